What follows belongs to an exercise in optimizing a design on an open flow for small area and a short achievable clock period; a production flow would make more cautious choices. Function was checked by simulation only, so behaviour that the tests miss may differ from the original. Runs are listed by start time; runs that overlapped did not see each other's results, and the first one shown may already differ from the original design. Not every run is shown, and edits may drop behaviour that the tests do not exercise. No activity file was given, so power comes from the tool's default toggle rates.

### design.v
module proj3_core (
    input  wire        clk,
    input  wire        rst,             
    input  wire [16:0] prog_len,        
    input  wire        pred_update,     
    output wire [15:0] imem_addr,       
    input  wire [31:0] imem_rdata,
    output wire [15:0] dmem_raddr,      
    input  wire [31:0] dmem_rdata,
    output wire        dmem_we,         
    output wire [15:0] dmem_waddr,
    output wire [31:0] dmem_wdata,
    input  wire [3:0]  dbg_rsel,        
    output wire [31:0] dbg_rdata,
    output wire        done,
    output wire        halted,
    output wire        stall,
    output reg  [2:0]  fault_cause,
    output reg  [3:0]  fault_stage,
    output reg  [31:0] fault_fpc,
    output reg         illegal,
    output reg  [63:0] illegal_count,
    output reg  [63:0] cycles,
    output reg  [63:0] stalls,
    output reg  [63:0] commits
);
    localparam [7:0] OP_SET = 8'd0, OP_ADD = 8'd1, OP_SUB = 8'd2, OP_MUL = 8'd3,
                     OP_DIV = 8'd4, OP_LD  = 8'd5, OP_ST  = 8'd6, OP_BEZ = 8'd7,
                     OP_BGEZ = 8'd8, OP_BLEZ = 8'd9, OP_BGTZ = 8'd10, OP_BLTZ = 8'd11;
    localparam [2:0] F_DIV_ZERO = 3'd1, F_REG_INDEX = 3'd2, F_MEM_INDEX = 3'd3;
    localparam SW = 113;
    localparam V  = 112;
    reg [SW-1:0] s_if, s_id, s_ia, s_rr, s_add, s_mul, s_div, s_br, s_mem1, s_mem2, s_wb;
    reg [31:0] pc;
    reg [31:0] x   [0:15];
    reg [1:0]  pt  [0:15];
    reg [31:0] btb [0:15];
    integer i;
    wire        wb_v     = s_wb[V];
    wire [7:0]  wb_op    = s_wb[111:104];
    wire [7:0]  wb_dest  = s_wb[103:96];
    wire [31:0] wb_right = s_wb[63:32];
    wire [31:0] wb_fpc   = s_wb[31:0];
    wire        m2_v     = s_mem2[V];
    wire [7:0]  m2_op    = s_mem2[111:104];
    wire [31:0] m2_right = s_mem2[63:32];
    wire [31:0] m2_fpc   = s_mem2[31:0];
    wire        m1_v     = s_mem1[V];
    wire [7:0]  m1_op    = s_mem1[111:104];
    wire [31:0] m1_left  = s_mem1[95:64];
    wire [31:0] m1_right = s_mem1[63:32];
    wire [31:0] m1_fpc   = s_mem1[31:0];
    wire        br_v     = s_br[V];
    wire [7:0]  br_op    = s_br[111:104];
    wire [31:0] br_left  = s_br[95:64];
    wire [31:0] br_right = s_br[63:32];
    wire [31:0] br_fpc   = s_br[31:0];
    wire        dv_v     = s_div[V];
    wire [7:0]  dv_op    = s_div[111:104];
    wire [31:0] dv_left  = s_div[95:64];
    wire [31:0] dv_right = s_div[63:32];
    wire [31:0] dv_fpc   = s_div[31:0];
    wire        ml_v     = s_mul[V];
    wire [7:0]  ml_op    = s_mul[111:104];
    wire [31:0] ml_left  = s_mul[95:64];
    wire [31:0] ml_right = s_mul[63:32];
    wire        ad_v     = s_add[V];
    wire [7:0]  ad_op    = s_add[111:104];
    wire [31:0] ad_left  = s_add[95:64];
    wire [31:0] ad_right = s_add[63:32];
    wire        rr_v     = s_rr[V];
    wire [7:0]  rr_op    = s_rr[111:104];
    wire [7:0]  rr_dest  = s_rr[103:96];
    wire [31:0] rr_left  = s_rr[95:64];
    wire [31:0] rr_right = s_rr[63:32];
    wire [31:0] rr_fpc   = s_rr[31:0];
    wire        ia_v     = s_ia[V];
    wire [7:0]  ia_op    = s_ia[111:104];
    wire [7:0]  ia_dest  = s_ia[103:96];
    wire [31:0] ia_left  = s_ia[95:64];
    wire        id_v     = s_id[V];
    wire [7:0]  id_op    = s_id[111:104];
    wire [32:0] limit      = {14'd0, prog_len, 2'b00};       
    wire        pc_exh     = ({1'b0, pc} >= limit);
    wire        pipe_empty = ~(s_if[V] | s_id[V] | s_ia[V] | s_rr[V] | s_add[V] | s_mul[V] |
                               s_div[V] | s_br[V] | s_mem1[V] | s_mem2[V] | s_wb[V]);
    assign done   = pc_exh & pipe_empty;
    assign halted = (fault_cause != 3'd0);
    wire   run    = ~done & ~halted;
    wire wb_writes = wb_v & (wb_op <= OP_LD);
    wire wb_fault  = wb_writes & (wb_dest > 8'd15);
    wire m2_ld    = m2_v & (m2_op == OP_LD);
    wire m2_fault = m2_ld & (m2_right[31:16] != 16'd0);
    wire [SW-1:0] n_wb = m2_ld ? {s_mem2[SW-1:64], dmem_rdata, m2_fpc} : s_mem2;
    wire m1_st    = m1_v & (m1_op == OP_ST);
    wire m1_fault = m1_st & (m1_left[31:16] != 16'd0);
    wire [SW-1:0] n_mem2 = s_mem1;
    wire br_is = br_v & (br_op >= OP_BEZ) & (br_op <= OP_BLTZ);
    reg  br_cond;
    always @(*) begin
        case (br_op)
            OP_BEZ:  br_cond = (br_right == 32'd0);
            OP_BGEZ: br_cond = ~br_right[31];
            OP_BLEZ: br_cond = br_right[31] | (br_right == 32'd0);
            OP_BGTZ: br_cond = ~br_right[31] & (br_right != 32'd0);
            OP_BLTZ: br_cond = br_right[31];
            default: br_cond = 1'b0;
        endcase
    end
    wire br_taken = br_is & br_cond;
    wire [SW-1:0] n_mem1 = s_br;
    wire        pr_upd = br_is & pred_update;
    wire [3:0]  pr_idx = br_fpc[5:2];
    wire [1:0]  pt_old = pt[pr_idx];
    wire [1:0]  pt_upd = br_cond ? ((pt_old == 2'd3) ? 2'd3 : pt_old + 2'd1)
                                 : ((pt_old == 2'd0) ? 2'd0 : pt_old - 2'd1);
    wire dv_is    = dv_v & (dv_op == OP_DIV);
    wire dv_fault = dv_is & (dv_right == 32'd0);
    wire [31:0] dv_ua = dv_left[31]  ? (32'd0 - dv_left)  : dv_left;
    wire [31:0] dv_ub = dv_right[31] ? (32'd0 - dv_right) : dv_right;
    wire [31:0] dv_uq = dv_ua / dv_ub;
    wire [31:0] dv_q  = (dv_left[31] ^ dv_right[31]) ? (32'd0 - dv_uq) : dv_uq;
    wire [SW-1:0] n_br = dv_is ? {s_div[SW-1:64], dv_q, dv_fpc} : s_div;
    wire        ml_is = ml_v & (ml_op == OP_MUL);
    wire [31:0] ml_p  = ml_left * ml_right;
    wire [SW-1:0] n_div = ml_is ? {s_mul[SW-1:64], ml_p, s_mul[31:0]} : s_mul;
    wire        ad_add = ad_v & (ad_op == OP_ADD);
    wire        ad_sub = ad_v & (ad_op == OP_SUB);
    wire [31:0] ad_r   = ad_sub ? (ad_left - ad_right) : (ad_left + ad_right);
    wire [SW-1:0] n_mul = (ad_add | ad_sub) ? {s_add[SW-1:64], ad_r, s_add[31:0]} : s_add;
    wire rr_arith = rr_v & (rr_op >= OP_ADD) & (rr_op <= OP_DIV);
    wire rr_br    = rr_v & (rr_op >= OP_BEZ) & (rr_op <= OP_BLTZ);
    wire rr_fault = (rr_arith & ((rr_left[31:4] != 28'd0) | (rr_right[31:4] != 28'd0))) |
                    (rr_br & (rr_dest > 8'd15));
    wire [3:0]  rr_ia = rr_left[3:0];
    wire [3:0]  rr_ib = rr_br ? rr_dest[3:0] : rr_right[3:0];
    wire [31:0] rr_xa = (wb_writes & (wb_dest[3:0] == rr_ia)) ? wb_right : x[rr_ia];
    wire [31:0] rr_xb = (wb_writes & (wb_dest[3:0] == rr_ib)) ? wb_right : x[rr_ib];
    reg [SW-1:0] n_add;
    always @(*) begin
        n_add = s_rr;
        if (rr_arith)
            n_add = {s_rr[SW-1:96], rr_xa, rr_xb, rr_fpc};
        else if (rr_br)
            n_add = {s_rr[SW-1:64], rr_xb, rr_fpc};
    end
    wire ia_set = ia_v & (ia_op == OP_SET);
    wire [SW-1:0] n_rr = ia_set ? {s_ia[SW-1:64], ia_left, s_ia[31:0]} : s_ia;
    wire id_ill = id_v & (id_op > 8'd12);
    wire [SW-1:0] n_ia = id_ill ? {SW{1'b0}} : s_id;
    wire [31:0] f_pc  = br_taken ? br_left : pc;              
    wire        f_exh = ({1'b0, f_pc} >= limit);
    wire [15:0] f_idx = f_pc[17:2];
    wire [31:0] f_word = (m1_st & (m1_left[15:0] == f_idx)) ? m1_right : imem_rdata;
    wire [7:0]  f_op   = f_word[31:24];
    wire [7:0]  f_dest = f_word[23:16];
    wire [31:0] f_left = {{24{f_word[15]}}, f_word[15:8]};
    wire [31:0] f_rght = {{24{f_word[7]}},  f_word[7:0]};
    wire f_br  = (f_op >= OP_BEZ) & (f_op <= OP_BLTZ);
    wire f_mem = (f_op == OP_LD) | (f_op == OP_ST);
    wire f_haz = f_mem & ia_v & (f_left == {24'd0, ia_dest});
    wire [3:0]  p_idx   = f_pc[5:2];
    wire        p_fwd   = pr_upd & (pr_idx == p_idx);
    wire [1:0]  p_pt    = p_fwd ? pt_upd : pt[p_idx];
    wire [31:0] p_btb   = (p_fwd & br_cond) ? br_left : btb[p_idx];
    wire        p_taken = p_pt[1];
    wire        f_stall = ~f_exh & ~f_br & f_haz;
    wire        f_admit = ~f_exh & ~f_stall;
    wire [31:0] f_pc4   = f_pc + 32'd4;
    wire [31:0] n_pc    = (f_exh | f_stall) ? f_pc :
                          (f_br & p_taken)  ? p_btb : f_pc4;
    wire [SW-1:0] n_if  = f_admit ? {1'b1, f_op, f_dest, f_left, f_rght, f_pc} : {SW{1'b0}};
    wire any_fault = wb_fault | m2_fault | m1_fault | dv_fault | rr_fault;
    wire step      = run & ~any_fault;
    reg [2:0]  nf_cause;
    reg [3:0]  nf_stage;
    reg [31:0] nf_fpc;
    always @(*) begin
        if (wb_fault)      begin nf_cause = F_REG_INDEX; nf_stage = 4'd10; nf_fpc = wb_fpc; end
        else if (m2_fault) begin nf_cause = F_MEM_INDEX; nf_stage = 4'd9;  nf_fpc = m2_fpc; end
        else if (m1_fault) begin nf_cause = F_MEM_INDEX; nf_stage = 4'd8;  nf_fpc = m1_fpc; end
        else if (dv_fault) begin nf_cause = F_DIV_ZERO;  nf_stage = 4'd6;  nf_fpc = dv_fpc; end
        else               begin nf_cause = F_REG_INDEX; nf_stage = 4'd3;  nf_fpc = rr_fpc; end
    end
    assign imem_addr  = (~halted & ~f_exh) ? f_idx : 16'd0;
    assign dmem_raddr = (~halted & m2_ld) ? m2_right[15:0] : 16'd0;
    assign dmem_we    = ~rst & step & m1_st;
    assign dmem_waddr = dmem_we ? m1_left[15:0] : 16'd0;
    assign dmem_wdata = dmem_we ? m1_right : 32'd0;
    assign dbg_rdata  = x[dbg_rsel];
    assign stall      = step & f_stall;
    always @(posedge clk) begin
        if (rst) begin
            pc <= 32'd0;
            s_if <= {SW{1'b0}}; s_id <= {SW{1'b0}}; s_ia <= {SW{1'b0}}; s_rr <= {SW{1'b0}};
            s_add <= {SW{1'b0}}; s_mul <= {SW{1'b0}}; s_div <= {SW{1'b0}}; s_br <= {SW{1'b0}};
            s_mem1 <= {SW{1'b0}}; s_mem2 <= {SW{1'b0}}; s_wb <= {SW{1'b0}};
            for (i = 0; i < 16; i = i + 1) begin
                x[i]   <= 32'd0;
                pt[i]  <= 2'd0;
                btb[i] <= 32'd0;
            end
            fault_cause   <= 3'd0;
            fault_stage   <= 4'd0;
            fault_fpc     <= 32'd0;
            illegal       <= 1'b0;
            illegal_count <= 64'd0;
            cycles        <= 64'd0;
            stalls        <= 64'd0;
            commits       <= 64'd0;
        end else if (run) begin
            if (any_fault) begin
                fault_cause <= nf_cause;
                fault_stage <= nf_stage;
                fault_fpc   <= nf_fpc;
            end else begin
                if (wb_writes)
                    x[wb_dest[3:0]] <= wb_right;
                if (wb_v)
                    commits <= commits + 64'd1;
                if (pr_upd) begin
                    pt[pr_idx] <= pt_upd;
                    if (br_cond)
                        btb[pr_idx] <= br_left;
                end
                if (id_ill) begin
                    illegal       <= 1'b1;
                    illegal_count <= illegal_count + 64'd1;
                end
                s_wb   <= n_wb;
                s_mem2 <= n_mem2;
                s_mem1 <= n_mem1;
                s_br   <= n_br;
                s_div  <= n_div;
                s_mul  <= n_mul;
                s_add  <= n_add;
                s_rr   <= n_rr;
                s_ia   <= n_ia;
                s_id   <= s_if;
                s_if   <= n_if;
                pc     <= n_pc;
                cycles <= cycles + 64'd1;
                if (f_stall)
                    stalls <= stalls + 64'd1;
            end
        end
    end
endmodule
### constraint.sdc
create_clock -name core_clock -period 80.0 [get_ports {clk}]
set_input_delay 16.0000 -clock core_clock [delete_from_list [all_inputs] [get_ports {clk}]]
set_output_delay 16.0000 -clock core_clock [all_outputs]
set_load 0.01 [all_outputs]
### config.mk
export PLATFORM = sky130hd
export DESIGN_NAME = proj3_core
export DESIGN_NICKNAME = proj3_core
export VERILOG_FILES = /design/flow/design.v
export SDC_FILE = /design/flow/constraint.sdc
export NUM_CORES = 4
export LEC_CHECK = 0
export CAP_MARGIN = 20
export CORE_MARGIN = 2
export CORE_UTILIZATION = 40
export SLEW_MARGIN = 20
### run.sh
#!/bin/bash
# synth_recipe.tcl (not shown) runs the flow's synth.tcl, then flattens the netlist and writes it again
# the make line also repeats each setting of config.mk as NAME=value (left out here)
make -C /OpenROAD-flow-scripts/flow DESIGN_CONFIG=/design/flow/config.mk WORK_HOME=/design/flow/orfs CLKGATE_MAP_FILE= SYNTH_SCRIPT=/design/flow/synth_recipe.tcl finish
==> results of run 1 <==
placed cells by master (no fill, tap or decap), types with 71 or more instances in the layout:
master	instances
nor2_1	1135
o211ai_1	81
and2_1	1125
nand3_1	534
buf_4	1090
inv_1	728
dfxtp_1	1308
xnor2_1	382
o21a_1	169
a22o_1	80
xor2_1	348
o31ai_1	71
a31oi_1	140
nor3_1	468
o21ai_0	396
clkbuf_16	277
and3_1	169
clkdlybuf4s50_1	493
mux4_2	463
ha_1	726
mux2i_1	120
or3_1	138
fa_1	409
a21o_1	198
a311oi_1	187
nand4_1	153
nand2_1	3188
nor2b_1	73
a211oi_1	174
edfxtp_1	1056
a21oi_1	1371
mux2_2	104
critical path: cells and delay by family, from the launching register on:
family	cells	cell delay, ns
mux	4	1.12
fa+ha+maj	32	9.90
compound gates	172	36.87
simple gates	96	18.86
flops	1	0.30
xor+xnor	3	0.74
buf+inv	46	8.09
cells by family (layout without fill, tap and decap cells):
group,Yosys count,in the layout,share of synthesized area
xor gates and xnor gates,750,750,0.0414
adders and majority gates,1137,1137,0.109
other,1,17,0.0000236
DFF,2377,2377,0.366
and+or+nand+nor,7418,7418,0.218
AOI/OAI and AO/OA,3400,3400,0.136
buffers and inverters,1998,2837,0.0477
muxes,699,699,0.0814
area by class of cell:
cell class,count,area [um^2]
fill,37800,211000
sequential,2377,58200
clock inverter,114,1130
timing repair buffer,1609,13500
inverter,741,2800
tap,5242,6560
multi-input combinational,13400,94800
clock buffer,373,7660
antenna,16,40.0
registers in the layout, summed over array words and instances (netlist names), 32 cells and up, named ones only:
| signal | flops |
|---|---|
| s_div | 113 |
| pt | 32 |
| pc | 32 |
| s_br | 113 |
| s_wb | 80 |
| cycles | 64 |
| s_id | 65 |
| fault_fpc | 32 |
| s_mul | 113 |
| stalls | 64 |
| s_mem1 | 113 |
| s_if | 65 |
| s_add | 113 |
| x | 512 |
| illegal_count | 64 |
| btb | 512 |
| s_rr | 65 |
| s_ia | 65 |
| s_mem2 | 81 |
| commits | 64 |
what timing repair did:
item,4_1_cts,5_1_grt
setup buffers,0,29
pin swaps,0,31
endpoints found under the setup margin,24,32
resized for setup,6,139
hold endpoints to repair,0,0
routing by layer:
metal  vias up  routed length [um]  share of wire
li1      63800                   -              -
met1     69600              256000           0.40
met4        32               37300          0.058
met3      1513               59600          0.093
met5         -                 190        0.00030
met2      7106              285000           0.45
stage by stage:
step	TNS, ns	worst slack (ns)
floorplan	0	1.54
global placement	0	0.917
detailed placement	-0.0809	-0.0809
CTS	0	0.0658
global route	0	0.0396
finish	0	3.88
worst paths after layout:
check | startpoint | endpoint | slack (ns) | cells after the start
worst max-delay path | s_div[65] | s_br[53] | 3.88 | 353
worst min-delay path | s_br[29] | s_mem1[29] | 0.44 | 2
worst max register to register | s_div[65] | s_br[53] | 3.88 | 353
worst min register to register | s_br[29] | s_mem1[29] | 0.44 | 2
==> results by group, run 1 <==
Setup path
  • Setup crit start kind: flip-flop
  • WP data required: 80.81 ns
  • Slowest CP cell: nor4b_2
  • Setup CP Type: flip-flop to flip-flop
  • Critical path peak fanout: 17
  • Worst path arrival time: roughly 77 ns
  • CP peak stage delay: 0.67 ns
  • CP dominant cell by count: buf_4
  • Crit. End Element: flip-flop

STA
  • Hold_ws: 0.438 ns
  • Final Cycle Share: 0.952
  • Final setup viols: 0
  • Layout Skew: 0.0930 ns
  • Fin. max-slew vios: 0
  • Fin crit period: 76.12 ns
  • Slew at the pin closest to its max-slew limit: between 1 and 1.5 ns
  • Hold Vio Cnt, Final: 0
  • Slew HR: 0.126
  • RSZ-0062 raised after global routing: no
  • Fmax: ~0.013 GHz

GRT
  • Global routing met1 resource utilization: 0.402
  • GR Util met3: 0.0621
  • First-pass GRT wire length: ~920000 um
  • Largest net degree at the start of global routing: 204
  • M2 GR Usage: 0.484
  • Global Route Usage Sum: 0.308
  • Vias in the first global route: 135000
  • GR peak layer: met2
  • GR Overflow Total: 0
  • Initial antenna violation count: 44

Synthesis
  • Synth top area share: 0.200
  • Commonest cells post-synth: 3196 x nand2_1, 1387 x a21oi_1, 1321 x dfxtp_1
  • Async SR Flop Fraction: 0
  • Mapped Cells: roughly 18000
  • Seq/Total Area, Yosys: 0.366
  • Synthesized area per cell: 8.93 um^2
  • FF+latch count, synth: 2377
  • Leading register cell type out of synthesis: dfxtp_1
  • Largest cells by area after synthesis: edfxtp_1 20%, dfxtp_1 17%, nand2_1 7.6%
  • Post-Synthesis Cell Area: roughly 160000 um^2
  • Count leader, synth: nand2_1
  • Largest area contributor in the netlist: edfxtp_1
  • Post-synth EDFFs: 1056
  • Yosys warns: 1
  • Synth unique cells: 118

Finish
  • Fraction of layout cells with a size suffix above 1: 0.133
  • Cell Count, Final, Fillers Out: 23900
  • Layout area overhead: 16.3%
  • Final core utilization: 0.467
  • Final #Nets: 19600
  • Design area: 185000 um^2

Place
  • Placed Cells: 23300
  • DP Area: ~170000 um^2
  • Hpwl dp: 448000 um
  • Port bufs: 498
  • Routability cong.: 0.987

Clock tree
  • Max H-tree Level: 5
  • Root Driver: clkbuf_16
  • Hold-fix buffers, CTS: 0
  • Sink Count: 2377
  • CTS Buf Count: 273
  • Register clock-pin slew on the reported worst setup and hold paths: 0.07 ns
  • TritonCTS clock tree: done
  • Clock Latency Late Sink: 0.97 ns
  • Clock Path Buffers: 4

Routing
  • Drt via density: 5.95
  • Final ANT Viol Nets: 0
  • DR WL/cell: 26.7 um
  • DRC errors left: 0
  • Vias after detailed routing: 142000
  • Initial DRC count: approximately 16000
  • DRT Pass-1 Iters: 6
  • Routed Wire Length: 638000 um

Worst hold path
  • Hold/Removal Path Class: flip-flop to flip-flop

Outcome
  • Run status: finished clean

Floorplanning
  • Die Ht: 634 um
  • Top-level I/O count: 500
  • Die width: 634 um
  • Core ar.: 396000 um^2
  • Starting Density: 0.401
  • Total die area: 402000 um^2
  • Row count: 231

Job
  • Max Cap Violations: 0
Power of run 1 is not shown: default switching activity piles up to over one toggle a cycle in this logic, so the estimate is an artifact.
==> run 2, diff against run 1 <==
==> design.v (replaced) <==
module proj3_rows #(parameter JH = 31, parameter JL = 0) (
    input  wire [31:0] l_in,      
    input  wire [31:0] o_in,      
    input  wire [31:0] r_in,      
    input  wire        dv,
    input  wire        as,        
    input  wire        sub,
    output wire [31:0] l_out,
    output wire [31:0] r_out
);
    wire [31:0] rr [JL:JH+1];
    wire [31:0] ll [JL:JH+1];
    assign rr[JH+1] = r_in;
    assign ll[JH+1] = l_in;
    genvar j;
    generate for (j = JH; j >= JL; j = j - 1) begin : row
        localparam W = 32 - j;
        wire [W-1:0] x;
        wire         xl = dv & ll[j+1][j];
        if (W == 1) begin : w1
            assign x = xl;
        end else if (j == 0) begin : w32
            assign x = as ? ll[j+1] : {rr[j+1][W-2:0], xl};
        end else begin : wn
            assign x = {rr[j+1][W-2:0], xl};
        end
        wire         en  = dv | ll[j+1][j] | ((j == 0) ? as : 1'b0);
        wire [W-1:0] y   = o_in[W-1:0] & {W{en}};
        wire         ci  = dv | ((j == 0) ? sub : 1'b0);
        wire [W:0]   s   = {1'b0, x} + {1'b0, y} + {{W{1'b0}}, ci};
        wire         hi0;
        if (W == 32) begin : h32
            assign hi0 = 1'b1;
        end else begin : hn
            assign hi0 = &o_in[31:W];
        end
        wire         q   = s[W] & hi0;
        wire         sel = ~dv | q;
        wire [W-1:0] rn  = sel ? s[W-1:0] : x;
        if (W == 32) begin : r32
            assign rr[j] = rn;
        end else begin : rnw
            assign rr[j] = {{(32-W){1'b0}}, rn};
        end
        if (j == 31) begin : l31
            assign ll[j] = {dv ? q : ll[j+1][31], ll[j+1][30:0]};
        end else if (j == 0) begin : l0
            assign ll[j] = {ll[j+1][31:1], dv ? q : ll[j+1][0]};
        end else begin : ln
            assign ll[j] = {ll[j+1][31:j+1], dv ? q : ll[j+1][j], ll[j+1][j-1:0]};
        end
    end endgenerate
    assign l_out = ll[JL];
    assign r_out = rr[JL];
endmodule
module proj3_core (
    input  wire        clk,
    input  wire        rst,             
    input  wire [16:0] prog_len,        
    input  wire        pred_update,     
    output wire [15:0] imem_addr,       
    input  wire [31:0] imem_rdata,
    output wire [15:0] dmem_raddr,      
    input  wire [31:0] dmem_rdata,
    output wire        dmem_we,         
    output wire [15:0] dmem_waddr,
    output wire [31:0] dmem_wdata,
    input  wire [3:0]  dbg_rsel,        
    output wire [31:0] dbg_rdata,
    output wire        done,
    output wire        halted,
    output wire        stall,
    output wire [2:0]  fault_cause,
    output wire [3:0]  fault_stage,
    output wire [31:0] fault_fpc,
    output reg         illegal,
    output reg  [63:0] illegal_count,
    output reg  [63:0] cycles,
    output reg  [63:0] stalls,
    output reg  [63:0] commits
);
    localparam [3:0] C_SET = 4'd0, C_ADD = 4'd1, C_SUB = 4'd2, C_MUL = 4'd3, C_DIV = 4'd4,
                     C_LD = 4'd5, C_ST = 4'd6, C_BEZ = 4'd7, C_BGEZ = 4'd8, C_BLEZ = 4'd9,
                     C_BGTZ = 4'd10, C_BLTZ = 4'd11, C_ILL = 4'd13;
    localparam RA = 24, RB = 16, RC = 7;
    reg [19:0] pc;               
    reg v_if, v_id, v_ia, v_rr, v_add, v_mul, v_div, v_br, v_m1, v_m2, v_wb;
    reg [3:0]  if_op, id_op, ia_op, rr_op, ad_op, ml_op, dv_op, br_op;
    reg [7:0]  if_d, id_d, ia_d;
    reg [3:0]  rr_d, ad_d, ml_d, dv_d, br_d, m1_d, m2_d, wb_d;
    reg [7:0]  if_l, id_l, ia_l, rr_l;
    reg [7:0]  if_r, id_r, ia_r, rr_r;
    reg [17:0] if_pc, id_pc, ia_pc, rr_pc;
    reg [3:0]  ad_pi, ml_pi, dv_pi, br_pi;        
    reg        rr_rf, rr_wf;                      
    reg        ad_c, ml_c, dv_c, br_c;            
    reg        ad_n, ml_n, dv_n, br_n;            
    reg [31:0] ad_L, ml_L, dv_L;
    reg [31:0] ad_O, ml_O, dv_O;
    reg [31:0] ad_R, ml_R, dv_R;
    reg [31:0] br_P, m1_P, m2_P, wb_P;
    reg        m1_st, m1_ld, m1_w, m2_ld, m2_w, wb_w;
    reg [31:0] x [0:15];
    reg [1:0]  pt  [0:15];
    reg [7:0]  btb [0:15];
    reg        pf_v;
    reg [2:0]  pf_cnt;
    reg [1:0]  pf_st;           
    reg [17:0] pf_pc;
    reg [2:0]  fr_st;
    reg [17:0] fr_pc;
    integer i;
    wire [18:0] limit      = {prog_len, 2'b00};
    wire        pc_exh     = pc[19] | (pc[18:0] >= limit);
    wire        pipe_empty = ~(v_if | v_id | v_ia | v_rr | v_add | v_mul | v_div | v_br |
                               v_m1 | v_m2 | v_wb);
    assign done   = pc_exh & pipe_empty;
    assign halted = (fr_st != 3'd0);
    wire   run    = ~done & ~halted;
    wire pf_fire   = pf_v & (pf_cnt == 3'd0);
    wire rr_fault  = v_rr & rr_rf;
    wire any_fault = pf_fire | rr_fault;
    wire step      = run & ~any_fault;
    assign fault_cause = (fr_st == 3'd1 || fr_st == 3'd5) ? 3'd2 :
                         (fr_st == 3'd2) ? 3'd1 :
                         (fr_st == 3'd3 || fr_st == 3'd4) ? 3'd3 : 3'd0;
    assign fault_stage = (fr_st == 3'd1) ? 4'd3 : (fr_st == 3'd2) ? 4'd6 :
                         (fr_st == 3'd3) ? 4'd8 : (fr_st == 3'd4) ? 4'd9 :
                         (fr_st == 3'd5) ? 4'd10 : 4'd0;
    assign fault_fpc   = {14'd0, fr_pc};
    wire wb_wr = v_wb & wb_w;
    wire m2_isld = v_m2 & m2_ld;
    wire m1_isst = v_m1 & m1_st;
    wire       br_is    = v_br & (br_op >= C_BEZ) & (br_op <= C_BLTZ);
    wire       br_taken = br_is & br_c;
    wire [7:0] br_tgt   = br_P[7:0];
    wire       pr_upd = br_is & pred_update;
    wire [1:0] pt_old = pt[br_pi];
    wire [1:0] pt_upd = br_c ? ((pt_old == 2'd3) ? 2'd3 : pt_old + 2'd1)
                             : ((pt_old == 2'd0) ? 2'd0 : pt_old - 2'd1);
    wire        rr_isbr = (rr_op >= C_BEZ) & (rr_op <= C_BLTZ);
    wire [3:0]  rr_ia   = rr_l[3:0];
    wire [3:0]  rr_ib   = rr_isbr ? rr_d : rr_r[3:0];
    wire [31:0] xa = (wb_wr & (wb_d == rr_ia)) ? wb_P : x[rr_ia];
    wire [31:0] xb = (wb_wr & (wb_d == rr_ib)) ? wb_P : x[rr_ib];
    wire rr_dv  = (rr_op == C_DIV);
    wire rr_mul = (rr_op == C_MUL);
    wire rr_sub = (rr_op == C_SUB);
    wire rr_as  = (rr_op == C_ADD) | rr_sub;
    wire rr_ar  = rr_dv | rr_mul | rr_as;
    reg rr_cond;
    always @(*) begin
        case (rr_op)
            C_BEZ:   rr_cond = (xb == 32'd0);
            C_BGEZ:  rr_cond = ~xb[31];
            C_BLEZ:  rr_cond = xb[31] | (xb == 32'd0);
            C_BGTZ:  rr_cond = ~xb[31] & (xb != 32'd0);
            C_BLTZ:  rr_cond = xb[31];
            default: rr_cond = 1'b0;
        endcase
    end
    wire [31:0] abs_a  = xa[31] ? (32'd0 - xa) : xa;
    wire [31:0] nabs_b = xb[31] ? (xb - 32'd1) : ~xb;
    wire [31:0] rr_imm = (rr_op == C_SET) ? {{24{rr_l[7]}}, rr_l} : {16'd0, rr_r, rr_l};
    wire [31:0] a_L0   = rr_dv ? abs_a : rr_ar ? xa : rr_imm;
    wire [31:0] a_O0   = rr_dv ? nabs_b : rr_sub ? ~xb : xb;
    wire [31:0] a_L1, a_R1;
    proj3_rows #(.JH(31), .JL(RA)) u_rows0 (
        .l_in(a_L0), .o_in(a_O0), .r_in(32'd0), .dv(rr_dv), .as(1'b0), .sub(1'b0),
        .l_out(a_L1), .r_out(a_R1));
    wire       rr_wr  = (rr_op <= C_LD);
    wire       f_div  = rr_dv & (xb == 32'd0);
    wire       f_st   = (rr_op == C_ST) & rr_l[7];
    wire       f_ld   = (rr_op == C_LD) & rr_r[7];
    wire       f_wb   = rr_wr & rr_wf;
    wire       c_v    = v_rr & (f_div | f_st | f_ld | f_wb);
    wire [2:0] c_t    = f_div ? 3'd3 : f_st ? 3'd5 : f_ld ? 3'd6 : 3'd7;
    wire [1:0] c_st   = f_div ? 2'd0 : f_st ? 2'd1 : f_ld ? 2'd2 : 2'd3;
    wire       c_take = c_v & (~pf_v | (c_t < pf_cnt));
    wire ad_dv = (ad_op == C_DIV), ad_sub = (ad_op == C_SUB);
    wire ml_dv = (ml_op == C_DIV), ml_sub = (ml_op == C_SUB);
    wire dv_dv = (dv_op == C_DIV), dv_sub = (dv_op == C_SUB);
    wire dv_as = (dv_op == C_ADD) | dv_sub;
    wire dv_ml = (dv_op == C_MUL);
    wire [31:0] m_L, m_R, d_L, d_R, b_L, b_R;
    proj3_rows #(.JH(RA-1), .JL(RB)) u_rows1 (
        .l_in(ad_L), .o_in(ad_O), .r_in(ad_R), .dv(ad_dv), .as(1'b0), .sub(1'b0),
        .l_out(m_L), .r_out(m_R));
    proj3_rows #(.JH(RB-1), .JL(RC)) u_rows2 (
        .l_in(ml_L), .o_in(ml_O), .r_in(ml_R), .dv(ml_dv), .as(1'b0), .sub(1'b0),
        .l_out(d_L), .r_out(d_R));
    proj3_rows #(.JH(RC-1), .JL(0)) u_rows3 (
        .l_in(dv_L), .o_in(dv_O), .r_in(dv_R), .dv(dv_dv), .as(dv_as), .sub(dv_sub),
        .l_out(b_L), .r_out(b_R));
    wire [31:0] b_P = (dv_ml | dv_as) ? b_R : b_L;
    wire [31:0] m1_Pn = br_n ? (32'd0 - br_P) : br_P;
    wire [19:0] f_pc  = br_taken ? {{12{br_tgt[7]}}, br_tgt} : pc;
    wire        f_exh = f_pc[19] | (f_pc[18:0] >= limit);
    wire [15:0] f_idx = f_pc[17:2];
    wire        f_fwd  = m1_isst & (f_pc[17:9] == 9'd0) & (f_pc[8:2] == m1_P[6:0]);
    wire [31:0] f_word = f_fwd ? {{24{m1_P[15]}}, m1_P[15:8]} : imem_rdata;
    wire [7:0]  f_opb  = f_word[31:24];
    wire [3:0]  f_op   = (f_opb > 8'd12) ? C_ILL : f_opb[3:0];
    wire        f_br   = (f_opb >= 8'd7) & (f_opb <= 8'd11);
    wire        f_mem  = (f_opb == 8'd5) | (f_opb == 8'd6);
    wire        f_haz  = f_mem & v_ia & ~f_word[15] & ~ia_d[7] & (f_word[14:8] == ia_d[6:0]);
    wire [3:0]  p_idx   = f_pc[5:2];
    wire        p_fwd   = pr_upd & (br_pi == p_idx);
    wire [1:0]  p_pt    = p_fwd ? pt_upd : pt[p_idx];
    wire [7:0]  p_btb   = (p_fwd & br_c) ? br_tgt : btb[p_idx];
    wire        p_taken = p_pt[1];
    wire        f_stall = ~f_exh & f_haz;
    wire        f_admit = ~f_exh & ~f_stall;
    wire [19:0] n_pc    = (f_exh | f_stall) ? f_pc :
                          (f_br & p_taken)  ? {{12{p_btb[7]}}, p_btb} : f_pc + 20'd4;
    assign imem_addr  = (~halted & ~f_exh) ? f_idx : 16'd0;
    assign dmem_raddr = (~halted & m2_isld) ? {{8{m2_P[15]}}, m2_P[15:8]} : 16'd0;
    assign dmem_we    = ~rst & ~halted & ~any_fault & m1_isst;
    assign dmem_waddr = dmem_we ? {9'd0, m1_P[6:0]} : 16'd0;
    assign dmem_wdata = dmem_we ? {{24{m1_P[15]}}, m1_P[15:8]} : 32'd0;
    assign dbg_rdata  = x[dbg_rsel];
    assign stall      = ~halted & ~any_fault & f_stall;
    wire id_ill = v_id & (id_op == C_ILL);
    always @(posedge clk) begin
        if_op <= f_op; if_d <= f_word[23:16]; if_l <= f_word[15:8]; if_r <= f_word[7:0];
        if_pc <= f_pc[17:0];
        id_op <= if_op; id_d <= if_d; id_l <= if_l; id_r <= if_r; id_pc <= if_pc;
        ia_op <= id_op; ia_d <= id_d; ia_l <= id_l; ia_r <= id_r; ia_pc <= id_pc;
        rr_op <= ia_op; rr_d <= ia_d[3:0]; rr_l <= ia_l; rr_r <= ia_r; rr_pc <= ia_pc;
        rr_rf <= (((ia_op >= C_ADD) & (ia_op <= C_DIV)) & ((ia_l[7:4] != 4'd0) | (ia_r[7:4] != 4'd0))) |
                 (((ia_op >= C_BEZ) & (ia_op <= C_BLTZ)) & (ia_d[7:4] != 4'd0));
        rr_wf <= (ia_d[7:4] != 4'd0);
        ad_op <= rr_op; ad_d <= rr_d; ad_pi <= rr_pc[5:2]; ad_c <= rr_cond;
        ad_n  <= rr_dv & (xa[31] ^ xb[31]);
        ad_L  <= a_L1; ad_O <= a_O0; ad_R <= a_R1;
        ml_op <= ad_op; ml_d <= ad_d; ml_pi <= ad_pi; ml_c <= ad_c; ml_n <= ad_n;
        ml_L  <= m_L; ml_O <= ad_O; ml_R <= m_R;
        dv_op <= ml_op; dv_d <= ml_d; dv_pi <= ml_pi; dv_c <= ml_c; dv_n <= ml_n;
        dv_L  <= d_L; dv_O <= ml_O; dv_R <= d_R;
        br_op <= dv_op; br_d <= dv_d; br_pi <= dv_pi; br_c <= dv_c; br_n <= dv_n & dv_dv;
        br_P  <= b_P;
        m1_d <= br_d; m1_P <= m1_Pn;
        m1_st <= (br_op == C_ST); m1_ld <= (br_op == C_LD); m1_w <= (br_op <= C_LD);
        m2_d <= m1_d; m2_P <= m1_P; m2_ld <= m1_ld; m2_w <= m1_w;
        wb_d <= m2_d; wb_w <= m2_w;
        wb_P <= m2_isld ? dmem_rdata : m2_P;
    end
    always @(posedge clk) begin
        if (rst) begin
            pc <= 20'd0;
            v_if <= 1'b0; v_id <= 1'b0; v_ia <= 1'b0; v_rr <= 1'b0; v_add <= 1'b0;
            v_mul <= 1'b0; v_div <= 1'b0; v_br <= 1'b0; v_m1 <= 1'b0; v_m2 <= 1'b0;
            v_wb <= 1'b0;
            for (i = 0; i < 16; i = i + 1) begin
                x[i]  <= 32'd0;
                pt[i] <= 2'd0;
            end
            pf_v  <= 1'b0;
            fr_st <= 3'd0;
            fr_pc <= 18'd0;
            illegal       <= 1'b0;
            illegal_count <= 64'd0;
            cycles        <= 64'd0;
            stalls        <= 64'd0;
            commits       <= 64'd0;
        end else if (run) begin
            if (any_fault) begin
                fr_st <= pf_fire ? {1'b0, pf_st} + 3'd2 : 3'd1;
                fr_pc <= pf_fire ? pf_pc : rr_pc;
            end else begin
                if (wb_wr)
                    x[wb_d] <= wb_P;
                if (v_wb)
                    commits <= commits + 64'd1;
                if (pr_upd)
                    pt[br_pi] <= pt_upd;
                if (id_ill) begin
                    illegal       <= 1'b1;
                    illegal_count <= illegal_count + 64'd1;
                end
                if (c_take) begin
                    pf_v   <= 1'b1;
                    pf_cnt <= c_t - 3'd1;
                    pf_st  <= c_st;
                    pf_pc  <= rr_pc;
                end else begin
                    pf_cnt <= pf_cnt - 3'd1;
                end
                v_wb  <= v_m2;
                v_m2  <= v_m1;
                v_m1  <= v_br;
                v_br  <= v_div;
                v_div <= v_mul;
                v_mul <= v_add;
                v_add <= v_rr;
                v_rr  <= v_ia;
                v_ia  <= v_id & ~id_ill;
                v_id  <= v_if;
                v_if  <= f_admit;
                pc     <= n_pc;
                cycles <= cycles + 64'd1;
                if (f_stall)
                    stalls <= stalls + 64'd1;
            end
        end
    end
    always @(posedge clk) begin
        if (~rst & step & pr_upd & br_c)
            btb[br_pi] <= br_tgt;
    end
endmodule
==> results by group, run 2 <==
Outcome
  • Run status: finished clean

Floorplanning
  • Row count: 187
  • Total die area: 265000 um^2
  • Top-level I/O count: 500
  • Starting Density: 0.402
  • Core ar.: between 200000 and 300000 um^2
  • Die width: 515 um
  • Die Ht: 515 um

Synthesis
  • Commonest cells post-synth: 987 x nand2_1, 982 x nor2_1, 935 x dfxtp_1
  • Largest area contributor in the netlist: edfxtp_1
  • Largest cells by area after synthesis: edfxtp_1 20%, dfxtp_1 18%, mux4_2 7.1%
  • Post-Synthesis Cell Area: 104000 um^2
  • Post-synth EDFFs: 695
  • Mapped Cells: 11000
  • Yosys warns: 5
  • Synth unique cells: 125
  • Synth top area share: 0.200
  • FF+latch count, synth: 1630
  • Leading register cell type out of synthesis: dfxtp_1
  • Synthesized area per cell: 9.51 um^2
  • Seq/Total Area, Yosys: 0.380
  • Async SR Flop Fraction: 0
  • Count leader, synth: nand2_1

GRT
  • First-pass GRT wire length: between 500000 and 600000 um
  • Initial antenna violation count: 26
  • Vias in the first global route: 84300
  • Largest net degree at the start of global routing: around 200
  • GR Overflow Total: 0
  • Global Route Usage Sum: 0.268

Setup path
  • WP data required: ~64 ns
  • Reg2Reg Launch Point: ml_op[1]
  • Slowest CP cell: o311ai_1
  • Critical path peak fanout: 6
  • Reg2Reg Depth: 140
  • R2r setup slk: 44.36 ns
  • Setup CP Type: input port to output pin
  • CP peak stage delay: 0.66 ns
  • Setup crit start kind: input port
  • Reg2reg end: dv_R[21]
  • Cell Chain, Critical Path: clkdlybuf4s50_1 > inv_1 > ha_1 > nor2b_1 > o21a_1 > o21ai_0 > a21oi_1 > o31a_1 > o21ai_0 > a21oi_1 > o31a_1 > o31a_1 > o21a_1 > o21a_1 > o311ai_1 > inv_1 > clkdlybuf4s50_1
  • Crit. End Element: output pin
  • Worst path arrival time: 20.50 ns

Clock tree
  • Root Driver: clkbuf_16
  • Register clock-pin slew on the reported worst setup and hold paths: 0.06 ns
  • Setup Fix Bufs, Post-CTS: 0
  • CTS Buf Count: 178
  • TritonCTS clock tree: done
  • Clock Latency Late Sink: a little over 0.9 ns
  • Sink Count: 1630
  • Post_cts resized: 0
  • Hold-fix buffers, CTS: 0
  • Clock Path Buffers: 3
  • Max H-tree Level: 4

STA
  • Final Cycle Share: 0.456
  • RSZ-0062 raised after global routing: no
  • Layout Skew: 0.142 ns
  • Final setup viols: 0
  • Fin. max-slew vios: 0
  • Fmax: roughly 0.027 GHz
  • Slew at the pin closest to its max-slew limit: around 1.2 ns
  • Setup_tns: 0 ns
  • Fin crit period: 36.50 ns
  • Slew HR: 0.172
  • Hold_ws: slightly below 0.3 ns
  • Hold Vio Cnt, Final: 0

Finish
  • Largest register FFs: 512
  • Most frequent cells in the layout: 987 x nand2_1, 961 x nor2_1, 931 x dfxtp_1
  • Leading cell type in the layout, fill and taps excluded: nand2_1
  • Top reg by flops: x
  • Largest regs: x: 512 flops, btb: 128 flops
  • Final core utilization: 0.457
  • Fillcell total: 24100
  • Final #Nets: 11900
  • Fraction of layout cells with a size suffix above 1: 0.110
  • Layout area overhead: 13.6%

Routing
  • DRC errors left: 0
  • DR WL/cell: 24.8 um
  • Routed Wire Length: 366000 um
  • DRT Pass-1 Iters: 6
  • Vias after detailed routing: 86500
  • Initial DRC count: 9089
  • Final ANT Viol Nets: 0
  • Drt via density: between 5 and 6

Place
  • Routability cong.: 0.941
  • Port bufs: 475
  • Hpwl dp: around 260000 um

Worst hold path
  • Hold Path Sink: m2_P[18]
  • Hold/Removal Path Class: flip-flop to flip-flop
  • Beginning of the worst hold path: m1_P[18]
  • Hold Path Cell Cnt: 0

Job
  • Max Cap Violations: 0
==> run 2: cell types whose count changed in the layout (fill, tap and decap cells not counted), moves of 361 or more <==
cell,previous run,this run
nor2b_1,73,522
inv_1,728,356
dfxtp_1,1308,931
and2_1,1125,618
a21oi_1,1371,734
edfxtp_1,1056,695
nand2_1,3188,987
buf_4,1090,156
==> run 2: worst max-delay path by stage <==
stage / from / endpoint / slack (ns)
after floorplan: prog_len[1] / imem_addr[10] / 45.20
after global placement: prog_len[1] / done / 43.46
after detailed placement: prog_len[1] / done / 43.56
after CTS: prog_len[1] / done / 43.51
after global routing: ml_op[1] / dv_R[19] / 41.64
final: prog_len[1] / done / 43.50
==> run 2: cell families (layout without fill, tap and decap cells) <==
family          count (synthesis)  count (layout)  share of synthesized area
fa+ha+maj                     606             606                     0.0771
other cells                     1              41                  0.0000360
compound gates               2179            2179                      0.134
simple gates                 4162            4162                      0.200
flops                        1630            1630                      0.380
xor+xnor                      701             701                     0.0589
mux                           700             700                      0.110
buf+inv                       984            1323                     0.0397
==> run 2: cell type report <==
| type | instances | area (um^2) | area share |
|---|---|---|---|
| well taps | 3402 | 4260 | 0.0359 |
| diodes | 17 | 42.5 | 0.000359 |
| clock buffers | 229 | 5040 | 0.0425 |
| clock inverters | 98 | 1150 | 0.00967 |
| inverters | 361 | 1360 | 0.0114 |
| repair buffers | 635 | 6000 | 0.0506 |
| multi-input cells | 8372 | 61000 | 0.515 |
| flip-flops and latches | 1630 | 39600 | 0.334 |
==> run 2: layer usage <==
| layer | wire (um) | vias up | track usage |
|---|---|---|---|
| li1 | - | 39500 | - |
| met1 | 149000 | 42300 | 0.344 |
| met2 | 169000 | 3837 | 0.433 |
| met3 | 29700 | 827 | 0.0507 |
| met4 | 18600 | 6 | 0.128 |
| met5 | 30 | - | 0 |
==> run 2: critical path, delay by kind of cell <==
kind,cells,cell delay (ns)
AO/OA/AOI/OAI,11,2.57
buffers and inverters,4,1.49
adder cells (fa/ha/maj),1,0.32
AND/OR/NAND/NOR,1,0.14
==> run 2: per-stage QoR <==
stage	cell area [um^2]	setup slack [ns]	std cells
after CTS	118000	43.51	14700
after floorplan	104000	45.20	11000
after detailed placement	112000	43.56	14400
after global routing	118000	41.64	14700
after global placement	112000	43.46	14400
final	118000	43.50	14700
Power of run 2 is not shown: the default activity estimate is doubtful for this run.
==> run 3, diff against run 2 <==
--- a/design.v
+++ b/design.v
@@ -1,4 +1,89 @@
-module proj3_rows #(parameter JH = 31, parameter JL = 0) (
+module proj3_add #(parameter W = 8, parameter STYLE = 0) (
+    input wire [W-1:0] x, input wire [W-1:0] y, input wire ci,
+    output wire [W-1:0] s, output wire co);
+    function integer lg2(input integer n);
+        integer k;
+        begin
+            lg2 = 0;
+            for (k = 1; k < n; k = k * 2) lg2 = lg2 + 1;
+        end
+    endfunction
+    generate if (STYLE == 0) begin : ks
+        wire [W:0] t = {1'b0, x} + {1'b0, y} + {{W{1'b0}}, ci};
+        assign s = t[W-1:0]; assign co = t[W];
+    end else if (STYLE == 1) begin : rip
+        wire [W:0] c; assign c[0] = ci;
+        genvar i;
+        for (i = 0; i < W; i = i + 1) begin : b
+            assign s[i] = x[i] ^ y[i] ^ c[i];
+            assign c[i+1] = (x[i] & y[i]) | (x[i] & c[i]) | (y[i] & c[i]);
+        end
+        assign co = c[W];
+    end else begin : bk
+        localparam N = W + 1;
+        localparam L = lg2(N);
+        wire [N-1:0] g0 = {x & y, ci};
+        wire [N-1:0] p0 = {x ^ y, 1'b0};
+        wire [N-1:0] G [0:2*L];
+        wire [N-1:0] P [0:2*L];
+        assign G[0] = g0; assign P[0] = p0;
+        genvar l, i;
+        for (l = 0; l < L; l = l + 1) begin : up
+            for (i = 0; i < N; i = i + 1) begin : n
+                if (((i + 1) % (2 << l)) == 0) begin : c
+                    assign G[l+1][i] = G[l][i] | (P[l][i] & G[l][i - (1 << l)]);
+                    assign P[l+1][i] = P[l][i] & P[l][i - (1 << l)];
+                end else begin : t
+                    assign G[l+1][i] = G[l][i];
+                    assign P[l+1][i] = P[l][i];
+                end
+            end
+        end
+        for (l = 0; l < L - 1; l = l + 1) begin : dn
+            localparam LV = L - 2 - l;
+            for (i = 0; i < N; i = i + 1) begin : n
+                if (((i + 1) % (2 << LV)) == (1 << LV) && i >= (2 << LV)) begin : c
+                    assign G[L+l+1][i] = G[L+l][i] | (P[L+l][i] & G[L+l][i - (1 << LV)]);
+                    assign P[L+l+1][i] = P[L+l][i] & P[L+l][i - (1 << LV)];
+                end else begin : t
+                    assign G[L+l+1][i] = G[L+l][i];
+                    assign P[L+l+1][i] = P[L+l][i];
+                end
+            end
+        end
+        wire [N-1:0] cc = G[2*L-1];    
+        assign s = p0[N-1:1] ^ cc[N-2:0];
+        assign co = cc[N-1];
+    end endgenerate
+endmodule
+module proj3_ge #(parameter W = 17) (input wire [W-1:0] a, input wire [W-1:0] b, output wire ge);
+    function integer lg2(input integer n);
+        integer k;
+        begin
+            lg2 = 0;
+            for (k = 1; k < n; k = k * 2) lg2 = lg2 + 1;
+        end
+    endfunction
+    localparam L = lg2(W);
+    localparam N = 1 << L;
+    wire [N-1:0] gt [0:L];
+    wire [N-1:0] eq [0:L];
+    assign gt[0] = {{(N-W){1'b0}}, a & ~b};
+    assign eq[0] = {{(N-W){1'b1}}, ~(a ^ b)};
+    genvar l, i;
+    generate for (l = 0; l < L; l = l + 1) begin : lv
+        for (i = 0; i < (N >> (l + 1)); i = i + 1) begin : n
+            assign gt[l+1][i] = gt[l][2*i+1] | (eq[l][2*i+1] & gt[l][2*i]);
+            assign eq[l+1][i] = eq[l][2*i+1] & eq[l][2*i];
+        end
+        if ((N >> (l + 1)) < N) begin : pad
+            assign gt[l+1][N-1:(N >> (l + 1))] = {(N - (N >> (l + 1))){1'b0}};
+            assign eq[l+1][N-1:(N >> (l + 1))] = {(N - (N >> (l + 1))){1'b0}};
+        end
+    end endgenerate
+    assign ge = gt[L][0] | eq[L][0];
+endmodule
+module proj3_rows #(parameter JH = 31, parameter JL = 0, parameter RIPW = 0, parameter STY = 2) (
     input  wire [31:0] l_in,      
     input  wire [31:0] o_in,      
     input  wire [31:0] r_in,      
@@ -27,7 +112,9 @@
         wire         en  = dv | ll[j+1][j] | ((j == 0) ? as : 1'b0);
         wire [W-1:0] y   = o_in[W-1:0] & {W{en}};
         wire         ci  = dv | ((j == 0) ? sub : 1'b0);
-        wire [W:0]   s   = {1'b0, x} + {1'b0, y} + {{W{1'b0}}, ci};
+        wire [W:0]   s;
+        proj3_add #(.W(W), .STYLE((W <= RIPW) ? 1 : STY)) u_add (
+            .x(x), .y(y), .ci(ci), .s(s[W-1:0]), .co(s[W]));
         wire         hi0;
         if (W == 32) begin : h32
             assign hi0 = 1'b1;
@@ -82,7 +169,7 @@
     localparam [3:0] C_SET = 4'd0, C_ADD = 4'd1, C_SUB = 4'd2, C_MUL = 4'd3, C_DIV = 4'd4,
                      C_LD = 4'd5, C_ST = 4'd6, C_BEZ = 4'd7, C_BGEZ = 4'd8, C_BLEZ = 4'd9,
                      C_BGTZ = 4'd10, C_BLTZ = 4'd11, C_ILL = 4'd13;
-    localparam RA = 24, RB = 16, RC = 7;
+    localparam RA = 22, RB = 13, RC = 6, RIPW = 12, STY = 2;
     reg [19:0] pc;               
     reg v_if, v_id, v_ia, v_rr, v_add, v_mul, v_div, v_br, v_m1, v_m2, v_wb;
     reg [3:0]  if_op, id_op, ia_op, rr_op, ad_op, ml_op, dv_op, br_op;
@@ -110,8 +197,19 @@
     reg [2:0]  fr_st;
     reg [17:0] fr_pc;
     integer i;
-    wire [18:0] limit      = {prog_len, 2'b00};
-    wire        pc_exh     = pc[19] | (pc[18:0] >= limit);
+    function [31:0] xrd(input [3:0] sel, input [511:0] flat);
+        integer k;
+        begin
+            xrd = 32'd0;
+            for (k = 0; k < 16; k = k + 1)
+                xrd = xrd | (flat[k*32 +: 32] & {32{sel == k}});
+        end
+    endfunction
+    wire [511:0] x_flat = {x[15], x[14], x[13], x[12], x[11], x[10], x[9], x[8],
+                           x[7], x[6], x[5], x[4], x[3], x[2], x[1], x[0]};
+    wire        pc_ge;
+    proj3_ge #(.W(17)) u_pcge (.a(pc[18:2]), .b(prog_len), .ge(pc_ge));
+    wire        pc_exh     = pc[19] | pc_ge;
     wire        pipe_empty = ~(v_if | v_id | v_ia | v_rr | v_add | v_mul | v_div | v_br |
                                v_m1 | v_m2 | v_wb);
     assign done   = pc_exh & pipe_empty;
@@ -141,8 +239,8 @@
     wire        rr_isbr = (rr_op >= C_BEZ) & (rr_op <= C_BLTZ);
     wire [3:0]  rr_ia   = rr_l[3:0];
     wire [3:0]  rr_ib   = rr_isbr ? rr_d : rr_r[3:0];
-    wire [31:0] xa = (wb_wr & (wb_d == rr_ia)) ? wb_P : x[rr_ia];
-    wire [31:0] xb = (wb_wr & (wb_d == rr_ib)) ? wb_P : x[rr_ib];
+    wire [31:0] xa = (wb_wr & (wb_d == rr_ia)) ? wb_P : xrd(rr_ia, x_flat);
+    wire [31:0] xb = (wb_wr & (wb_d == rr_ib)) ? wb_P : xrd(rr_ib, x_flat);
     wire rr_dv  = (rr_op == C_DIV);
     wire rr_mul = (rr_op == C_MUL);
     wire rr_sub = (rr_op == C_SUB);
@@ -165,7 +263,7 @@
     wire [31:0] a_L0   = rr_dv ? abs_a : rr_ar ? xa : rr_imm;
     wire [31:0] a_O0   = rr_dv ? nabs_b : rr_sub ? ~xb : xb;
     wire [31:0] a_L1, a_R1;
-    proj3_rows #(.JH(31), .JL(RA)) u_rows0 (
+    proj3_rows #(.JH(31), .JL(RA), .RIPW(RIPW), .STY(STY)) u_rows0 (
         .l_in(a_L0), .o_in(a_O0), .r_in(32'd0), .dv(rr_dv), .as(1'b0), .sub(1'b0),
         .l_out(a_L1), .r_out(a_R1));
     wire       rr_wr  = (rr_op <= C_LD);
@@ -183,19 +281,20 @@
     wire dv_as = (dv_op == C_ADD) | dv_sub;
     wire dv_ml = (dv_op == C_MUL);
     wire [31:0] m_L, m_R, d_L, d_R, b_L, b_R;
-    proj3_rows #(.JH(RA-1), .JL(RB)) u_rows1 (
+    proj3_rows #(.JH(RA-1), .JL(RB), .RIPW(RIPW), .STY(STY)) u_rows1 (
         .l_in(ad_L), .o_in(ad_O), .r_in(ad_R), .dv(ad_dv), .as(1'b0), .sub(1'b0),
         .l_out(m_L), .r_out(m_R));
-    proj3_rows #(.JH(RB-1), .JL(RC)) u_rows2 (
+    proj3_rows #(.JH(RB-1), .JL(RC), .RIPW(RIPW), .STY(STY)) u_rows2 (
         .l_in(ml_L), .o_in(ml_O), .r_in(ml_R), .dv(ml_dv), .as(1'b0), .sub(1'b0),
         .l_out(d_L), .r_out(d_R));
-    proj3_rows #(.JH(RC-1), .JL(0)) u_rows3 (
+    proj3_rows #(.JH(RC-1), .JL(0), .RIPW(RIPW), .STY(STY)) u_rows3 (
         .l_in(dv_L), .o_in(dv_O), .r_in(dv_R), .dv(dv_dv), .as(dv_as), .sub(dv_sub),
         .l_out(b_L), .r_out(b_R));
     wire [31:0] b_P = (dv_ml | dv_as) ? b_R : b_L;
     wire [31:0] m1_Pn = br_n ? (32'd0 - br_P) : br_P;
     wire [19:0] f_pc  = br_taken ? {{12{br_tgt[7]}}, br_tgt} : pc;
-    wire        f_exh = f_pc[19] | (f_pc[18:0] >= limit);
+    wire        tg_exh = br_tgt[7] | ((prog_len[16:5] == 12'd0) & (br_tgt[6:2] >= prog_len[4:0]));
+    wire        f_exh  = br_taken ? tg_exh : pc_exh;
     wire [15:0] f_idx = f_pc[17:2];
     wire        f_fwd  = m1_isst & (f_pc[17:9] == 9'd0) & (f_pc[8:2] == m1_P[6:0]);
     wire [31:0] f_word = f_fwd ? {{24{m1_P[15]}}, m1_P[15:8]} : imem_rdata;
@@ -203,7 +302,7 @@
     wire [3:0]  f_op   = (f_opb > 8'd12) ? C_ILL : f_opb[3:0];
     wire        f_br   = (f_opb >= 8'd7) & (f_opb <= 8'd11);
     wire        f_mem  = (f_opb == 8'd5) | (f_opb == 8'd6);
-    wire        f_haz  = f_mem & v_ia & ~f_word[15] & ~ia_d[7] & (f_word[14:8] == ia_d[6:0]);
+    wire        f_haz  = ~f_fwd & (imem_rdata[31:24] == 8'd5 || imem_rdata[31:24] == 8'd6) & v_ia & ~imem_rdata[15] & ~ia_d[7] & (imem_rdata[14:8] == ia_d[6:0]);
     wire [3:0]  p_idx   = f_pc[5:2];
     wire        p_fwd   = pr_upd & (br_pi == p_idx);
     wire [1:0]  p_pt    = p_fwd ? pt_upd : pt[p_idx];
@@ -218,7 +317,7 @@
     assign dmem_we    = ~rst & ~halted & ~any_fault & m1_isst;
     assign dmem_waddr = dmem_we ? {9'd0, m1_P[6:0]} : 16'd0;
     assign dmem_wdata = dmem_we ? {{24{m1_P[15]}}, m1_P[15:8]} : 32'd0;
-    assign dbg_rdata  = x[dbg_rsel];
+    assign dbg_rdata  = xrd(dbg_rsel, x_flat);
     assign stall      = ~halted & ~any_fault & f_stall;
     wire id_ill = v_id & (id_op == C_ILL);
     always @(posedge clk) begin
--- a/config.mk
+++ b/config.mk
@@ -5,6 +5,7 @@
 export SDC_FILE = /design/flow/constraint.sdc
 export NUM_CORES = 4
 export LEC_CHECK = 0
+export ABC_AREA = 1
 export CAP_MARGIN = 20
 export CORE_MARGIN = 2
 export CORE_UTILIZATION = 40
==> results by group, run 3 <==
Finish
  • Largest register FFs: between 500 and 600
  • Final #Nets: 14000
  • Layout area overhead: 15.1%
  • Largest regs: x: 512 flops, btb: 128 flops
  • Fraction of layout cells with a size suffix above 1: 0.0605
  • Cell Count, Final, Fillers Out: 16600
  • Design area: around 110000 um^2
  • Top reg by flops: x
  • Most frequent cells in the layout: 2434 x nand2_1, 1966 x nor2_1, 1594 x inv_1
  • Leading cell type in the layout, fill and taps excluded: nand2_1

Routing
  • DRT Pass-1 Iters: 8
  • Final ANT Viol Nets: 0
  • Drt via density: about 5.7
  • DR WL/cell: 26.4 um
  • Routed Wire Length: 439000 um
  • DRC errors left: 0
  • Vias after detailed routing: 94900
  • Initial DRC count: 12600

STA
  • Fmax: 0.0274 GHz
  • Slew at the pin closest to its max-slew limit: 1.27 ns
  • Final Cycle Share: 0.456
  • Setup_tns: 0 ns
  • Fin. max-slew vios: 0
  • Hold Vio Cnt, Final: 0
  • Layout Skew: 0.122 ns
  • Final setup viols: 0
  • Fin crit period: 36.47 ns
  • Slew HR: 0.156
  • RSZ-0062 raised after global routing: no

Synthesis
  • Seq/Total Area, Yosys: 0.398
  • Synth unique cells: 80
  • Synth top area share: 0.209
  • Largest area contributor in the netlist: edfxtp_1
  • Mapped Cells: 12800
  • Synthesized area per cell: 7.80 um^2
  • Async SR Flop Fraction: 0
  • Count leader, synth: nand2_1
  • Post-synthesis adder-cell area fraction: 0.118
  • Yosys warns: 26
  • Leading register cell type out of synthesis: dfxtp_1
  • Compound-gate portion of the synthesized area: 0.140
  • Multiplexer share of the synthesized area: 0.00132
  • Post-Synthesis Cell Area: 99700 um^2
  • FF+latch count, synth: 1636
  • Main combinational cell family by area after synthesis: simple AND/OR/NAND/NOR gates
  • Largest cells by area after synthesis: edfxtp_1 21%, dfxtp_1 19%, nand2_1 9.3%
  • Simple-gate share of the synthesized area: 0.232
  • Commonest cells post-synth: 2473 x nand2_1, 1987 x nor2_1, 1598 x inv_1
  • Post-synth EDFFs: 695
  • XOR/XNOR share of the synthesized area: 0.0239

Outcome
  • Run status: finished clean

GRT
  • First-pass GRT wire length: 621000 um
  • Largest net degree at the start of global routing: 96
  • GR Overflow Total: 0
  • Vias in the first global route: 88000
  • Initial antenna violation count: 35
  • Global Route Usage Sum: 0.336

Clock tree
  • Sink Count: 1636
  • Register clock-pin slew on the reported worst setup and hold paths: 0.06 ns
  • Clock Latency Late Sink: 0.93 ns
  • Setup Fix Bufs, Post-CTS: 0
  • Root Driver: clkbuf_16
  • Clock Path Buffers: 3
  • TritonCTS clock tree: done
  • Post_cts resized: 0
  • Hold-fix buffers, CTS: 0
  • CTS Buf Count: 180
  • Max H-tree Level: 4

Power and ir drop
  • Total power: approximately 3.7 mW
  • Peak VDD IR: 0.0318 mV
  • PD cells: 32.5 nW/um^2
  • Leakage: 47.8 nW

Setup path
  • Critical path peak fanout: 23
  • Buf/Inv on CP: 6
  • CP peak stage delay: 0.95 ns
  • Slowest CP cell: clkinv_1
  • Setup crit start kind: input port
  • Crit path max-delay family: buffers and inverters
  • Crit. End Element: output pin
  • Setup CP Type: input port to output pin
  • Worst path arrival time: 20.47 ns
  • Reg2Reg Depth: between 150 and 200
  • R2r setup slk: 46.62 ns
  • Reg2Reg Launch Point: ad_op[1]
  • WP data required: between 60 and 70 ns
  • Reg2reg end: ml_R[6]
  • Cell Chain, Critical Path: clkdlybuf4s50_1 > inv_1 > nor2_1 > inv_1 > nor2_2 > buf_4 > clkinv_1 > o22ai_1 > a221oi_1 > nand3_1 > clkdlybuf4s50_1

Floorplanning
  • Starting Density: 0.402
  • Die Ht: a little over 500 um
  • Total die area: 253000 um^2
  • Core ar.: 248000 um^2
  • Top-level I/O count: 500
  • Die width: 503 um
  • Row count: 183

Place
  • Routability cong.: 1.01
  • Port bufs: 475
  • Placed Cells: between 15000 and 20000
  • DP Area: about 110000 um^2
  • Hpwl dp: 306000 um

Worst hold path
  • Hold Path Cell Cnt: 0
  • Hold Path Sink: rr_l[0]
  • Hold/Removal Path Class: flip-flop to flip-flop
  • Beginning of the worst hold path: ia_l[0]

Job
  • Max Cap Violations: 0
-- run 3: worst max path at each step --
stage                endpoint         from  cells after the start
6_report        dbg_rdata[31]  dbg_rsel[1]                     11
5_1_grt              ml_R[10]     ad_op[1]                    166
4_1_cts         dbg_rdata[26]  dbg_rsel[1]                     17
3_5_place_dp    dbg_rdata[26]  dbg_rsel[1]                     17
3_3_place_gp     dbg_rdata[6]  dbg_rsel[1]                     11
2_1_floorplan  dmem_wdata[10]          rst                      4
-- run 3: final cells by class --
| type | instances | area, um^2 |
|---|---|---|
| antenna | 25 | 62.6 |
| clock buffer | 235 | 5040 |
| clock inverter | 100 | 1390 |
| fill | 24800 | 133000 |
| inverter | 1656 | 6220 |
| multi-input combinational | 8982 | 51900 |
| sequential | 1636 | 39700 |
| tap | 3330 | 4170 |
| timing repair buffer | 671 | 6230 |
-- run 3: cells by family (layout without fill, tap and decap cells) --
kind of cell	count (synthesis)	count (layout)
AOI/OAI and AO/OA	2374	2374
buffers and inverters	2183	2662
muxes	13	13
and+or+nand+nor	5541	5541
xor gates and xnor gates	270	270
other	1	49
DFF	1636	1636
adders and majority gates	760	760
-- run 3: where the power goes --
part	leakage (nW)	internal, mW	switching, mW
sequential	14.7	0.935	0.0481
combinational	30.0	0.706	1.14
clock	3.07	0.511	0.383
-- run 3: per-stage QoR --
step	worst slack, ns	util	hold WS, ns
after floorplan	46.08	-	0.310
after global placement	44.03	0.436	0.310
after detailed placement	43.99	0.436	0.312
after CTS	43.98	0.462	0.266
after global routing	43.50	0.462	0.282
final	43.53	0.462	0.273
-- run 3: routing by layer --
layer | track usage | vias up | share of wire
met2 | 0.499 | 5650 | 0.42
met3 | 0.0961 | 1537 | 0.12
met1 | 0.437 | 44800 | 0.39
li1 | - | 42900 | -
met4 | 0.190 | 28 | 0.068
met5 | 0 | - | 0.00056
-- run 3: worst register-to-register path, delay by kind of cell (launching register included) --
family	cells	cell delay [ns]
buffers and inverters	20	4.90
AOI/OAI and AO/OA	63	11.16
and+or+nand+nor	53	6.12
adders and majority gates	30	10.77
DFF	1	0.31
==> run 4, diff against run 3 <==
--- a/design.v
+++ b/design.v
@@ -83,6 +83,57 @@
     end endgenerate
     assign ge = gt[L][0] | eq[L][0];
 endmodule
+module proj3_io (
+    input  wire [511:0] x_flat,
+    input  wire [3:0]   dbg_rsel,
+    output wire [31:0]  dbg_rdata,
+    input  wire [19:0]  pc,
+    input  wire [16:0]  prog_len,
+    input  wire         br_taken,
+    input  wire [7:0]   br_tgt,
+    input  wire         halted,
+    input  wire         any_fault,
+    input  wire         pipe_empty,
+    input  wire         f_fwd,
+    input  wire [31:0]  imem_rdata,
+    input  wire         v_ia,
+    input  wire [7:0]   ia_d,
+    output wire [19:0]  f_pc,
+    output wire         f_exh,
+    output wire         f_haz,
+    output wire         done,
+    output wire [15:0]  imem_addr,
+    output wire         stall,
+    input  wire         rst,
+    input  wire         m1_isst,
+    input  wire [15:0]  m1_P,
+    output wire         dmem_we,
+    output wire [15:0]  dmem_waddr,
+    output wire [31:0]  dmem_wdata
+);
+    reg [31:0] rd;
+    integer k;
+    always @(*) begin
+        rd = 32'd0;
+        for (k = 0; k < 16; k = k + 1)
+            rd = rd | (x_flat[k*32 +: 32] & {32{dbg_rsel == k}});
+    end
+    assign dbg_rdata = rd;
+    wire pc_ge;
+    proj3_ge #(.W(17)) u_pcge (.a(pc[18:2]), .b(prog_len), .ge(pc_ge));
+    wire pc_exh = pc[19] | pc_ge;
+    assign done = pc_exh & pipe_empty;
+    wire tg_exh = br_tgt[7] | ((prog_len[16:5] == 12'd0) & (br_tgt[6:2] >= prog_len[4:0]));
+    assign f_exh = br_taken ? tg_exh : pc_exh;
+    assign f_pc  = br_taken ? {{12{br_tgt[7]}}, br_tgt} : pc;
+    assign imem_addr = (~halted & ~f_exh) ? f_pc[17:2] : 16'd0;
+    assign f_haz = ~f_fwd & (imem_rdata[31:24] == 8'd5 || imem_rdata[31:24] == 8'd6) & v_ia &
+                   ~imem_rdata[15] & ~ia_d[7] & (imem_rdata[14:8] == ia_d[6:0]);
+    assign stall = ~halted & ~any_fault & ~f_exh & f_haz;
+    assign dmem_we    = ~rst & ~halted & ~any_fault & m1_isst;
+    assign dmem_waddr = dmem_we ? {9'd0, m1_P[6:0]} : 16'd0;
+    assign dmem_wdata = dmem_we ? {{24{m1_P[15]}}, m1_P[15:8]} : 32'd0;
+endmodule
 module proj3_rows #(parameter JH = 31, parameter JL = 0, parameter RIPW = 0, parameter STY = 2) (
     input  wire [31:0] l_in,      
     input  wire [31:0] o_in,      
@@ -169,7 +220,7 @@
     localparam [3:0] C_SET = 4'd0, C_ADD = 4'd1, C_SUB = 4'd2, C_MUL = 4'd3, C_DIV = 4'd4,
                      C_LD = 4'd5, C_ST = 4'd6, C_BEZ = 4'd7, C_BGEZ = 4'd8, C_BLEZ = 4'd9,
                      C_BGTZ = 4'd10, C_BLTZ = 4'd11, C_ILL = 4'd13;
-    localparam RA = 22, RB = 13, RC = 6, RIPW = 12, STY = 2;
+    localparam RA = 22, RB = 14, RC = 7, RIPW = 12, STY = 2;
     reg [19:0] pc;               
     reg v_if, v_id, v_ia, v_rr, v_add, v_mul, v_div, v_br, v_m1, v_m2, v_wb;
     reg [3:0]  if_op, id_op, ia_op, rr_op, ad_op, ml_op, dv_op, br_op;
@@ -195,7 +246,6 @@
     reg [1:0]  pf_st;           
     reg [17:0] pf_pc;
     reg [2:0]  fr_st;
-    reg [17:0] fr_pc;
     integer i;
     function [31:0] xrd(input [3:0] sel, input [511:0] flat);
         integer k;
@@ -207,12 +257,8 @@
     endfunction
     wire [511:0] x_flat = {x[15], x[14], x[13], x[12], x[11], x[10], x[9], x[8],
                            x[7], x[6], x[5], x[4], x[3], x[2], x[1], x[0]};
-    wire        pc_ge;
-    proj3_ge #(.W(17)) u_pcge (.a(pc[18:2]), .b(prog_len), .ge(pc_ge));
-    wire        pc_exh     = pc[19] | pc_ge;
     wire        pipe_empty = ~(v_if | v_id | v_ia | v_rr | v_add | v_mul | v_div | v_br |
                                v_m1 | v_m2 | v_wb);
-    assign done   = pc_exh & pipe_empty;
     assign halted = (fr_st != 3'd0);
     wire   run    = ~done & ~halted;
     wire pf_fire   = pf_v & (pf_cnt == 3'd0);
@@ -225,7 +271,7 @@
     assign fault_stage = (fr_st == 3'd1) ? 4'd3 : (fr_st == 3'd2) ? 4'd6 :
                          (fr_st == 3'd3) ? 4'd8 : (fr_st == 3'd4) ? 4'd9 :
                          (fr_st == 3'd5) ? 4'd10 : 4'd0;
-    assign fault_fpc   = {14'd0, fr_pc};
+    assign fault_fpc   = {14'd0, pf_pc & {18{halted}}};
     wire wb_wr = v_wb & wb_w;
     wire m2_isld = v_m2 & m2_ld;
     wire m1_isst = v_m1 & m1_st;
@@ -292,17 +338,22 @@
         .l_out(b_L), .r_out(b_R));
     wire [31:0] b_P = (dv_ml | dv_as) ? b_R : b_L;
     wire [31:0] m1_Pn = br_n ? (32'd0 - br_P) : br_P;
-    wire [19:0] f_pc  = br_taken ? {{12{br_tgt[7]}}, br_tgt} : pc;
-    wire        tg_exh = br_tgt[7] | ((prog_len[16:5] == 12'd0) & (br_tgt[6:2] >= prog_len[4:0]));
-    wire        f_exh  = br_taken ? tg_exh : pc_exh;
-    wire [15:0] f_idx = f_pc[17:2];
+    wire [19:0] f_pc;
+    wire        f_exh, f_haz;
     wire        f_fwd  = m1_isst & (f_pc[17:9] == 9'd0) & (f_pc[8:2] == m1_P[6:0]);
     wire [31:0] f_word = f_fwd ? {{24{m1_P[15]}}, m1_P[15:8]} : imem_rdata;
     wire [7:0]  f_opb  = f_word[31:24];
     wire [3:0]  f_op   = (f_opb > 8'd12) ? C_ILL : f_opb[3:0];
     wire        f_br   = (f_opb >= 8'd7) & (f_opb <= 8'd11);
     wire        f_mem  = (f_opb == 8'd5) | (f_opb == 8'd6);
-    wire        f_haz  = ~f_fwd & (imem_rdata[31:24] == 8'd5 || imem_rdata[31:24] == 8'd6) & v_ia & ~imem_rdata[15] & ~ia_d[7] & (imem_rdata[14:8] == ia_d[6:0]);
+    proj3_io u_io (
+        .x_flat(x_flat), .dbg_rsel(dbg_rsel), .dbg_rdata(dbg_rdata),
+        .pc(pc), .prog_len(prog_len), .br_taken(br_taken), .br_tgt(br_tgt),
+        .halted(halted), .any_fault(any_fault), .pipe_empty(pipe_empty), .f_fwd(f_fwd),
+        .imem_rdata(imem_rdata), .v_ia(v_ia), .ia_d(ia_d),
+        .f_pc(f_pc), .f_exh(f_exh), .f_haz(f_haz), .done(done), .imem_addr(imem_addr),
+        .stall(stall), .rst(rst), .m1_isst(m1_isst), .m1_P(m1_P[15:0]),
+        .dmem_we(dmem_we), .dmem_waddr(dmem_waddr), .dmem_wdata(dmem_wdata));
     wire [3:0]  p_idx   = f_pc[5:2];
     wire        p_fwd   = pr_upd & (br_pi == p_idx);
     wire [1:0]  p_pt    = p_fwd ? pt_upd : pt[p_idx];
@@ -312,13 +363,7 @@
     wire        f_admit = ~f_exh & ~f_stall;
     wire [19:0] n_pc    = (f_exh | f_stall) ? f_pc :
                           (f_br & p_taken)  ? {{12{p_btb[7]}}, p_btb} : f_pc + 20'd4;
-    assign imem_addr  = (~halted & ~f_exh) ? f_idx : 16'd0;
     assign dmem_raddr = (~halted & m2_isld) ? {{8{m2_P[15]}}, m2_P[15:8]} : 16'd0;
-    assign dmem_we    = ~rst & ~halted & ~any_fault & m1_isst;
-    assign dmem_waddr = dmem_we ? {9'd0, m1_P[6:0]} : 16'd0;
-    assign dmem_wdata = dmem_we ? {{24{m1_P[15]}}, m1_P[15:8]} : 32'd0;
-    assign dbg_rdata  = xrd(dbg_rsel, x_flat);
-    assign stall      = ~halted & ~any_fault & f_stall;
     wire id_ill = v_id & (id_op == C_ILL);
     always @(posedge clk) begin
         if_op <= f_op; if_d <= f_word[23:16]; if_l <= f_word[15:8]; if_r <= f_word[7:0];
@@ -356,7 +401,6 @@
             end
             pf_v  <= 1'b0;
             fr_st <= 3'd0;
-            fr_pc <= 18'd0;
             illegal       <= 1'b0;
             illegal_count <= 64'd0;
             cycles        <= 64'd0;
@@ -365,7 +409,8 @@
         end else if (run) begin
             if (any_fault) begin
                 fr_st <= pf_fire ? {1'b0, pf_st} + 3'd2 : 3'd1;
-                fr_pc <= pf_fire ? pf_pc : rr_pc;
+                if (~pf_fire)
+                    pf_pc <= rr_pc;
             end else begin
                 if (wb_wr)
                     x[wb_d] <= wb_P;
--- a/config.mk
+++ b/config.mk
@@ -10,3 +10,5 @@
 export CORE_MARGIN = 2
 export CORE_UTILIZATION = 40
 export SLEW_MARGIN = 20
+export SYNTH_HIERARCHICAL = 1
+export SYNTH_MINIMUM_KEEP_SIZE = 400
==> results by group, run 4 <==
Synthesis
  • Multiplexer share of the synthesized area: 0.00146
  • Simple-gate share of the synthesized area: 0.241
  • Leading register cell type out of synthesis: dfxtp_1
  • Post-synth EDFFs: 695
  • Seq/Total Area, Yosys: 0.401
  • Async SR Flop Fraction: 0
  • Synth unique cells: 84
  • FF+latch count, synth: 1616
  • Compound-gate portion of the synthesized area: 0.131
  • Yosys warns: 33
  • Post-synthesis adder-cell area fraction: 0.120
  • Count leader, synth: nand2_1
  • XOR/XNOR share of the synthesized area: 0.0262
  • Mapped Cells: 12500
  • Synthesized area per cell: 7.83 um^2
  • Largest area contributor in the netlist: edfxtp_1
  • Post-Synthesis Cell Area: 98000 um^2
  • Synth top area share: 0.213
  • Largest cells by area after synthesis: edfxtp_1 21%, dfxtp_1 19%, nand2_1 10%
  • Commonest cells post-synth: 2741 x nand2_1, 1971 x nor2_1, 1380 x inv_1
  • Main combinational cell family by area after synthesis: simple AND/OR/NAND/NOR gates

GRT
  • Vias in the first global route: 84500
  • GR Util met3: 0.0957
  • GR Overflow Total: 0
  • Initial antenna violation count: 32
  • M2 GR Usage: 0.473
  • Global Route Usage Sum: 0.314
  • First-pass GRT wire length: slightly below 600000 um
  • Global routing met1 resource utilization: 0.386
  • GR peak layer: met2
  • Largest net degree at the start of global routing: 80

STA
  • Final setup viols: 0
  • Setup_tns: 0 ns
  • Hold Vio Cnt, Final: 0
  • Fmax: 0.0274 GHz
  • Fin. max-slew vios: 0
  • Slew HR: 0.214
  • Fin crit period: about 36 ns
  • Final Cycle Share: 0.456
  • Slew at the pin closest to its max-slew limit: 1.18 ns
  • Layout Skew: 0.0847 ns
  • RSZ-0062 raised after global routing: no
  • Fin worst setup slack: approximately 44 ns

Finish
  • Largest register FFs: 512
  • Largest regs: x: 512 flops, btb: 128 flops
  • Leading cell type in the layout, fill and taps excluded: nand2_1
  • Fraction of layout cells with a size suffix above 1: 0.0595
  • Fillcell total: about 24000
  • Multi-input logic area: 51400 um^2
  • Most frequent cells in the layout: 2715 x nand2_1, 1948 x nor2_1, 1371 x inv_1
  • Design area: 113000 um^2
  • FF/Latch Area: roughly 40000 um^2
  • Top reg by flops: x
  • Layout area overhead: 15.2%
  • Final #Nets: 13700

Setup path
  • Setup CP Type: input port to output pin
  • Reg2Reg Launch Point: dv_op[0]
  • Critical path peak fanout: 15
  • Crit path to: dbg_rdata[0]
  • Cell Chain, Critical Path: clkdlybuf4s50_1 > inv_1 > nor2_1 > nand2_1 > inv_1 > buf_4 > nand2_1 > nand4_1 > nor2_1 > nand3_1 > clkdlybuf4s50_1
  • Reg2reg end: br_P[27]
  • Worst path arrival time: 20.47 ns
  • Reg2Reg Depth: 196
  • WP data required: around 64 ns
  • Slowest CP cell: nand2_1
  • CP peak stage delay: just under 0.9 ns
  • Setup crit start kind: input port
  • Crit path from: dbg_rsel[3]
  • Crit. End Element: output pin
  • R2r setup slk: 47.64 ns

Routing
  • Initial DRC count: 11300
  • Routed Wire Length: 404000 um
  • Drt via density: 5.59
  • DRC errors left: 0
  • Vias after detailed routing: 90900
  • DRT Pass-1 Iters: 8
  • Final ANT Viol Nets: 0
  • DR WL/cell: 24.8 um

Floorplanning
  • Core ar.: 243000 um^2
  • Die Ht: 499 um
  • Starting Density: 0.403
  • Total die area: 249000 um^2
  • Die width: 499 um
  • Row count: 181
  • Top-level I/O count: 500

Clock tree
  • CTS Buf Count: 178
  • Clock Latency Late Sink: 0.89 ns
  • Max H-tree Level: 4
  • Register clock-pin slew on the reported worst setup and hold paths: roughly 0.070 ns
  • Clock Path Buffers: 3
  • Hold-fix buffers, CTS: 0
  • TritonCTS clock tree: done
  • Root Driver: clkbuf_16
  • Setup Fix Bufs, Post-CTS: 0
  • Sink Count: 1616
  • Post_cts resized: 0

Place
  • Hpwl dp: 286000 um
  • Routability cong.: 1.03
  • Port bufs: 475
  • DP Area: 106000 um^2
  • Setup Slack @ Placement: 43.96 ns

Power and ir drop
  • Leakage: about 48 nW
  • PD cells: 34.3 nW/um^2
  • Peak VDD IR: 0.0533 mV
  • Total power: 3.87 mW

Outcome
  • Run status: finished clean

Job
  • Max Cap Violations: 0

Worst hold path
  • Hold Path Cell Cnt: 0
  • Hold/Removal Path Class: flip-flop to flip-flop
[run 4: cell types whose count changed in the layout (fill, tap and decap cells not counted), sizes merged, moves of 29 or more]
| cell | change |
|---|---|
| inv | -226 |
| nor3 | -29 |
| nand2 | +234 |
| a22o | +79 |
| o21ai | -154 |
| a21oi | +48 |
| o22ai | -139 |
[run 4: kinds of logic after synthesis]
group / count (synthesis)
other: 2
AOI/OAI and AO/OA: 2158
muxes: 14
DFF: 1616
xor gates and xnor gates: 287
adders and majority gates: 760
buffers and inverters: 1949
and+or+nand+nor: 5737
[run 4: worst min-delay path by stage]
stage          startpoint       end
2_1_floorplan        dv_c      br_c
3_3_place_gp      m1_d[2]   m2_d[2]
3_5_place_dp     dv_pi[1]  br_pi[1]
4_1_cts          ml_L[16]  dv_L[16]
5_1_grt          ml_L[16]  dv_L[16]
6_report         m1_P[22]  m2_P[22]
[run 4: area by class of cell]
type | instances | share of cell area
Sequential cell | 1616 | 0.348
Timing Repair Buffer | 690 | 0.0564
Clock inverter | 100 | 0.0122
Clock buffer | 234 | 0.0446
Inverter | 1426 | 0.0475
Tap cell | 3202 | 0.0355
Multi-Input combinational cell | 8980 | 0.455
Antenna cell | 24 | 0.000532
[run 4: per-module statistics from Yosys, one instance, submodules excluded]
module,cell area [um^2],cells,flops+latches
proj3_core,93300,11600,1616
proj3_io,4740,878,0
[run 4: layer usage]
metal / wire length (um) / share of wire
met1: 154000 / 0.38
met2: 172000 / 0.42
met3: 44900 / 0.11
met4: 33400 / 0.083
met5: 198 / 0.00049
[run 4: where the power goes]
part	internal [mW]	switching [mW]	total, mW
Clock	0.508	0.376	0.884
Sequential	0.920	0.0486	0.969
Combinational	0.787	1.23	2.02
[run 4: critical path, delay by kind of cell]
kind	cells	cell delay, ns
buffers and inverters	5	2.41
AND/OR/NAND/NOR	6	2.03
[run 4: per-stage QoR]
step / instances / utilization / hold slack [ns]
after floorplan: 12500 / - / 0.310
after global placement: 15900 / 0.437 / 0.310
after detailed placement: 15900 / 0.437 / 0.312
after CTS: 16200 / 0.463 / 0.292
after global routing: 16300 / 0.463 / 0.299
final: 16300 / 0.464 / 0.285

==> afterwards: timing with drivers on the ports <==
No port has a modelled driver above. Below, the same layouts with a new extraction and two added sets of constraints.
Step 1: set_driving_cell puts a clkbuf_16 on clk and a buf_2 on each other input, an assumption about the parent block.
Step 2 adds t to the input delays and takes it off the output delays; t is the mean of the earliest and latest rising clock arrival at the registers after step 1. Input paths then give back, and output paths get back, about the clock's delay inside the block.
a / b / c = ideal / step 1 / step 2; a / b = the first two.
run	shift t [ns]	setup slack, ns	worst setup path after step 2	clock arrival spread, ns
run 1	1.046	3.879 / 3.879 / 3.879	register to register	0.095 / 0.095
run 2	0.926	43.502 / 43.469 / 43.469	input to output	0.142 / 0.142
run 3	0.979	43.529 / 43.503 / 43.503	input to output	0.129 / 0.128
run 4	0.947	43.531 / 43.449 / 43.449	input to output	0.091 / 0.091
After both steps setup and hold are still met in every run listed. For run 4, which loses most, drivers alone change the setup slack by -0.082 ns; drivers and shift together by -0.082 ns.
